What follows belongs to an exercise in optimizing a design on an open flow for small area and a short achievable clock period; a production flow would make more cautious choices. Where RTL was checked, it was by simulation tests only, not by an equivalence proof against the original. Runs are listed by start time; runs that overlapped did not see each other's results, and the first one shown may already differ from the original design. The series may have gaps, and a smaller design here may also do less where the tests do not look. The RTL of run 2 was laid out without a check of its function. Power is estimated from default activity; no workload was simulated.

`flow/run.sh`:
```
#!/bin/bash
# synth_recipe.tcl (not shown) runs the flow's synth.tcl, then flattens the netlist and writes it again
# the make line also repeats each setting of config.mk as NAME=value (left out here)
make -C /OpenROAD-flow-scripts/flow DESIGN_CONFIG=/design/flow/config.mk WORK_HOME=/design/flow/orfs CLKGATE_MAP_FILE= SYNTH_SCRIPT=/design/flow/synth_recipe.tcl finish
```
`flow/config.mk`:
```
export PLATFORM = sky130hd
export DESIGN_NAME = btu
export DESIGN_NICKNAME = btu
export VERILOG_FILES = /design/flow/design.v
export SDC_FILE = /design/flow/constraint.sdc
export NUM_CORES = 4
export LEC_CHECK = 0
export CAP_MARGIN = 20
export CORE_MARGIN = 2
export CORE_UTILIZATION = 40
export SLEW_MARGIN = 20
```
`flow/constraint.sdc`:
```
create_clock -name core_clock -period 12.0 [get_ports {clk}]
set_input_delay 2.4000 -clock core_clock [delete_from_list [all_inputs] [get_ports {clk}]]
set_output_delay 2.4000 -clock core_clock [all_outputs]
set_load 0.01 [all_outputs]
```
`flow/design.v`:
```
module btu (
    input  wire        clk,
    input  wire        rst,
    input  wire        req_valid,
    input  wire [4:0]  op,
    input  wire [31:0] a,
    input  wire [31:0] b,
    input  wire [31:0] c,
    output wire        resp_valid,
    output reg  [31:0] r
);
    localparam [4:0] OP_BCOMPL   = 5'h00;
    localparam [4:0] OP_SIGN     = 5'h01;
    localparam [4:0] OP_ABS      = 5'h02;
    localparam [4:0] OP_MIN      = 5'h03;
    localparam [4:0] OP_MAX      = 5'h04;
    localparam [4:0] OP_ISPOW2   = 5'h05;
    localparam [4:0] OP_LOG2     = 5'h06;
    localparam [4:0] OP_LOG10    = 5'h07;
    localparam [4:0] OP_POPCNT   = 5'h08;
    localparam [4:0] OP_CTZ      = 5'h09;
    localparam [4:0] OP_NEXTPOW2 = 5'h0A;
    localparam [4:0] OP_PREVPOW2 = 5'h0B;
    localparam [4:0] OP_PARITY   = 5'h0C;
    localparam [4:0] OP_BITREV   = 5'h0D;
    localparam [4:0] OP_ILV2     = 5'h0E;
    localparam [4:0] OP_DILV2    = 5'h0F;
    localparam [4:0] OP_ILV3     = 5'h10;
    localparam [4:0] OP_DILV3    = 5'h11;
    localparam [4:0] OP_NEXTCOMB = 5'h12;
    integer i;
    wire        a_neg    = a[31];
    wire        a_lt_b   = $signed(a) < $signed(b);
    wire [31:0] r_bcompl = ~a;
    wire [31:0] r_sign   = a_neg ? 32'hFFFFFFFF : (a != 32'd0 ? 32'd1 : 32'd0);
    wire [31:0] r_abs    = a_neg ? (32'd0 - a) : a;
    wire [31:0] r_min    = a_lt_b ? a : b;
    wire [31:0] r_max    = a_lt_b ? b : a;
    wire [31:0] r_ispow2 = {31'd0, (a != 32'd0) && ((a & (a - 32'd1)) == 32'd0)};
    reg [4:0] log2_v;
    always @(*) begin
        log2_v = 5'd0;
        for (i = 0; i < 32; i = i + 1)
            if (a[i]) log2_v = i[4:0];
    end
    wire [31:0] r_log2 = {27'd0, log2_v};
    reg [3:0] log10_v;
    always @(*) begin
        log10_v = 4'd0;
        if ($signed(a) >= 32'sd10)         log10_v = log10_v + 4'd1;
        if ($signed(a) >= 32'sd100)        log10_v = log10_v + 4'd1;
        if ($signed(a) >= 32'sd1000)       log10_v = log10_v + 4'd1;
        if ($signed(a) >= 32'sd10000)      log10_v = log10_v + 4'd1;
        if ($signed(a) >= 32'sd100000)     log10_v = log10_v + 4'd1;
        if ($signed(a) >= 32'sd1000000)    log10_v = log10_v + 4'd1;
        if ($signed(a) >= 32'sd10000000)   log10_v = log10_v + 4'd1;
        if ($signed(a) >= 32'sd100000000)  log10_v = log10_v + 4'd1;
        if ($signed(a) >= 32'sd1000000000) log10_v = log10_v + 4'd1;
    end
    wire [31:0] r_log10 = {28'd0, log10_v};
    reg [5:0] popc_v;
    always @(*) begin
        popc_v = 6'd0;
        for (i = 0; i < 32; i = i + 1)
            popc_v = popc_v + {5'd0, a[i]};
    end
    wire [31:0] r_popcnt = {26'd0, popc_v};
    reg [5:0] ctz_v;
    always @(*) begin
        ctz_v = 6'd32;
        for (i = 31; i >= 0; i = i - 1)
            if (a[i]) ctz_v = i[5:0];
    end
    wire [31:0] r_ctz = {26'd0, ctz_v};
    function [31:0] fill;
        input [31:0] v;
        reg   [31:0] t;
        begin
            t = v;
            t = t | (t >> 1);
            t = t | (t >> 2);
            t = t | (t >> 4);
            t = t | (t >> 8);
            t = t | (t >> 16);
            fill = t;
        end
    endfunction
    wire [31:0] np2_in     = (a == 32'd0) ? 32'd1 : a;
    wire [31:0] r_nextpow2 = fill(np2_in - 32'd1) + 32'd1;
    wire [31:0] pp2_fill   = fill(a);
    wire [31:0] r_prevpow2 = pp2_fill - (pp2_fill >> 1);
    wire [31:0] r_parity = {31'd0, ^a};
    reg [31:0] r_bitrev;
    always @(*) begin
        for (i = 0; i < 32; i = i + 1)
            r_bitrev[i] = a[31 - i];
    end
    reg [31:0] r_ilv2;
    always @(*) begin
        for (i = 0; i < 16; i = i + 1) begin
            r_ilv2[2*i]     = a[i];
            r_ilv2[2*i + 1] = b[i];
        end
    end
    reg [31:0] r_ilv3;
    always @(*) begin
        r_ilv3 = 32'd0;
        for (i = 0; i < 10; i = i + 1) begin
            r_ilv3[3*i]     = a[i];
            r_ilv3[3*i + 1] = b[i];
            r_ilv3[3*i + 2] = c[i];
        end
    end
    wire [31:0] dilv_w = a >> b[4:0];
    reg [31:0] r_dilv2;
    always @(*) begin
        r_dilv2 = 32'd0;
        for (i = 0; i < 16; i = i + 1)
            r_dilv2[i] = dilv_w[2*i];
    end
    reg [31:0] r_dilv3;
    always @(*) begin
        r_dilv3 = 32'd0;
        for (i = 0; i < 10; i = i + 1)
            r_dilv3[i] = dilv_w[3*i];
    end
    wire [31:0] nc_t = a | (a - 32'd1);
    wire [31:0] nc_n = ~nc_t;
    wire [31:0] nc_g = (nc_n & (32'd0 - nc_n)) - 32'd1;
    wire [5:0]  nc_k = ctz_v + 6'd1;
    wire [31:0] r_nextcomb = (nc_t + 32'd1) | (nc_g >> nc_k[4:0]);
    reg [31:0] result;
    always @(*) begin
        case (op)
            OP_BCOMPL:   result = r_bcompl;
            OP_SIGN:     result = r_sign;
            OP_ABS:      result = r_abs;
            OP_MIN:      result = r_min;
            OP_MAX:      result = r_max;
            OP_ISPOW2:   result = r_ispow2;
            OP_LOG2:     result = r_log2;
            OP_LOG10:    result = r_log10;
            OP_POPCNT:   result = r_popcnt;
            OP_CTZ:      result = r_ctz;
            OP_NEXTPOW2: result = r_nextpow2;
            OP_PREVPOW2: result = r_prevpow2;
            OP_PARITY:   result = r_parity;
            OP_BITREV:   result = r_bitrev;
            OP_ILV2:     result = r_ilv2;
            OP_DILV2:    result = r_dilv2;
            OP_ILV3:     result = r_ilv3;
            OP_DILV3:    result = r_dilv3;
            OP_NEXTCOMB: result = r_nextcomb;
            default:     result = 32'd0;    
        endcase
    end
    reg valid_q;
    always @(posedge clk) begin
        if (rst)
            valid_q <= 1'b0;
        else
            valid_q <= req_valid;
        r <= result;
    end
    assign resp_valid = valid_q & ~rst;
endmodule
```
==> results.toml, run 1 <==
[critical_path]
path_class = "in -> reg"
crit_path_max_incr_delay_ns = 0.68
endpoint_kind = "flop"
crit_path_top_delay_cell = "or4_1"
crit_path_end = "r[1]$_DFF_P_"
critical_path.startpoint = "a[27]"
arrival_ns = 10.45
critPathRequiredTime_ns = 12.16
critPathMaxFanout = 5
critPathLaunchType = "primary input"

[timing]
slew_viol_final = 0
max-slew-margin-rel_pct = 21.0
setup_violations = 0
fin_setup_tns_ns = 0
fmax_ghz = 0.0972
finalHoldViolCount = 0
finalCritPeriodShare_pct = 85.7
worst_pin_slew_ns = 1.15
finalCriticalPeriod_ns = 10.29
rsz0062_at_grt = "no"

[status]
status = "no timing/DRC/antenna violations"

[global_routing]
grt.total_usage_pct = 47.3
grt_max_degree = 47
grt-ovfl-total = 0
antenna_found_initial = 7
grt_pass1_vias = 21077
grt_pass1_wl_mm = 150

[route]
vias = 22172
drt_iter0_drc = 3781
drc = 0
vias_per_cell = 7.26
routed_wl_mm = 106
ant_nets = 0
post_drt_wl_per_cell_um = 34.9
firstDrtPassIters = 7

[die]
die_area_um2 = 42900
rows = 74
start_util_pct = 40.5
pin_count = 137
die-height_um = 207
placeableCoreArea_um2 = 40800
die_x_um = 207

[pwr]
p_int_w = 0.000641
ir_worst_vdd_mv = 0.198
power.share.clock_pct = 8.5
finalPower_w = 0.00143
switching_share_pct = 55.1
switching_power_w = 0.000785
pwr-share-seq_pct = 9.0
p_leak_nw = 7.78
power_frac_comb_pct = 82.5
powerDensity_nw_per_um2 = 76.4

[synthesis]
yosys.area.top_type = "ha_1"
synthesis.nets = 2760
synth_ff_type = "dfxtp_1"
netlist_instances = 2459
synthDistinctLibCells = 98
synth_top_area_share_pct = 13.0
seq_area_frac_synth_pct = 4.00
ys_warn_count = 1
synth.area.top_cells = "ha_1 13%, nand2_1 6.2%, a21oi_1 6.1%, o21ai_0 5.1%, nor2_1 5.0%"
ys_async_sr_fraction_pct = 0
syn_area_um2 = 16500
synth_seq_cells = 33
syn_area_per_cell_um2 = 6.72
synth_edf_count = 0

[finish]
mostFrequentLayoutCells = "275 x nand2_1, 217 x nor2_1, 200 x a21oi_1, 172 x ha_1, 168 x o21ai_0"
syn_to_final_growth_pct = 13.0
utilization_pct = 45.7
drive_gt1_share_pct = 8.31
final_common_cell = "nand2_1"
final_nets = 2815
fillers = 4284

[clocking]
cts.reportedPaths.clkPinSlew_ns = 0.05
cts_sinks = 33
cts-resized-gates = 0
h-tree-depth = 2
numCtsBuffers = 5
cts_tree = "done"
clockBufferDepth = 2
postCtsSetupBuffers = 0
cts-root-buf = "clkbuf_16"
cts_hold_buf = 0

[job]
maxCapViolCount = 0

[worst_hold_path]
hold_class = "in -> reg"

[place]
dp_hpwl_mm = 80.8
gp_congestion = 1.09
io_buffers = 114
==> critical path: cells and delay by family <==
kind	cells	cell delay [ns]
muxes	2	0.47
buffers and inverters	9	1.47
xor gates and xnor gates	1	0.23
and+or+nand+nor	13	2.60
adders and majority gates	7	2.09
AOI/OAI and AO/OA	6	1.20
==> layout make-up <==
| type | instances | area (µm²) | share of cell area (%) |
|---|---|---|---|
| inverters | 155 | 582 | 3.12 |
| diodes | 6 | 15.0 | 0.0805 |
| flip-flops and latches | 33 | 661 | 3.54 |
| multi-input cells | 2099 | 14700 | 78.6 |
| well taps | 532 | 666 | 3.57 |
| clock buffers | 7 | 143 | 0.764 |
| repair buffers | 220 | 1920 | 10.3 |
==> logic make-up (layout without fill, tap and decap cells) <==
| group | after synthesis | in the layout | share of synthesized area, % |
|---|---|---|---|
| compound gates | 781 | 781 | 31.4 |
| xor+xnor | 94 | 94 | 5.25 |
| fa+ha+maj | 197 | 197 | 16.1 |
| buf+inv | 327 | 382 | 7.66 |
| flops | 33 | 33 | 4.00 |
| mux | 111 | 111 | 8.56 |
| other cells | 0 | 6 | 0 |
| simple gates | 916 | 916 | 27.1 |
==> per-stage QoR <==
stage,setup WS (ns),hold slack (ns),instance area (µm²),instances
final,1.71,2.69,18700,3052
after global placement,1.76,2.95,18500,3039
after global routing,1.09,2.71,18600,3046
after floorplan,3.09,2.47,16500,2459
after detailed placement,1.58,2.98,18500,3039
after CTS,1.82,2.69,18600,3046
==> flip-flops by register name, summed over array words and instances, names as in the netlist <==
signal and cells:
r 32, valid_q 1
==> power groups by stage <==
stage          Sequential, W  Clock [W]  Combinational (W)
5_1_grt             0.000130   0.000130            0.00124
3_3_place_gp        0.000130          0            0.00110
2_1_floorplan       0.000137          0           0.000667
4_1_cts             0.000129   0.000123            0.00112
3_5_place_dp        0.000131          0            0.00112
6_report            0.000128   0.000121            0.00118
==> synth_stat cells, drive strengths merged (25+ instances only) <==
| master | instances |
|---|---|
| nand2 | 275 |
| nor2 | 219 |
| a21oi | 200 |
| o21ai | 175 |
| ha | 172 |
| inv | 150 |
| clkbuf | 129 |
| nor3 | 89 |
| nand3 | 77 |
| mux2i | 76 |
| xnor2 | 63 |
| nand4 | 45 |
| buf | 43 |
| nor4 | 42 |
| o211ai | 40 |
| a221oi | 35 |
| a211oi | 33 |
| dfxtp | 33 |
| or3 | 33 |
| a21o | 32 |
| a31oi | 29 |
| xor2 | 28 |
| a22oi | 25 |
| fa | 25 |
==> metal layers <==
layer | vias to the layer above | global-route usage [%] | part of all wire (%)
li1 | 9317 | - | -
met1 | 10523 | 58.9 | 37
met2 | 1809 | 69.2 | 40
met3 | 517 | 15.8 | 13
met4 | 6 | 31.9 | 8.7
met5 | - | 0 | 0.039
==> worst min-delay path by stage <==
| stage | from | endpoint | slack (ns) | cells after the start |
|---|---|---|---|---|
| 2_1_floorplan | rst | valid_q$_SDFF_PP0_ | 2.47 | 1 |
| 3_3_place_gp | rst | valid_q$_SDFF_PP0_ | 2.95 | 2 |
| 4_1_cts | req_valid | valid_q$_SDFF_PP0_ | 2.69 | 2 |
| 6_report | req_valid | valid_q$_SDFF_PP0_ | 2.69 | 2 |
| 5_1_grt | req_valid | valid_q$_SDFF_PP0_ | 2.71 | 2 |
| 3_5_place_dp | req_valid | valid_q$_SDFF_PP0_ | 2.98 | 2 |
==> run 2: changes to the inputs <==
==> flow/design.v (replaced) <==
module btu (
    input  wire        clk,
    input  wire        rst,
    input  wire        req_valid,
    input  wire [4:0]  op,
    input  wire [31:0] a,
    input  wire [31:0] b,
    input  wire [31:0] c,
    output wire        resp_valid,
    output reg  [31:0] r
);
    integer i;
    reg [31:0] lo, hi;
    always @(*) begin
        lo[0] = a[0];
        for (i = 1; i < 32; i = i + 1) lo[i] = lo[i-1] | a[i];
        hi[31] = a[31];
        for (i = 30; i >= 0; i = i - 1) hi[i] = hi[i+1] | a[i];
    end
    wire a_nz = lo[31];
    wire [31:0] hbit = hi & ~{1'b0, hi[31:1]};
    wire [31:0] lbit = lo & ~{lo[30:0], 1'b0};
    reg [4:0] log2_v, ctz_v;
    always @(*) begin
        log2_v = 5'd0;
        ctz_v  = 5'd0;
        for (i = 0; i < 32; i = i + 1) begin
            log2_v = log2_v | ({5{hbit[i]}} & i[4:0]);
            ctz_v  = ctz_v  | ({5{lbit[i]}} & i[4:0]);
        end
    end
    reg [5:0] popc;
    always @(*) begin
        popc = 6'd0;
        for (i = 0; i < 32; i = i + 1)
            popc = popc + {5'd0, a[i]};
    end
    wire is_pow2 = (popc == 6'd1);
    wire        a_neg  = a[31];
    wire        a_lt_b = $signed(a) < $signed(b);
    wire [31:0] r_abs  = a ^ ({lo[30:0], 1'b0} & {32{a_neg}});
    reg [3:0] log10_v;
    always @(*) begin
        log10_v = 4'd0;
        if ($signed(a) >= 32'sd10)         log10_v = log10_v + 4'd1;
        if ($signed(a) >= 32'sd100)        log10_v = log10_v + 4'd1;
        if ($signed(a) >= 32'sd1000)       log10_v = log10_v + 4'd1;
        if ($signed(a) >= 32'sd10000)      log10_v = log10_v + 4'd1;
        if ($signed(a) >= 32'sd100000)     log10_v = log10_v + 4'd1;
        if ($signed(a) >= 32'sd1000000)    log10_v = log10_v + 4'd1;
        if ($signed(a) >= 32'sd10000000)   log10_v = log10_v + 4'd1;
        if ($signed(a) >= 32'sd100000000)  log10_v = log10_v + 4'd1;
        if ($signed(a) >= 32'sd1000000000) log10_v = log10_v + 4'd1;
    end
    wire [31:0] nc_t = a | ~lo;
    reg  [31:0] nc_p;                        
    always @(*) begin
        nc_p[0] = nc_t[0];
        for (i = 1; i < 32; i = i + 1) nc_p[i] = nc_p[i-1] & nc_t[i];
    end
    wire [31:0] nc_inc = nc_t ^ {nc_p[30:0], 1'b1};
    wire        a_msb_only = hbit[31] & lbit[31];
    wire        is_nc   = (op == 5'h12);
    wire [31:0] sh_in   = is_nc ? {1'b0, nc_p[31:1]} : a;
    wire [4:0]  sh_amt  = is_nc ? ctz_v : b[4:0];
    wire [31:0] w       = sh_in >> sh_amt;
    reg [31:0] r_dilv2, r_dilv3, r_ilv2, r_ilv3, r_bitrev;
    always @(*) begin
        r_dilv2 = 32'd0;
        r_dilv3 = 32'd0;
        r_ilv3  = 32'd0;
        for (i = 0; i < 16; i = i + 1) r_dilv2[i] = w[2*i];
        for (i = 0; i < 10; i = i + 1) r_dilv3[i] = w[3*i];
        for (i = 0; i < 16; i = i + 1) begin
            r_ilv2[2*i]     = a[i];
            r_ilv2[2*i + 1] = b[i];
        end
        for (i = 0; i < 10; i = i + 1) begin
            r_ilv3[3*i]     = a[i];
            r_ilv3[3*i + 1] = b[i];
            r_ilv3[3*i + 2] = c[i];
        end
        for (i = 0; i < 32; i = i + 1) r_bitrev[i] = a[31 - i];
    end
    wire [31:0] r_nextcomb = a_msb_only ? 32'hFFFFFFFF : (nc_inc | w);
    wire [31:0] r_nextpow2 = is_pow2 ? a : {hbit[30:0], ~a_nz};
    reg [31:0] result;
    always @(*) begin
        case (op)
            5'h00: result = ~a;
            5'h01: result = a_neg ? 32'hFFFFFFFF : {31'd0, a_nz};
            5'h02: result = r_abs;
            5'h03: result = a_lt_b ? a : b;
            5'h04: result = a_lt_b ? b : a;
            5'h05: result = {31'd0, is_pow2};
            5'h06: result = {27'd0, log2_v};
            5'h07: result = {28'd0, log10_v};
            5'h08: result = {26'd0, popc};
            5'h09: result = {26'd0, ~a_nz, ctz_v};
            5'h0A: result = r_nextpow2;
            5'h0B: result = hbit;
            5'h0C: result = {31'd0, popc[0]};
            5'h0D: result = r_bitrev;
            5'h0E: result = r_ilv2;
            5'h0F: result = r_dilv2;
            5'h10: result = r_ilv3;
            5'h11: result = r_dilv3;
            5'h12: result = r_nextcomb;
            default: result = 32'd0;
        endcase
    end
    reg valid_q;
    always @(posedge clk) begin
        if (rst)
            valid_q <= 1'b0;
        else
            valid_q <= req_valid;
        r <= result;
    end
    assign resp_valid = valid_q & ~rst;
endmodule
==> results.toml, run 2 <==
[finish]
multi_input_area_um2 = 9320
fillers = 2795
final_common_cell = "nand2_1"
final_nets = 1908
drive_gt1_share_pct = 10.6
syn_to_final_growth_pct = 19.4
largest_register = "r"
antenna_cells = 0
utilization_pct = 48.2
biggestRegsByFlops = "r: 32 flops, valid_q: 1 flops"
largest_reg_flops = 32
final_area_um2 = 12900
regArea_um2 = 661
mostFrequentLayoutCells = "158 x nand2_1, 146 x a21oi_1, 121 x nor2_1, 118 x buf_4, 113 x clkdlybuf4s50_1"

[synthesis]
syn_area_per_cell_um2 = 6.72
netlist_instances = 1611
synth_seq_cells = 33
ys_async_sr_fraction_pct = 0
synthMostInstantiatedCell = "nand2_1"
syn_area_um2 = 10800
synth_ff_type = "dfxtp_1"
synth_compound_area_share_pct = 38.1
synth-simple-area-share_pct = 24.9
synthDistinctLibCells = 89
synth_common_cells = "159 x nand2_1, 147 x a21oi_1, 124 x nor2_1, 120 x clkbuf_1, 96 x o21ai_0"
synth_xor_area_share_pct = 2.82
synthesis.nets = 1818
ys_warn_count = 1
yosys.area.top_type = "ha_1"
synthAdderAreaFrac_pct = 13.6
synth_top_area_share_pct = 9.13
synth.area.top_cells = "ha_1 9.1%, a21oi_1 6.8%, dfxtp_1 6.1%, nand2_1 5.5%, mux2i_1 4.7%"
synth_comb_area_leader = "compound AO/OA/AOI/OAI gates"
synth_mux_area_share_pct = 5.96
seq_area_frac_synth_pct = 6.10
synth_edf_count = 0

[critical_path]
crit_path_top_delay_cell = "clkdlybuf4s50_1"
endpoint_kind = "flop"
critical_path.startpoint = "a[0]"
critPathRequiredTime_ns = 12.06
path_class = "in -> reg"
critPathLaunchType = "primary input"
cp_common_cell = "ha_1"
arrival_ns = 11.79
critPathMaxFanout = 4
crit_path_end = "r[10]$_DFF_P_"
crit_path_max_incr_delay_ns = 0.47

[global_routing]
antenna_found_initial = 1
grt_pass1_wl_mm = 92.6
met1_usage_pct = 59.3
busiest_layer = "met2"
grt_use_met2_pct = 64.1
grt_pass1_vias = 13496
grt_use_met3_pct = 11.7
grt_max_degree = 63
grt-ovfl-total = 0
grt.total_usage_pct = 43.9

[die]
start_util_pct = 40.4
die_area_um2 = 28400
pin_count = 137
die-height_um = 169
placeableCoreArea_um2 = 26800
die_x_um = 169
rows = 60

[pwr]
finalPower_w = 0.00126
powerDensity_nw_per_um2 = 97.8
ir_worst_vdd_mv = 0.328
p_leak_nw = 5.19

[place]
dp_slack_ns = 0.0507
dp_hpwl_mm = 48.7
io_buffers = 114
gp_congestion = 1.07
place_area_um2 = 12700

[timing]
slew_viol_final = 0
fin_ws_ns = 0.270
finalCritPeriodShare_pct = 97.8
max-slew-margin-rel_pct = 18.8
finalCriticalPeriod_ns = 11.73
finalHoldViolCount = 0
worst_pin_slew_ns = 1.21
fmax_ghz = 0.0852
fin_setup_tns_ns = 0
setup_violations = 0

[job]
maxCapViolCount = 0

[clocking]
cts.reportedPaths.clkPinSlew_ns = 0.06
cts_tree = "done"
cts-root-buf = "clkbuf_16"
h-tree-depth = 2
clockBufferDepth = 2
numCtsBuffers = 5
cts_sinks = 33

[route]
firstDrtPassIters = 7
drt_iter0_drc = 2595
post_drt_wl_per_cell_um = 31.1
ant_nets = 0
routed_wl_mm = 63.6
vias_per_cell = 7.22
vias = 14744
drc = 0

[status]
status = "no timing/DRC/antenna violations"

[worst_hold_path]
hold_depth = 2
hold_class = "in -> reg"
hp-start = "rst"
## run 2: cell type report
class | count | area share, %
timing repair buffer | 232 | 15.6
clock inverter | 3 | 0.358
sequential | 33 | 5.11
multi-input combinational | 1342 | 72.1
inverter | 87 | 2.53
clock buffer | 5 | 0.968
tap | 341 | 3.30
## run 2: worst min-delay path by stage
| stage | end | slack (ns) |
|---|---|---|
| 2_1_floorplan | valid_q$_SDFF_PP0_ | 2.47 |
| 3_3_place_gp | valid_q$_SDFF_PP0_ | 2.96 |
| 3_5_place_dp | valid_q$_SDFF_PP0_ | 2.98 |
| 4_1_cts | valid_q$_SDFF_PP0_ | 2.67 |
| 5_1_grt | valid_q$_SDFF_PP0_ | 2.67 |
| 6_report | valid_q$_SDFF_PP0_ | 2.67 |
## run 2: cell families (layout without fill, tap and decap cells)
group           count (synthesis)  in the layout
compound gates                600            600
simple gates                  547            547
buf+inv                       236            327
xor+xnor                       30             30
fa+ha+maj                     103            103
mux                            62             62
flops                          33             33
## run 2: through the flow
step	instances	hold WS, ns
floorplan	1611	2.47
global placement	2034	2.96
detailed placement	2034	2.98
CTS	2042	2.67
global route	2043	2.67
finish	2043	2.67
## run 2: per-layer routing
metal  up-vias  routed length (µm)
li1       6317                   -
met1      6944               25100
met2      1222               25700
met3       261                8590
met4         0                4230
met5         -                   0
## run 2: critical path, delay by kind of cell
family / cells / cell delay, ns
fa+ha+maj: 29 / 6.66
compound gates: 6 / 1.46
buf+inv: 2 / 0.52
simple gates: 5 / 0.76
## run 2: where the power goes
part           switching (W)  internal, W
clock              0.0000571    0.0000984
sequential        0.00000360     0.000125
combinational       0.000596     0.000384
total               0.000657     0.000608
## run 2: repair_timing
action                     CTS  global route
hold buffers                 0             0
setup buffers                0             1
setup endpoints to repair    0             5
resized for setup            0             1
==> run 3: changes to the inputs <==
==> flow/design.v (replaced) <==
module btu (
    input  wire        clk,
    input  wire        rst,
    input  wire        req_valid,
    input  wire [4:0]  op,
    input  wire [31:0] a,
    input  wire [31:0] b,
    input  wire [31:0] c,
    output wire        resp_valid,
    output wire [31:0] r
);
    integer i, l;
    wire [31:0] e = ~a & {a[30:0], 1'b0};
    reg [31:0] lo, hi, eo;
    always @(*) begin
        lo = a;
        hi = a;
        eo = e;
        for (l = 0; l < 5; l = l + 1)
            for (i = 0; i < 32; i = i + 1)
                if (i & (1 << l)) begin
                    lo[i]      = lo[i]      | lo[((i >> l) << l) - 1];
                    eo[i]      = eo[i]      | eo[((i >> l) << l) - 1];
                    hi[31 - i] = hi[31 - i] | hi[32 - ((i >> l) << l)];
                end
    end
    wire a_nz  = lo[31];
    wire a_neg = a[31];
    wire [31:0] hbit = hi & ~{1'b0, hi[31:1]};
    wire [31:0] lbit = lo & ~{lo[30:0], 1'b0};
    wire [31:0] ebit = eo & ~{eo[30:0], 1'b0};
    reg [4:0] log2_v, ctz_v, ctze_v;
    always @(*) begin
        log2_v = 5'd0;
        ctz_v  = 5'd0;
        ctze_v = 5'd0;
        for (i = 0; i < 32; i = i + 1) begin
            log2_v = log2_v | ({5{hbit[i]}} & i[4:0]);
            ctz_v  = ctz_v  | ({5{lbit[i]}} & i[4:0]);
            ctze_v = ctze_v | ({5{ebit[i]}} & i[4:0]);
        end
    end
    wire is_pow2 = a_nz & ~|(hi[31:1] & lo[30:0]);
    wire [3:0] pc0, pc1, pc2, pc3;
    btu_popc8 u_pc0 (.x(a[7:0]),   .y(pc0));
    btu_popc8 u_pc1 (.x(a[15:8]),  .y(pc1));
    btu_popc8 u_pc2 (.x(a[23:16]), .y(pc2));
    btu_popc8 u_pc3 (.x(a[31:24]), .y(pc3));
    wire g1 = hi[4]  | (a[3]  & (a[2:0]  >= 3'd2));
    wire g2 = hi[7]  | (a[6]  & (a[5:0]  >= 6'd36));
    wire g3 = hi[10] | (a[9]  & (a[8:0]  >= 9'd488));
    wire g4 = hi[14] | (a[13] & (a[12:0] >= 13'd1808));
    wire g5 = hi[17] | (a[16] & (a[15:0] >= 16'd34464));
    wire g6 = hi[20] | (a[19] & (a[18:0] >= 19'd475712));
    wire g7 = hi[24] | (a[23] & (a[22:0] >= 23'd1611392));
    wire g8 = hi[27] | (a[26] & (a[25:0] >= 26'd32891136));
    wire g9 = hi[30] | (a[29] & (a[28:0] >= 29'd463129088));
    wire [8:0] l10t = {g9, g8, g7, g6, g5, g4, g3, g2, g1} & {9{~a_neg}};
    wire [3:0] log10_v;
    assign log10_v[3] = l10t[7];
    assign log10_v[2] = l10t[3] & ~l10t[7];
    assign log10_v[1] = (l10t[1] & ~l10t[3]) | (l10t[5] & ~l10t[7]);
    assign log10_v[0] = (l10t[0] & ~l10t[1]) | (l10t[2] & ~l10t[3]) |
                        (l10t[4] & ~l10t[5]) | (l10t[6] & ~l10t[7]) | l10t[8];
    wire [31:0] r_nextcomb = (a & eo) | ebit | {32{lbit[31]}};
    wire [31:0] w = a >> b[4:0];
    wire [31:0] ua = {~a[31], a[30:0]};
    wire [31:0] ub = {~b[31], b[30:0]};
    reg  [31:0] cg, cp;
    always @(*) begin
        cg = ~ua & ub;
        cp = ~ua | ub;
        for (l = 0; l < 5; l = l + 1)
            for (i = 0; i < 32; i = i + 1)
                if ((i & ((2 << l) - 1)) == ((2 << l) - 1)) begin
                    cg[i] = cg[i] | (cp[i] & cg[i - (1 << l)]);
                    cp[i] = cp[i] & cp[i - (1 << l)];
                end
    end
    wire a_lt_b = cg[31];
    wire [18:0] d;
    genvar gi;
    generate
        for (gi = 0; gi < 19; gi = gi + 1) begin : g_dec
            assign d[gi] = (op == gi);
        end
    endgenerate
    wire        sel_b = (d[3] & ~a_lt_b) | (d[4] & a_lt_b);
    wire        use_a = d[0] | d[2] | ((d[3] | d[4]) & ~sel_b);
    wire [31:0] am    = {32{d[0]}} | ({lo[30:0], 1'b0} & {32{d[2] & a_neg}});
    wire [31:0] x_ab  = ({32{use_a}} & (a ^ am)) | ({32{sel_b}} & b);
    wire [31:0] x_pw   = ({32{d[10] | d[11]}} & hbit) | {31'd0, d[10] & ~a_nz};
    wire        pw_sh  = d[10] & a_nz & ~is_pow2;
    wire [31:0] x_nc   = {32{d[18]}} & r_nextcomb;
    reg [31:0] x_w;
    reg [31:0] x_wire;
    always @(*) begin
        x_w = 32'd0;
        for (i = 0; i < 16; i = i + 1) x_w[i] = x_w[i] | (d[15] & w[2*i]);
        for (i = 0; i < 10; i = i + 1) x_w[i] = x_w[i] | (d[17] & w[3*i]);
        x_wire = 32'd0;
        for (i = 0; i < 32; i = i + 1) x_wire[i] = d[13] & a[31 - i];
        for (i = 0; i < 16; i = i + 1) begin
            x_wire[2*i]     = x_wire[2*i]     | (d[14] & a[i]);
            x_wire[2*i + 1] = x_wire[2*i + 1] | (d[14] & b[i]);
        end
        for (i = 0; i < 10; i = i + 1) begin
            x_wire[3*i]     = x_wire[3*i]     | (d[16] & a[i]);
            x_wire[3*i + 1] = x_wire[3*i + 1] | (d[16] & b[i]);
            x_wire[3*i + 2] = x_wire[3*i + 2] | (d[16] & c[i]);
        end
    end
    wire [31:0] x_small =
          ({32{d[1]}} & {{31{a_neg}}, a_nz})
        | {27'd0, {5{d[6]}} & log2_v}
        | {28'd0, {4{d[7]}} & log10_v}
        | {16'd0, {16{d[5] | d[8] | d[12]}} & {pc3, pc2, pc1, pc0}}
        | {26'd0, {6{d[9]}} & {~a_nz, ctz_v}}
;
    wire [31:0] result = x_ab | x_pw | x_nc | x_w | x_wire | x_small;
    reg [31:0] r_q;
    reg        pc_q, par_q, ip_q, bc_q, sh_q;
    reg        nc_q;
    reg [4:0]  nc_s_q, nc_z_q;
    reg        valid_q;
    always @(posedge clk) begin
        if (rst)
            valid_q <= 1'b0;
        else
            valid_q <= req_valid;
        r_q  <= result;
        pc_q  <= d[8];
        par_q <= d[12];
        ip_q  <= d[5];
        bc_q  <= d[5] | d[8] | d[12];
        sh_q  <= pw_sh;
        nc_q <= d[18];
        nc_s_q <= ctze_v;
        nc_z_q <= ctz_v;
    end
    wire [5:0] pc_sum = {2'd0, r_q[3:0]} + {2'd0, r_q[7:4]} +
                        {2'd0, r_q[11:8]} + {2'd0, r_q[15:12]};
    wire [4:0]  nc_m1 = nc_s_q + ~nc_z_q;
    reg  [31:0] nc_low;
    always @(*) begin
        for (i = 0; i < 32; i = i + 1) nc_low[i] = nc_q & (nc_m1 > i);
    end
    wire [31:0] r_sh = sh_q ? {r_q[30:0], 1'b0} : r_q;
    wire        bc0  = (pc_q | par_q) ? pc_sum[0] : (pc_sum == 6'd1);
    assign r[31:16] = r_sh[31:16] | nc_low[31:16];
    assign r[15:6]  = (r_sh[15:6] & {10{~bc_q}}) | nc_low[15:6];
    assign r[5:1]   = (pc_q ? pc_sum[5:1] : (r_sh[5:1] & {5{~bc_q}})) | nc_low[5:1];
    assign r[0]     = (bc_q ? bc0 : r_sh[0]) | nc_low[0];
    assign resp_valid = valid_q & ~rst;
endmodule
module btu_popc8 (input wire [7:0] x, output wire [3:0] y);
    wire pc_w1;
    wire pc_w2;
    wire pc_w3;
    wire pc_w4;
    wire pc_w5;
    wire pc_w6;
    wire pc_w7;
    wire pc_w8;
    wire pc_w9;
    wire pc_w10;
    wire pc_w11;
    wire pc_w12;
    wire pc_w13;
    wire pc_w14;
    assign pc_w1 = x[0] ^ x[1] ^ x[2];
    assign pc_w2 = (x[0] & x[1]) | (x[0] & x[2]) | (x[1] & x[2]);
    assign pc_w3 = x[3] ^ x[4] ^ x[5];
    assign pc_w4 = (x[3] & x[4]) | (x[3] & x[5]) | (x[4] & x[5]);
    assign pc_w5 = x[6] ^ x[7] ^ pc_w1;
    assign pc_w6 = (x[6] & x[7]) | (x[6] & pc_w1) | (x[7] & pc_w1);
    assign pc_w7 = pc_w3 ^ pc_w5;
    assign pc_w8 = pc_w3 & pc_w5;
    assign pc_w9 = pc_w2 ^ pc_w4 ^ pc_w6;
    assign pc_w10 = (pc_w2 & pc_w4) | (pc_w2 & pc_w6) | (pc_w4 & pc_w6);
    assign pc_w11 = pc_w8 ^ pc_w9;
    assign pc_w12 = pc_w8 & pc_w9;
    assign pc_w13 = pc_w10 ^ pc_w12;
    assign pc_w14 = pc_w10 & pc_w12;
    assign y = {pc_w14, pc_w13, pc_w11, pc_w7};
endmodule
--- a/flow/config.mk
+++ b/flow/config.mk
@@ -8,4 +8,5 @@
 export CAP_MARGIN = 20
 export CORE_MARGIN = 2
 export CORE_UTILIZATION = 40
+export SETUP_SLACK_MARGIN = 5
 export SLEW_MARGIN = 20
==> results.toml, run 3 <==
[synthesis]
ys_warn_count = 1
seq_area_frac_synth_pct = 9.17
synthMostInstantiatedCell = "nand2_1"
syn_area_um2 = 10500
synth_edf_count = 0
netlist_instances = 1431
synth_seq_cells = 48
yosys.area.top_type = "dfxtp_1"
synthesis.nets = 1618
synthDistinctLibCells = 93
synth_top_area_share_pct = 9.17
ys_async_sr_fraction_pct = 0
synth.area.top_cells = "dfxtp_1 9.2%, ha_1 6.9%, mux4_2 5.4%, mux2i_1 5.0%, fa_1 4.8%"
syn_area_per_cell_um2 = 7.33
synth_ff_type = "dfxtp_1"
synth_common_cells = "121 x nand2_1, 96 x clkbuf_1, 96 x nor2_1, 95 x o21ai_0, 82 x inv_1"

[critical_path]
crit_path_max_incr_delay_ns = 0.71
path_depth = 11
path_buf_inv = 3
arrival_ns = 7.07
critPathLaunchType = "primary input"
crit_family = "simple AND/OR/NAND/NOR gates"
worstPathCellList = "clkdlybuf4s50_1 > buf_4 > inv_1 > ha_1 > nor3b_2 > nand4_1 > nor4_2 > o2111ai_1 > or4_1 > nor4_1 > a21oi_1"
path_class = "in -> reg"
critPathMaxFanout = 17
crit_path_end = "sh_q$_DFF_P_"
crit_path_top_delay_cell = "nor4_2"
critical_path.startpoint = "a[17]"
endpoint_kind = "flop"
critPathRequiredTime_ns = 12.15

[clocking]
clockBufferDepth = 2
cts-resized-gates = 0
cts-root-buf = "clkbuf_16"
cts.reportedPaths.clkPinSlew_ns = 0.07
cts_tree = "done"
h-tree-depth = 2
postCtsSetupBuffers = 0
numCtsBuffers = 5
cts_hold_buf = 0
cts_sinks = 48

[global_routing]
grt.total_usage_pct = 42.8
grt_max_degree = 40
grt-ovfl-total = 0
grt_pass1_wl_mm = 87.8
antenna_found_initial = 2
grt_pass1_vias = 12229

[finish]
biggestRegsByFlops = "r_q: 32 flops, nc_s_q: 5 flops, nc_z_q: 5 flops"
final_common_cell = "nand2_1"
largest_register = "r_q"
final_cells = 1816
final_nets = 1665
largest_reg_flops = 32
fillers = 2654
syn_to_final_growth_pct = 15.8
mostFrequentLayoutCells = "121 x nand2_1, 112 x clkdlybuf4s50_1, 95 x o21ai_0, 94 x nor2_1, 82 x inv_1"
drive_gt1_share_pct = 9.47

[place]
dp_hpwl_mm = 45.9
io_buffers = 114
gp_congestion = 1.05
dp_slack_ns = 4.82
dp_cells = 1803

[timing]
finalCritPeriodShare_pct = 57.7
max-slew-margin-rel_pct = 19.4
fin_ws_ns = 5.08
finalCriticalPeriod_ns = 6.92
slew_viol_final = 0
finalHoldViolCount = 0
rsz0062_at_grt = "no"
setup_violations = 0
fmax_ghz = 0.144
fin_setup_tns_ns = 0
worst_pin_slew_ns = 1.20

[die]
die_x_um = 166
start_util_pct = 40.5
die_area_um2 = 27500
pin_count = 137
rows = 59
placeableCoreArea_um2 = 25900
die-height_um = 166

[status]
status = "no timing/DRC/antenna violations"

[pwr]
powerDensity_nw_per_um2 = 74.8
p_leak_nw = 4.43
ir_worst_vdd_mv = 0.109

[route]
firstDrtPassIters = 7
drc = 0
ant_nets = 0
routed_wl_mm = 61.6
post_drt_wl_per_cell_um = 33.9
vias_per_cell = 7.28
drt_iter0_drc = 2272
vias = 13221

[worst_hold_path]
hold_class = "in -> reg"

[job]
maxCapViolCount = 0
run 3: logic make-up (layout without fill, tap and decap cells):
group	after synthesis	count (layout)	share of synthesized area [%]
compound gates	455	455	30.9
buf+inv	214	262	7.95
xor+xnor	40	40	3.34
simple gates	500	500	25.1
mux	88	88	11.6
fa+ha+maj	86	86	12.0
flops	48	48	9.17
other cells	0	2	0
run 3: metrics by stage:
step	area, µm²	util [%]	total power [W]	hold WS, ns
2_1_floorplan	10500	-	0.000485	2.47
3_3_place_gp	11900	46.0	0.000702	2.96
3_5_place_dp	11900	46.0	0.000709	3.00
4_1_cts	12100	46.7	0.000890	2.68
5_1_grt	12100	46.8	0.000945	2.70
6_report	12100	46.8	0.000908	2.68
run 3: how the worst min path moves through the flow:
stage	end	startpoint	slack, ns	depth (start not counted)
2_1_floorplan	valid_q$_SDFF_PP0_	rst	2.47	1
3_3_place_gp	valid_q$_SDFF_PP0_	rst	2.96	2
3_5_place_dp	valid_q$_SDFF_PP0_	req_valid	3.00	2
4_1_cts	valid_q$_SDFF_PP0_	req_valid	2.68	2
5_1_grt	valid_q$_SDFF_PP0_	req_valid	2.70	2
6_report	valid_q$_SDFF_PP0_	req_valid	2.68	2
run 3: cell type report:
type                       count  area (µm²)  area share [%]
timing repair buffer         165        1510            12.5
inverter                      89         334            2.75
antenna                        2        5.00          0.0412
multi-input combinational   1169        8710            71.8
sequential                    48         962            7.93
tap                          335         419            3.45
clock inverter                 3        68.8           0.567
clock buffer                   5         125            1.03
run 3: where the power goes:
part	switching (W)	internal [W]
Combinational	0.000328	0.000206
Sequential	0.0000171	0.000176
Clock	0.0000614	0.000120
run 3: per-layer routing:
metal | up-vias | wire length (µm) | share of wire [%] | track usage [%]
li1 | 5543 | - | - | -
met1 | 6425 | 24000 | 39 | 56.7
met2 | 1065 | 26200 | 43 | 65.0
met3 | 188 | 8000 | 13 | 11.7
met4 | 0 | 3360 | 5.4 | 19.3
met5 | - | 0 | 0 | 0
==> run 4: changes to the inputs <==
==> flow/flow/run.sh (new file) <==
#!/bin/bash
# Layout flow: the standard flow (standard.sh, the ORFS steps from
# synthesis to the final layout) with three changes:
#  - half-adder cells are not used (Yosys then leaves those XOR/AND pairs to
#    ABC, which maps them smaller and faster);
#  - the port buffers are buf_2 cells instead of the delay-buffer cells that
#    buffer_ports picks on its own;
#  - timing repair aims for a setup slack margin.
# Each tool's output stays in the ORFS logs under orfs/logs; the output of
# standard.sh itself goes to standard.log here.
set -e
cp standard.sh standard.sh.txt
export DONT_USE_CELLS="sky130_fd_sc_hd__ha_1 sky130_fd_sc_hd__ha_2 sky130_fd_sc_hd__ha_4"
export BUFFER_PORTS_ARGS="-buffer_cell sky130_fd_sc_hd__buf_2"
export SETUP_SLACK_MARGIN=6
bash standard.sh > standard.log 2>&1
==> flow/standard.sh (new file) <==
#!/bin/bash
# synth_recipe.tcl (not shown) runs the flow's synth.tcl, then flattens the netlist and writes it again
# the make line also repeats each setting of config.mk as NAME=value (left out here)
make -C /OpenROAD-flow-scripts/flow DESIGN_CONFIG=/design/flow/config.mk WORK_HOME=/design/flow/orfs CLKGATE_MAP_FILE= SYNTH_SCRIPT=/design/flow/synth_recipe.tcl "${@:-finish}"
--- a/flow/config.mk
+++ b/flow/config.mk
@@ -8,5 +8,4 @@
 export CAP_MARGIN = 20
 export CORE_MARGIN = 2
 export CORE_UTILIZATION = 40
-export SETUP_SLACK_MARGIN = 5
 export SLEW_MARGIN = 20
removed: flow/run.sh
==> results.toml, run 4 <==
[global_routing]
met1_usage_pct = 57.1
grt_max_degree = 40
grt_pass1_wl_mm = 88.1
grt_use_met2_pct = 64.8
grt_use_met3_pct = 14.1
busiest_layer = "met2"
grt.total_usage_pct = 43.0
grt_pass1_vias = 12213
grt-ovfl-total = 0
antenna_found_initial = 5

[finish]
biggestRegsByFlops = "r_q: 32 flops, nc_s_q: 5 flops, nc_z_q: 5 flops"
antenna_cells = 0
final_nets = 1646
final_common_cell = "nand2_1"
largest_reg_flops = 32
largest_register = "r_q"
syn_to_final_growth_pct = 10.1
mostFrequentLayoutCells = "121 x nand2_1, 112 x buf_2, 93 x o21ai_0, 91 x nor2_1, 77 x a21oi_1"
drive_gt1_share_pct = 18.2

[synthesis]
yosys.area.top_type = "dfxtp_1"
synth_edf_count = 0
synth_ff_type = "dfxtp_1"
synthesis.nets = 1618
synth_top_area_share_pct = 9.17
netlist_instances = 1431
synth_seq_cells = 48
syn_area_um2 = 10500
ys_warn_count = 1
synthDistinctLibCells = 93
synth.area.top_cells = "dfxtp_1 9.2%, ha_1 6.9%, mux4_2 5.4%, mux2i_1 5.0%, fa_1 4.8%"
ys_async_sr_fraction_pct = 0
seq_area_frac_synth_pct = 9.17
synthMostInstantiatedCell = "nand2_1"
synth_common_cells = "121 x nand2_1, 96 x clkbuf_1, 96 x nor2_1, 95 x o21ai_0, 82 x inv_1"
syn_area_per_cell_um2 = 7.33

[route]
vias_per_cell = 7.34
ant_nets = 0
drc = 0
firstDrtPassIters = 9
post_drt_wl_per_cell_um = 34.2
routed_wl_mm = 61.4
vias = 13179
drt_iter0_drc = 2002

[pwr]
p_leak_nw = 4.38
finalPower_w = 0.000859
powerDensity_nw_per_um2 = 74.5
ir_worst_vdd_mv = 0.108

[critical_path]
critPathMaxFanout = 23
arrival_ns = 6.18
critical_path.startpoint = "a[2]"
critPathRequiredTime_ns = 12.16
endpoint_kind = "flop"
path_class = "in -> reg"
critPathLaunchType = "primary input"

[timing]
finalCriticalPeriod_ns = 6.02
finalCritPeriodShare_pct = 50.2
slew_viol_final = 0
rsz0062_at_grt = "yes"
fmax_ghz = 0.166
finalHoldViolCount = 0
fin_setup_tns_ns = 0
setup_violations = 0
worst_pin_slew_ns = 1.10
max-slew-margin-rel_pct = 26.6

[die]
rows = 59
placeableCoreArea_um2 = 25900
pin_count = 137
die_area_um2 = 27500
die_x_um = 166
die-height_um = 166
start_util_pct = 40.5

[clocking]
cts.reportedPaths.clkPinSlew_ns = 0.06
cts-root-buf = "clkbuf_16"
h-tree-depth = 2
cts_tree = "done"
cts_hold_buf = 0
cts_sinks = 48
clockBufferDepth = 2
numCtsBuffers = 5

[place]
io_buffers = 114
dp_hpwl_mm = 45.8
gp_congestion = 1.06

[worst_hold_path]
hold_class = "in -> reg"
hp-start = "rst"

[status]
status = "no timing/DRC/antenna violations"

[job]
maxCapViolCount = 0
run 4: logic make-up after synthesis:
logic type               count (synthesis)  synth area share, %
AO/OA/AOI/OAI                          455                 30.9
XOR/XNOR                                40                 3.34
adder cells (fa/ha/maj)                 86                 12.0
buffers and inverters                  214                 7.95
flip-flops                              48                 9.17
multiplexers                            88                 11.6
AND/OR/NAND/NOR                        500                 25.1
run 4: cell type report:
| cell class | instances | area [µm²] |
|---|---|---|
| sequential | 48 | 971 |
| clock inverter | 2 | 13.8 |
| tap | 335 | 419 |
| timing repair buffer | 146 | 820 |
| multi-input combinational | 1169 | 8820 |
| inverter | 89 | 362 |
| clock buffer | 6 | 139 |
| fill | 2765 | 14400 |
run 4: where the power goes:
part           internal [W]  total (W)  leakage, nW  switching [W]
combinational      0.000188   0.000526         3.90       0.000338
sequential         0.000176   0.000193        0.398      0.0000167
clock             0.0000832   0.000140       0.0772      0.0000571
run 4: repair_timing:
item | 4_1_cts | 5_1_grt
setup buffers | 7 | 2
pin swaps | 8 | 7
resized for setup | 22 | 22
gates cloned | 0 | 0
setup endpoints to repair | 32 | 10
run 4: worst max-delay path, stage by stage:
cell	delay, ns
buf_2	0.31
fa_1	0.57
inv_1	0.05
fa_1	0.38
fa_1	0.49
inv_1	0.04
ha_1	0.18
ha_1	0.34
a22o_1	0.22
a2111oi_0	0.41
nor4bb_1	0.34
nand3_1	0.14
a221o_1	0.31
run 4: through the flow:
step | hold WS (ns) | worst slack [ns] | instances | area [µm²] | utilization, %
floorplan | 2.47 | 6.54 | 1431 | 10500 | -
global placement | 2.57 | 5.02 | 1777 | 11200 | 43.1
detailed placement | 2.58 | 5.12 | 1778 | 11200 | 43.1
CTS | 2.27 | 6.00 | 1793 | 11500 | 44.2
global route | 2.30 | 5.91 | 1795 | 11500 | 44.5
finish | 2.28 | 5.98 | 1795 | 11500 | 44.5
run 4: worst paths after layout:
check | end | slack [ns] | cells after the start
setup / recovery | r_q[2]$_DFF_P_ | 5.98 | 13
hold / removal | valid_q$_SDFF_PP0_ | 2.28 | 2
run 4: per-layer routing:
layer  up-vias  share of wire [%]
met2      1091                 42
met4         2                4.7
met5         -              0.021
li1       5508                  -
met1      6396                 39
met3       182                 14
==> run 5: changes to the inputs <==
--- a/flow/design.v
+++ b/flow/design.v
@@ -63,6 +63,7 @@
     assign log10_v[0] = (l10t[0] & ~l10t[1]) | (l10t[2] & ~l10t[3]) |
                         (l10t[4] & ~l10t[5]) | (l10t[6] & ~l10t[7]) | l10t[8];
     wire [31:0] r_nextcomb = (a & eo) | ebit | {32{lbit[31]}};
+    wire [4:0]  nc_m1 = ctze_v + ~ctz_v;
     wire [31:0] w = a >> b[4:0];
     wire [31:0] ua = {~a[31], a[30:0]};
     wire [31:0] ub = {~b[31], b[30:0]};
@@ -111,17 +112,18 @@
         end
     end
     wire [31:0] x_small =
+          {31'd0, d[5] & is_pow2} |
           ({32{d[1]}} & {{31{a_neg}}, a_nz})
         | {27'd0, {5{d[6]}} & log2_v}
         | {28'd0, {4{d[7]}} & log10_v}
-        | {16'd0, {16{d[5] | d[8] | d[12]}} & {pc3, pc2, pc1, pc0}}
+        | {16'd0, {16{d[8] | d[12]}} & {pc3, pc2, pc1, pc0}}
         | {26'd0, {6{d[9]}} & {~a_nz, ctz_v}}
 ;
     wire [31:0] result = x_ab | x_pw | x_nc | x_w | x_wire | x_small;
     reg [31:0] r_q;
-    reg        pc_q, par_q, ip_q, bc_q, sh_q;
+    reg        pc_q, par_q, sh_q;
     reg        nc_q;
-    reg [4:0]  nc_s_q, nc_z_q;
+    reg [4:0]  nc_m1_q;
     reg        valid_q;
     always @(posedge clk) begin
         if (rst)
@@ -131,26 +133,23 @@
         r_q  <= result;
         pc_q  <= d[8];
         par_q <= d[12];
-        ip_q  <= d[5];
-        bc_q  <= d[5] | d[8] | d[12];
         sh_q  <= pw_sh;
         nc_q <= d[18];
-        nc_s_q <= ctze_v;
-        nc_z_q <= ctz_v;
+        nc_m1_q <= nc_m1;
     end
     wire [5:0] pc_sum = {2'd0, r_q[3:0]} + {2'd0, r_q[7:4]} +
                         {2'd0, r_q[11:8]} + {2'd0, r_q[15:12]};
-    wire [4:0]  nc_m1 = nc_s_q + ~nc_z_q;
     reg  [31:0] nc_low;
     always @(*) begin
-        for (i = 0; i < 32; i = i + 1) nc_low[i] = nc_q & (nc_m1 > i);
+        for (i = 0; i < 32; i = i + 1) nc_low[i] = nc_q & (nc_m1_q > i);
     end
+    wire        bc_q = pc_q | par_q;
     wire [31:0] r_sh = sh_q ? {r_q[30:0], 1'b0} : r_q;
-    wire        bc0  = (pc_q | par_q) ? pc_sum[0] : (pc_sum == 6'd1);
+    wire        par  = r_q[0] ^ r_q[4] ^ r_q[8] ^ r_q[12];
     assign r[31:16] = r_sh[31:16] | nc_low[31:16];
     assign r[15:6]  = (r_sh[15:6] & {10{~bc_q}}) | nc_low[15:6];
     assign r[5:1]   = (pc_q ? pc_sum[5:1] : (r_sh[5:1] & {5{~bc_q}})) | nc_low[5:1];
-    assign r[0]     = (bc_q ? bc0 : r_sh[0]) | nc_low[0];
+    assign r[0]     = (bc_q ? par : r_sh[0]) | nc_low[0];
     assign resp_valid = valid_q & ~rst;
 endmodule
 module btu_popc8 (input wire [7:0] x, output wire [3:0] y);
==> flow/flow/run.sh (replaced) <==
#!/bin/bash
# Layout flow: the standard flow (standard.sh, the ORFS steps from
# synthesis to the final layout) with these changes:
#  - half-adder cells are not used (Yosys then leaves those XOR/AND pairs to
#    ABC, which maps them smaller and faster);
#  - ABC maps with its area script (ABC_AREA=1);
#  - the port buffers are buf_2 cells instead of the delay-buffer cells that
#    buffer_ports picks on its own;
#  - the clock tree is built from clkbuf_4 cells;
#  - timing repair aims for a setup slack margin.
# Each tool's output stays in the ORFS logs under orfs/logs; the output of
# standard.sh itself goes to standard.log here.
set -e
cp standard.sh standard.sh.txt
export DONT_USE_CELLS="sky130_fd_sc_hd__ha_1 sky130_fd_sc_hd__ha_2 sky130_fd_sc_hd__ha_4"
export BUFFER_PORTS_ARGS="-buffer_cell sky130_fd_sc_hd__buf_2"
export ABC_AREA=1
export CTS_BUF_LIST="sky130_fd_sc_hd__clkbuf_4"
export SETUP_SLACK_MARGIN=6.5
bash standard.sh > standard.log 2>&1
==> results.toml, run 5 <==
[synthesis]
synthDistinctLibCells = 59
synth_edf_count = 0
synth_mux_area_share_pct = 0
synth_seq_cells = 42
synthMostInstantiatedCell = "nand2_1"
netlist_instances = 1963
syn_area_per_cell_um2 = 5.54
synth_xor_area_share_pct = 2.74
synthesis.nets = 2150
synth_common_cells = "529 x nand2_1, 227 x nor2_1, 205 x inv_1, 178 x nand3_1, 119 x o21ai_0"
seq_area_frac_synth_pct = 7.73
synth_compound_area_share_pct = 20.5
ys_warn_count = 1
synth_comb_area_leader = "simple AND/OR/NAND/NOR gates"
synth_top_area_share_pct = 18.3
synth.area.top_cells = "nand2_1 18%, nand3_1 8.2%, nor2_1 7.8%, dfxtp_1 7.7%, inv_1 7.1%"
ys_async_sr_fraction_pct = 0
synth_ff_type = "dfxtp_1"
syn_area_um2 = 10900
synthAdderAreaFrac_pct = 11.3
yosys.area.top_type = "nand2_1"
synth-simple-area-share_pct = 45.2

[route]
drc = 0
post_drt_wl_per_cell_um = 27.2
routed_wl_mm = 64.7
firstDrtPassIters = 6
ant_nets = 0
drt_iter0_drc = 2002
vias = 14997
vias_per_cell = 6.32

[finish]
largest_reg_flops = 32
final_area_um2 = 12100
utilization_pct = 45.2
syn_to_final_growth_pct = 11.4
largest_register = "r_q"
final_common_cell = "nand2_1"
drive_gt1_share_pct = 15.4
final_cells = 2374
mostFrequentLayoutCells = "522 x nand2_1, 217 x nor2_1, 195 x inv_1, 176 x nand3_1, 117 x o21ai_0"
biggestRegsByFlops = "r_q: 32 flops, nc_m1_q: 5 flops"
final_nets = 2217
fillers = 3049

[clocking]
cts-root-buf = "clkbuf_4"
numCtsBuffers = 5
h-tree-depth = 2
cts_tree = "done"
clockBufferDepth = 2
cts.reportedPaths.clkPinSlew_ns = 0.11
cts_sinks = 42

[worst_hold_path]
hold_depth = 2
hp-start = "rst"
hold_path_end = "valid_q$_SDFF_PP0_"
hold_class = "in -> reg"

[timing]
slew_viol_final = 0
fin_setup_tns_ns = 0
finalCritPeriodShare_pct = 46.1
setup_violations = 0
fin_ws_ns = 6.46
rsz0062_at_grt = "yes"
finalHoldViolCount = 0
fmax_ghz = 0.181
finalCriticalPeriod_ns = 5.54
max-slew-margin-rel_pct = 23.3
worst_pin_slew_ns = 1.12

[global_routing]
grt-ovfl-total = 0
grt_max_degree = 47
grt_pass1_vias = 13613
grt_pass1_wl_mm = 91.3
antenna_found_initial = 1
grt.total_usage_pct = 44.0

[die]
die-height_um = 169
placeableCoreArea_um2 = 26800
die_area_um2 = 28500
pin_count = 137
die_x_um = 169
start_util_pct = 40.6
rows = 60

[place]
dp_cells = 2339
dp_hpwl_mm = 49.7
dp_slack_ns = 5.32
place_area_um2 = 11500
io_buffers = 114
gp_congestion = 1.10

[critical_path]
critPathMaxFanout = 12
arrival_ns = 5.78
path_class = "in -> reg"
critPathLaunchType = "primary input"
critPathRequiredTime_ns = 12.25
endpoint_kind = "flop"

[pwr]
ir_worst_vdd_mv = 0.0453
powerDensity_nw_per_um2 = 65.6
p_leak_nw = 5.86

[status]
status = "no timing/DRC/antenna violations"

[job]
maxCapViolCount = 0
## run 5: metrics by stage
| stage | hold WS (ns) | power (W) |
|---|---|---|
| final | 2.21 | 0.000795 |
| after global routing | 2.20 | 0.000848 |
| after CTS | 2.19 | 0.000769 |
| after detailed placement | 2.58 | 0.000688 |
| after global placement | 2.57 | 0.000682 |
| after floorplan | 2.47 | 0.000495 |
## run 5: critical path: stages
cell       delay [ns]
buf_2            0.42
inv_6            0.14
nor2_2           0.41
nor3_4           0.12
nand2_1          0.16
nor2_4           0.08
nand2_4          0.13
nor2_2           0.06
nand2_2          0.13
o2111ai_1        0.21
nor2_1           0.21
nand4_1          0.17
ha_1             0.26
inv_1            0.07
fa_2             0.21
inv_1            0.05
a31oi_2          0.18
inv_1            0.07
nand4_1          0.12
nand2_1          0.07
nand2_1          0.05
nand2_1          0.05
## run 5: power breakdown
group,total (W),switching (W),internal (W)
Sequential,0.000196,0.0000317,0.000164
Combinational,0.000532,0.000365,0.000167
Clock,0.0000667,0.0000424,0.0000243
Total,0.000795,0.000439,0.000356
## run 5: timing repair
action | 4_1_cts | 5_1_grt
resized for setup | 43 | 72
setup endpoints to repair | 13 | 32
setup buffers | 10 | 14
cloned | 0 | 1
hold buffers | 0 | 0
pin swaps | 5 | 13
## run 5: final cells by class
| cell class | count | area (µm²) | share of cell area [%] |
|---|---|---|---|
| multi-input cells | 1581 | 8850 | 73.1 |
| inverters | 246 | 1010 | 8.32 |
| repair buffers | 153 | 917 | 7.57 |
| flip-flops and latches | 42 | 850 | 7.01 |
| well taps | 341 | 427 | 3.52 |
| clock buffers | 6 | 45.0 | 0.372 |
| clock inverters | 2 | 8.76 | 0.0723 |
| repair inverters | 1 | 5.00 | 0.0413 |
| diodes | 2 | 5.00 | 0.0413 |
## run 5: worst max path at each step
stage	depth (start not counted)	from	endpoint
2_1_floorplan	22	a[31]	nc_m1_q[4]$_DFF_P_
4_1_cts	19	a[25]	nc_m1_q[4]$_DFF_P_
6_report	22	a[10]	nc_m1_q[4]$_DFF_P_
5_1_grt	26	a[0]	nc_m1_q[4]$_DFF_P_
3_5_place_dp	24	a[7]	nc_m1_q[4]$_DFF_P_
3_3_place_gp	24	a[7]	nc_m1_q[4]$_DFF_P_
## run 5: kinds of logic (layout without fill, tap and decap cells)
| family | count (synthesis) | in the layout |
|---|---|---|
| compound gates | 371 | 371 |
| xor+xnor | 34 | 34 |
| fa+ha+maj | 83 | 83 |
| buf+inv | 340 | 408 |
| flops | 42 | 42 |
| other cells | 0 | 2 |
| simple gates | 1093 | 1093 |
## run 5: layer usage
metal | share of wire, % | global-route usage [%]
met5 | 0 | 0
met2 | 42 | 68.0
met1 | 39 | 57.6
met4 | 7.4 | 26.2
met3 | 11 | 7.08
==> run 6: changes to the inputs <==
--- a/flow/design.v
+++ b/flow/design.v
@@ -122,7 +122,6 @@
     wire [31:0] result = x_ab | x_pw | x_nc | x_w | x_wire | x_small;
     reg [31:0] r_q;
     reg        pc_q, par_q, sh_q;
-    reg        nc_q;
     reg [4:0]  nc_m1_q;
     reg        valid_q;
     always @(posedge clk) begin
@@ -134,14 +133,14 @@
         pc_q  <= d[8];
         par_q <= d[12];
         sh_q  <= pw_sh;
-        nc_q <= d[18];
-        nc_m1_q <= nc_m1;
+        nc_m1_q <= nc_m1 & {5{d[18]}};
     end
-    wire [5:0] pc_sum = {2'd0, r_q[3:0]} + {2'd0, r_q[7:4]} +
-                        {2'd0, r_q[11:8]} + {2'd0, r_q[15:12]};
+    wire [4:0] pc_s01 = {1'b0, r_q[3:0]} + {1'b0, r_q[7:4]};
+    wire [4:0] pc_s23 = {1'b0, r_q[11:8]} + {1'b0, r_q[15:12]};
+    wire [5:0] pc_sum = {1'b0, pc_s01} + {1'b0, pc_s23};
     reg  [31:0] nc_low;
     always @(*) begin
-        for (i = 0; i < 32; i = i + 1) nc_low[i] = nc_q & (nc_m1_q > i);
+        for (i = 0; i < 32; i = i + 1) nc_low[i] = (nc_m1_q > i);
     end
     wire        bc_q = pc_q | par_q;
     wire [31:0] r_sh = sh_q ? {r_q[30:0], 1'b0} : r_q;
==> flow/flow/run.sh (replaced) <==
#!/bin/bash
# Layout flow: the standard flow (standard.sh, the ORFS steps from
# synthesis to the final layout) with these changes, given to make:
#  - half-adder cells are added to the platform's don't-use list (Yosys then
#    leaves those XOR/AND pairs to ABC, which maps them smaller and faster);
#  - ABC maps with its area script (ABC_AREA=1);
#  - the port buffers are buf_2 cells instead of the delay-buffer cells that
#    buffer_ports picks on its own;
#  - core utilisation 55 %;
#  - timing repair aims for a setup slack margin of 6.5 ns.
# Each tool's output stays in the ORFS logs under orfs/logs; the output of
# standard.sh itself goes to standard.log here.
set -e
cp standard.sh standard.sh.txt
bash standard.sh finish \
  "DONT_USE_CELLS=sky130_fd_sc_hd__probe_p_8 sky130_fd_sc_hd__probec_p_8 sky130_fd_sc_hd__lpflow_bleeder_1 sky130_fd_sc_hd__lpflow_clkbufkapwr_1 sky130_fd_sc_hd__lpflow_clkbufkapwr_16 sky130_fd_sc_hd__lpflow_clkbufkapwr_2 sky130_fd_sc_hd__lpflow_clkbufkapwr_4 sky130_fd_sc_hd__lpflow_clkbufkapwr_8 sky130_fd_sc_hd__lpflow_clkinvkapwr_1 sky130_fd_sc_hd__lpflow_clkinvkapwr_16 sky130_fd_sc_hd__lpflow_clkinvkapwr_2 sky130_fd_sc_hd__lpflow_clkinvkapwr_4 sky130_fd_sc_hd__lpflow_clkinvkapwr_8 sky130_fd_sc_hd__lpflow_decapkapwr_12 sky130_fd_sc_hd__lpflow_decapkapwr_3 sky130_fd_sc_hd__lpflow_decapkapwr_4 sky130_fd_sc_hd__lpflow_decapkapwr_6 sky130_fd_sc_hd__lpflow_decapkapwr_8 sky130_fd_sc_hd__lpflow_inputiso0n_1 sky130_fd_sc_hd__lpflow_inputiso0p_1 sky130_fd_sc_hd__lpflow_inputiso1n_1 sky130_fd_sc_hd__lpflow_inputiso1p_1 sky130_fd_sc_hd__lpflow_inputisolatch_1 sky130_fd_sc_hd__lpflow_isobufsrc_1 sky130_fd_sc_hd__lpflow_isobufsrc_16 sky130_fd_sc_hd__lpflow_isobufsrc_2 sky130_fd_sc_hd__lpflow_isobufsrc_4 sky130_fd_sc_hd__lpflow_isobufsrc_8 sky130_fd_sc_hd__lpflow_isobufsrckapwr_16 sky130_fd_sc_hd__lpflow_lsbuf_lh_hl_isowell_tap_1 sky130_fd_sc_hd__lpflow_lsbuf_lh_hl_isowell_tap_2 sky130_fd_sc_hd__lpflow_lsbuf_lh_hl_isowell_tap_4 sky130_fd_sc_hd__lpflow_lsbuf_lh_isowell_4 sky130_fd_sc_hd__lpflow_lsbuf_lh_isowell_tap_1 sky130_fd_sc_hd__lpflow_lsbuf_lh_isowell_tap_2 sky130_fd_sc_hd__lpflow_lsbuf_lh_isowell_tap_4 sky130_fd_sc_hd__ha_1 sky130_fd_sc_hd__ha_2 sky130_fd_sc_hd__ha_4" \
  "BUFFER_PORTS_ARGS=-buffer_cell sky130_fd_sc_hd__buf_2" \
  ABC_AREA=1 \
  CORE_UTILIZATION=55 \
  SETUP_SLACK_MARGIN=6.5 \
  > standard.log 2>&1
==> results.toml, run 6 <==
[finish]
antenna_cells = 0
mostFrequentLayoutCells = "461 x nand2_1, 203 x nor2_1, 182 x inv_1, 166 x o21ai_0, 138 x nand3_1"
biggestRegsByFlops = "r_q: 32 flops, nc_m1_q: 5 flops"
final_common_cell = "nand2_1"
syn_to_final_growth_pct = 7.52
largest_register = "r_q"
final_nets = 1954
largest_reg_flops = 32
drive_gt1_share_pct = 13.7
fillers = 1815

[route]
ant_nets = 0
post_drt_wl_per_cell_um = 23.3
drt_iter0_drc = 2119
drc = 0
firstDrtPassIters = 8
vias = 13493
vias_per_cell = 6.58
routed_wl_mm = 47.8

[synthesis]
synthDistinctLibCells = 57
ys_async_sr_fraction_pct = 0
synth_top_area_share_pct = 17.8
syn_area_per_cell_um2 = 5.48
netlist_instances = 1778
synth_common_cells = "462 x nand2_1, 205 x nor2_1, 185 x inv_1, 166 x o21ai_0, 138 x nand3_1"
synthMostInstantiatedCell = "nand2_1"
yosys.area.top_type = "nand2_1"
seq_area_frac_synth_pct = 8.43
ys_warn_count = 1
syn_area_um2 = 9740
synth_ff_type = "dfxtp_1"
synth_seq_cells = 41
synth_edf_count = 0
synth.area.top_cells = "nand2_1 18%, o21ai_0 8.5%, dfxtp_1 8.4%, nor2_1 7.9%, inv_1 7.1%"
synthesis.nets = 1907

[global_routing]
grt_max_degree = 62
grt_pass1_vias = 11616
antenna_found_initial = 1
grt.total_usage_pct = 49.8
grt-ovfl-total = 0
grt_pass1_wl_mm = 69.5

[critical_path]
critPathLaunchType = "primary input"
critPathMaxFanout = 19
critPathRequiredTime_ns = 12.19
arrival_ns = 5.76
endpoint_kind = "flop"
path_class = "in -> reg"

[timing]
fmax_ghz = 0.180
finalCritPeriodShare_pct = 46.4
finalCriticalPeriod_ns = 5.57
setup_violations = 0
worst_pin_slew_ns = 1.19
finalHoldViolCount = 0
rsz0062_at_grt = "yes"
fin_setup_tns_ns = 0
slew_viol_final = 0
max-slew-margin-rel_pct = 20.3

[clocking]
cts_tree = "done"
numCtsBuffers = 5
clockBufferDepth = 2
cts.reportedPaths.clkPinSlew_ns = 0.06
h-tree-depth = 2
cts-root-buf = "clkbuf_16"
cts_hold_buf = 0
cts_sinks = 41

[die]
start_util_pct = 56.3
rows = 48
placeableCoreArea_um2 = 17300
pin_count = 137
die_x_um = 137
die-height_um = 137
die_area_um2 = 18800

[pwr]
ir_worst_vdd_mv = 0.113
p_leak_nw = 5.03
finalPower_w = 0.000723
powerDensity_nw_per_um2 = 69.0

[place]
io_buffers = 114
gp_congestion = 1.09
dp_hpwl_mm = 37.5

[worst_hold_path]
hold_class = "in -> reg"

[status]
status = "no timing/DRC/antenna violations"

[job]
maxCapViolCount = 0
## run 6: layer usage
| metal | up-vias | global-route usage (%) | wire length, µm |
|---|---|---|---|
| met4 | 2 | 27.0 | 3250 |
| li1 | 6053 | - | - |
| met2 | 1185 | 74.1 | 19600 |
| met5 | - | 0 | 17 |
| met1 | 6001 | 64.5 | 17400 |
| met3 | 252 | 14.6 | 7460 |
## run 6: area by class of cell
cell class | count | area [µm²] | share of cell area (%)
flip-flops and latches | 41 | 821 | 7.84
multi-input cells | 1431 | 7670 | 73.3
clock buffers | 6 | 139 | 1.33
repair inverters | 1 | 5.00 | 0.0478
inverters | 215 | 833 | 7.96
repair buffers | 130 | 703 | 6.72
well taps | 225 | 282 | 2.69
clock inverters | 2 | 13.8 | 0.131
## run 6: power breakdown
part,switching [W],internal (W)
Combinational,0.000283,0.000135
Sequential,0.0000164,0.000155
Clock,0.0000509,0.0000825
## run 6: worst max-delay path, stage by stage
cell,delay (ns)
buf_2,0.37
clkinvlp_4,0.38
nand2_1,0.17
nand2_1,0.18
inv_1,0.13
nor2_1,0.06
nand2_2,0.11
nor2_8,0.10
nand2_4,0.13
nor2_2,0.06
inv_2,0.07
nand3_1,0.07
nor2_1,0.42
nand2_1,0.12
nand2_1,0.15
fa_1,0.22
inv_1,0.05
nand3_1,0.09
nand3_1,0.10
nand3_1,0.09
nand2_1,0.05
nor2_1,0.22
## run 6: timing repair
action | 4_1_cts | 5_1_grt
setup endpoints to repair | 1 | 9
pin swaps | 0 | 1
gates cloned | 0 | 1
resized for setup | 1 | 7
setup buffers | 0 | 4
## run 6: cells by family after synthesis
family	count (synthesis)	synth area share, %
and+or+nand+nor	968	45.0
muxes	1	0.103
adders and majority gates	25	5.14
AOI/OAI and AO/OA	402	25.3
xor gates and xnor gates	35	3.15
DFF	41	8.43
buffers and inverters	306	12.9
## run 6: per-stage QoR
stage | hold WS, ns | area (µm²) | std cells | setup WS, ns | util (%)
floorplan | 2.47 | 9740 | 1778 | 6.90 | -
global placement | 2.57 | 10200 | 2038 | 6.17 | 59.2
detailed placement | 2.58 | 10200 | 2038 | 6.17 | 59.2
CTS | 2.28 | 10400 | 2046 | 6.56 | 60.1
global route | 2.28 | 10500 | 2051 | 6.39 | 60.5
finish | 2.28 | 10500 | 2051 | 6.43 | 60.5
## run 6: worst paths after layout
path,cells after the start,from,slack [ns],end
setup / recovery,22,a[7],6.43,nc_m1_q[4]$_DFF_P_
hold / removal,2,rst,2.28,valid_q$_SDFF_PP0_
==> run 7: changes to the inputs <==
--- a/flow/flow/run.sh
+++ b/flow/flow/run.sh
@@ -7,7 +7,7 @@
 #  - the port buffers are buf_2 cells instead of the delay-buffer cells that
 #    buffer_ports picks on its own;
 #  - core utilisation 55 %;
-#  - timing repair aims for a setup slack margin of 6.5 ns.
+#  - timing repair aims for a setup slack margin of 6.0 ns.
 # Each tool's output stays in the ORFS logs under orfs/logs; the output of
 # standard.sh itself goes to standard.log here.
 set -e
@@ -17,5 +17,5 @@
   "BUFFER_PORTS_ARGS=-buffer_cell sky130_fd_sc_hd__buf_2" \
   ABC_AREA=1 \
   CORE_UTILIZATION=55 \
-  SETUP_SLACK_MARGIN=6.5 \
+  SETUP_SLACK_MARGIN=6.0 \
   > standard.log 2>&1
==> results.toml, run 7 <==
[status]
status = "no timing/DRC/antenna violations"

[timing]
fin_ws_ns = 6.27
finalCriticalPeriod_ns = 5.73
setup_violations = 0
worst_pin_slew_ns = 1.16
fmax_ghz = 0.175
finalCritPeriodShare_pct = 47.7
slew_viol_final = 0
fin_setup_tns_ns = 0
rsz0062_at_grt = "no"
max-slew-margin-rel_pct = 22.8
finalHoldViolCount = 0

[finish]
final_nets = 1949
utilization_pct = 60.1
mostFrequentLayoutCells = "461 x nand2_1, 203 x nor2_1, 185 x inv_1, 166 x o21ai_0, 138 x nand3_1"
final_common_cell = "nand2_1"
syn_to_final_growth_pct = 6.76
drive_gt1_share_pct = 13.1
largest_register = "r_q"
largest_reg_flops = 32
fillers = 1823
antenna_cells = 0
final_area_um2 = 10400
biggestRegsByFlops = "r_q: 32 flops, nc_m1_q: 5 flops"

[route]
routed_wl_mm = 47.7
post_drt_wl_per_cell_um = 23.3
wl_met2_mm = 19.7
vias = 13502
dr.max_layer_used = "met5"
vias_per_cell = 6.60
drc = 0
met1_length_mm = 17.5
met3_length_mm = 7.31
firstDrtPassIters = 7
drt_iter0_drc = 2033
ant_nets = 0

[clocking]
numCtsBuffers = 5
h-tree-depth = 2
cts-root-buf = "clkbuf_16"
postCtsSetupBuffers = 0
cts_tree = "done"
cts-resized-gates = 0
cts_hold_buf = 0
cts_sinks = 41
cts.reportedPaths.clkPinSlew_ns = 0.06
clockBufferDepth = 2

[critical_path]
critPathLaunchType = "primary input"
critPathRequiredTime_ns = 12.09
path_class = "in -> reg"
endpoint_kind = "flop"
arrival_ns = 5.81
critPathMaxFanout = 14

[place]
place_area_um2 = 10200
dp_hpwl_mm = 37.5
io_buffers = 114
gp_congestion = 1.09
dp_slack_ns = 6.17

[die]
die_x_um = 137
rows = 48
die_area_um2 = 18800
die-height_um = 137
placeableCoreArea_um2 = 17300
pin_count = 137
start_util_pct = 56.3

[synthesis]
synth_top_area_share_pct = 17.8
synth_seq_cells = 41
netlist_instances = 1778
yosys.area.top_type = "nand2_1"
syn_area_um2 = 9740
ys_warn_count = 1
synth.area.top_cells = "nand2_1 18%, o21ai_0 8.5%, dfxtp_1 8.4%, nor2_1 7.9%, inv_1 7.1%"
synth_common_cells = "462 x nand2_1, 205 x nor2_1, 185 x inv_1, 166 x o21ai_0, 138 x nand3_1"
seq_area_frac_synth_pct = 8.43
synthesis.nets = 1907
synthMostInstantiatedCell = "nand2_1"
synthDistinctLibCells = 57
synth_ff_type = "dfxtp_1"
synth_edf_count = 0
syn_area_per_cell_um2 = 5.48
ys_async_sr_fraction_pct = 0

[global_routing]
grt_pass1_wl_mm = 69.5
grt-ovfl-total = 0
grt_pass1_vias = 11616
antenna_found_initial = 1
grt.total_usage_pct = 49.8
grt_max_degree = 62

[worst_hold_path]
hold_class = "in -> reg"
hold_depth = 2
hp-start = "rst"
hold_path_end = "valid_q$_SDFF_PP0_"

[pwr]
finalPower_w = 0.000719
powerDensity_nw_per_um2 = 69.2
ir_worst_vdd_mv = 0.113
p_leak_nw = 5.02

[job]
maxCapViolCount = 0
-- run 7: per-stage QoR --
stage | instances | hold slack [ns]
2_1_floorplan | 1778 | 2.47
6_report | 2046 | 2.28
3_3_place_gp | 2038 | 2.57
5_1_grt | 2046 | 2.28
3_5_place_dp | 2038 | 2.58
4_1_cts | 2046 | 2.28
-- run 7: per-layer routing --
layer  vias up  global-route usage, %
li1       6044                      -
met1      6035                   64.5
met2      1167                   74.1
met3       254                   14.6
met4         2                   27.0
met5         -                      0
-- run 7: report_power, final --
part	switching [W]	leakage (nW)	total, W	internal, W
clock	0.0000510	0.0768	0.000134	0.0000825
sequential	0.0000164	0.340	0.000171	0.000155
combinational	0.000281	4.60	0.000415	0.000134
-- run 7: cell families (layout without fill, tap and decap cells) --
logic type               Yosys count  after routing  synth area share [%]
XOR/XNOR                          35             35                  3.15
AO/OA/AOI/OAI                    402            402                  25.3
buffers and inverters            306            349                  12.9
flip-flops                        41             41                  8.43
multiplexers                       1              1                 0.103
adder cells (fa/ha/maj)           25             25                  5.14
AND/OR/NAND/NOR                  968            968                  45.0
-- run 7: worst max-delay path, cell delays in order --
cell	delay, ns
buf_2	0.31
clkinv_1	0.43
fa_1	0.59
fa_1	0.38
inv_1	0.08
fa_1	0.40
inv_1	0.07
nor2_1	0.04
inv_1	0.08
nand2_1	0.07
nor3b_1	0.15
nor4_1	0.29
nand3_1	0.11
a21oi_1	0.19
nand4_1	0.22
-- run 7: area by class of cell --
type                    instances  area (µm²)  area share, %
inverters                     215         812           7.81
well taps                     225         282           2.71
clock inverters                 2        13.8          0.132
clock buffers                   6         139           1.34
flip-flops and latches         41         821           7.90
multi-input cells            1431        7670           73.8
repair buffers                126         661           6.36
-- run 7: worst max path at each step --
stage | from | to | slack (ns)
6_report | a[9] | r_q[6]$_DFF_P_ | 6.27
2_1_floorplan | a[0] | r_q[2]$_DFF_P_ | 6.90
3_5_place_dp | a[9] | r_q[6]$_DFF_P_ | 6.17
3_3_place_gp | a[9] | r_q[6]$_DFF_P_ | 6.17
4_1_cts | a[9] | r_q[6]$_DFF_P_ | 6.45
5_1_grt | a[9] | r_q[6]$_DFF_P_ | 6.13
==> run 8: changes to the inputs <==
--- a/flow/flow/run.sh
+++ b/flow/flow/run.sh
@@ -7,7 +7,7 @@
 #  - the port buffers are buf_2 cells instead of the delay-buffer cells that
 #    buffer_ports picks on its own;
 #  - core utilisation 55 %;
-#  - timing repair aims for a setup slack margin of 6.0 ns.
+#  - timing repair aims for a setup slack margin of 7 ns.
 # Each tool's output stays in the ORFS logs under orfs/logs; the output of
 # standard.sh itself goes to standard.log here.
 set -e
@@ -17,5 +17,5 @@
   "BUFFER_PORTS_ARGS=-buffer_cell sky130_fd_sc_hd__buf_2" \
   ABC_AREA=1 \
   CORE_UTILIZATION=55 \
-  SETUP_SLACK_MARGIN=6.0 \
+  SETUP_SLACK_MARGIN=7 \
   > standard.log 2>&1
==> results.toml, run 8 <==
[synthesis]
synth_edf_count = 0
synthesis.nets = 1907
synthDistinctLibCells = 57
ys_async_sr_fraction_pct = 0
synthMostInstantiatedCell = "nand2_1"
seq_area_frac_synth_pct = 8.43
synth_common_cells = "462 x nand2_1, 205 x nor2_1, 185 x inv_1, 166 x o21ai_0, 138 x nand3_1"
netlist_instances = 1778
syn_area_per_cell_um2 = 5.48
synth_top_area_share_pct = 17.8
synth.area.top_cells = "nand2_1 18%, o21ai_0 8.5%, dfxtp_1 8.4%, nor2_1 7.9%, inv_1 7.1%"
yosys.area.top_type = "nand2_1"
synth_ff_type = "dfxtp_1"
syn_area_um2 = 9740
synth_seq_cells = 41
ys_warn_count = 1

[place]
dp_slack_ns = 6.22
io_buffers = 114
dp_hpwl_mm = 37.2
gp_congestion = 1.14
dp_cells = 2038

[timing]
rsz0062_at_grt = "yes"
finalHoldViolCount = 0
setup_violations = 0
worst_pin_slew_ns = 0.950
fin_ws_ns = 6.89
fmax_ghz = 0.196
fin_setup_tns_ns = 0
max-slew-margin-rel_pct = 36.5
slew_viol_final = 0
finalCriticalPeriod_ns = 5.11
finalCritPeriodShare_pct = 42.6

[die]
die_area_um2 = 18800
placeableCoreArea_um2 = 17300
die_x_um = 137
rows = 48
pin_count = 137
start_util_pct = 56.3
die-height_um = 137

[route]
vias = 13835
drc = 0
firstDrtPassIters = 9
post_drt_wl_per_cell_um = 23.4
ant_nets = 0
drt_iter0_drc = 2135
vias_per_cell = 6.64
routed_wl_mm = 48.7

[clocking]
h-tree-depth = 2
clockBufferDepth = 2
cts-root-buf = "clkbuf_16"
numCtsBuffers = 5
cts_hold_buf = 0
cts_tree = "done"
cts.reportedPaths.clkPinSlew_ns = 0.06
cts_sinks = 41

[pwr]
powerDensity_nw_per_um2 = 73.9
p_leak_nw = 5.31
ir_worst_vdd_mv = 0.133

[global_routing]
grt-ovfl-total = 0
grt_max_degree = 62
grt.total_usage_pct = 50.2
grt_pass1_wl_mm = 70.5
grt_pass1_vias = 12082
antenna_found_initial = 0

[job]
maxCapViolCount = 0

[critical_path]
critPathLaunchType = "flop"
endpoint_kind = "output pin"
arrival_ns = 2.71
critPathRequiredTime_ns = 9.60
path_class = "reg -> out"
critPathMaxFanout = 3

[status]
status = "no timing/DRC/antenna violations"

[finish]
final_nets = 1986
largest_reg_flops = 32
largest_register = "r_q"
drive_gt1_share_pct = 18.8
syn_to_final_growth_pct = 15.8
utilization_pct = 65.2
biggestRegsByFlops = "r_q: 32 flops, nc_m1_q: 5 flops"
final_common_cell = "nand2_1"
final_cells = 2083
antenna_cells = 0
fillers = 1700
mostFrequentLayoutCells = "460 x nand2_1, 188 x nor2_1, 172 x inv_1, 163 x o21ai_0, 133 x nand3_1"

[worst_hold_path]
hold_class = "in -> reg"
hp-start = "rst"
hold_depth = 2
hold_path_end = "valid_q$_SDFF_PP0_"
## run 8: cell counts after synthesis
Identical to the previous run, type by type.
## run 8: cells by family (layout without fill, tap and decap cells)
logic type | count (synthesis) | in the layout | share of synthesized area, %
AO/OA/AOI/OAI | 402 | 402 | 25.3
buffers and inverters | 306 | 385 | 12.9
AND/OR/NAND/NOR | 968 | 969 | 45.0
flip-flops | 41 | 41 | 8.43
XOR/XNOR | 35 | 35 | 3.15
multiplexers | 1 | 1 | 0.103
adder cells (fa/ha/maj) | 25 | 25 | 5.14
## run 8: worst max-delay path by stage
| stage | depth (start not counted) | to | start | slack [ns] |
|---|---|---|---|---|
| floorplan | 14 | r_q[2]$_DFF_P_ | a[0] | 6.98 |
| global placement | 12 | r_q[17]$_DFF_P_ | a[7] | 6.26 |
| detailed placement | 15 | r_q[6]$_DFF_P_ | a[8] | 6.22 |
| CTS | 15 | r_q[6]$_DFF_P_ | a[9] | 6.86 |
| global route | 19 | nc_m1_q[4]$_DFF_P_ | a[21] | 6.78 |
| finish | 10 | r[5] | r_q[9]$_DFF_P_ | 6.89 |
## run 8: critical path, stage by stage, from the launching register on
cell and delay (ns):
dfxtp_2 0.34, fa_1 0.48, fa_1 0.53, inv_2 0.07, nor2_4 0.09, inv_2 0.05, fa_2 0.36, o211ai_1 0.18
nand2_1 0.12, nand4_1 0.09, buf_2 0.14
## run 8: final cells by class
type | count | area, µm² | area share (%)
Inverter | 215 | 862 | 7.65
Clock inverter | 3 | 43.8 | 0.388
Timing Repair inverter | 1 | 5.00 | 0.0444
Tap cell | 225 | 282 | 2.50
Timing Repair Buffer | 161 | 1170 | 10.4
Multi-Input combinational cell | 1432 | 7960 | 70.6
Sequential cell | 41 | 826 | 7.33
Clock buffer | 5 | 125 | 1.11
## run 8: report_power, final
group	leakage, nW	total (W)	switching, W	internal (W)
logic	4.88	0.000513	0.000319	0.000194
clock network	0.0842	0.000148	0.0000501	0.0000982
registers	0.341	0.000172	0.0000166	0.000155
total	5.31	0.000834	0.000386	0.000448
## run 8: per-stage QoR
stage	power (W)	hold slack, ns	cell area [µm²]
after detailed placement	0.000569	2.58	10200
after CTS	0.000756	2.26	10800
after floorplan	0.000437	2.47	9740
after global placement	0.000558	2.57	10200
final	0.000834	2.27	11300
after global routing	0.000876	2.28	11300
## run 8: timing repair
| action | CTS | global route |
|---|---|---|
| endpoints found under the setup margin | 39 | 42 |
| setup buffers | 19 | 15 |
| gates resized for setup | 64 | 92 |
| gates cloned | 2 | 1 |
| pin swaps | 33 | 49 |
## run 8: routing by layer
| metal | routed length, µm | track usage [%] | share of wire (%) |
|---|---|---|---|
| met5 | 0 | 0 | 0 |
| met4 | 3750 | 27.9 | 7.7 |
| met3 | 7880 | 16.3 | 16 |
| met2 | 19900 | 75.2 | 41 |
| met1 | 17200 | 63.3 | 35 |
==> run 9: changes to the inputs <==
--- a/flow/design.v
+++ b/flow/design.v
@@ -62,7 +62,7 @@
     assign log10_v[1] = (l10t[1] & ~l10t[3]) | (l10t[5] & ~l10t[7]);
     assign log10_v[0] = (l10t[0] & ~l10t[1]) | (l10t[2] & ~l10t[3]) |
                         (l10t[4] & ~l10t[5]) | (l10t[6] & ~l10t[7]) | l10t[8];
-    wire [31:0] r_nextcomb = (a & eo) | ebit | {32{lbit[31]}};
+    wire [31:0] r_nextcomb = (a & eo) | ebit;
     wire [4:0]  nc_m1 = ctze_v + ~ctz_v;
     wire [31:0] w = a >> b[4:0];
     wire [31:0] ua = {~a[31], a[30:0]};
@@ -92,7 +92,8 @@
     wire [31:0] x_ab  = ({32{use_a}} & (a ^ am)) | ({32{sel_b}} & b);
     wire [31:0] x_pw   = ({32{d[10] | d[11]}} & hbit) | {31'd0, d[10] & ~a_nz};
     wire        pw_sh  = d[10] & a_nz & ~is_pow2;
-    wire [31:0] x_nc   = {32{d[18]}} & r_nextcomb;
+    wire        ones   = (d[18] & lbit[31]) | (d[1] & a_neg);
+    wire [31:0] x_nc   = ({32{d[18]}} & r_nextcomb) | {32{ones}};
     reg [31:0] x_w;
     reg [31:0] x_wire;
     always @(*) begin
@@ -113,7 +114,7 @@
     end
     wire [31:0] x_small =
           {31'd0, d[5] & is_pow2} |
-          ({32{d[1]}} & {{31{a_neg}}, a_nz})
+          {31'd0, d[1] & a_nz}
         | {27'd0, {5{d[6]}} & log2_v}
         | {28'd0, {4{d[7]}} & log10_v}
         | {16'd0, {16{d[8] | d[12]}} & {pc3, pc2, pc1, pc0}}
--- a/flow/flow/run.sh
+++ b/flow/flow/run.sh
@@ -6,6 +6,7 @@
 #  - ABC maps with its area script (ABC_AREA=1);
 #  - the port buffers are buf_2 cells instead of the delay-buffer cells that
 #    buffer_ports picks on its own;
+#  - the clock tree is built from clkbuf_8 cells;
 #  - core utilisation 55 %;
 #  - timing repair aims for a setup slack margin of 7 ns.
 # Each tool's output stays in the ORFS logs under orfs/logs; the output of
@@ -16,6 +17,7 @@
   "DONT_USE_CELLS=sky130_fd_sc_hd__probe_p_8 sky130_fd_sc_hd__probec_p_8 sky130_fd_sc_hd__lpflow_bleeder_1 sky130_fd_sc_hd__lpflow_clkbufkapwr_1 sky130_fd_sc_hd__lpflow_clkbufkapwr_16 sky130_fd_sc_hd__lpflow_clkbufkapwr_2 sky130_fd_sc_hd__lpflow_clkbufkapwr_4 sky130_fd_sc_hd__lpflow_clkbufkapwr_8 sky130_fd_sc_hd__lpflow_clkinvkapwr_1 sky130_fd_sc_hd__lpflow_clkinvkapwr_16 sky130_fd_sc_hd__lpflow_clkinvkapwr_2 sky130_fd_sc_hd__lpflow_clkinvkapwr_4 sky130_fd_sc_hd__lpflow_clkinvkapwr_8 sky130_fd_sc_hd__lpflow_decapkapwr_12 sky130_fd_sc_hd__lpflow_decapkapwr_3 sky130_fd_sc_hd__lpflow_decapkapwr_4 sky130_fd_sc_hd__lpflow_decapkapwr_6 sky130_fd_sc_hd__lpflow_decapkapwr_8 sky130_fd_sc_hd__lpflow_inputiso0n_1 sky130_fd_sc_hd__lpflow_inputiso0p_1 sky130_fd_sc_hd__lpflow_inputiso1n_1 sky130_fd_sc_hd__lpflow_inputiso1p_1 sky130_fd_sc_hd__lpflow_inputisolatch_1 sky130_fd_sc_hd__lpflow_isobufsrc_1 sky130_fd_sc_hd__lpflow_isobufsrc_16 sky130_fd_sc_hd__lpflow_isobufsrc_2 sky130_fd_sc_hd__lpflow_isobufsrc_4 sky130_fd_sc_hd__lpflow_isobufsrc_8 sky130_fd_sc_hd__lpflow_isobufsrckapwr_16 sky130_fd_sc_hd__lpflow_lsbuf_lh_hl_isowell_tap_1 sky130_fd_sc_hd__lpflow_lsbuf_lh_hl_isowell_tap_2 sky130_fd_sc_hd__lpflow_lsbuf_lh_hl_isowell_tap_4 sky130_fd_sc_hd__lpflow_lsbuf_lh_isowell_4 sky130_fd_sc_hd__lpflow_lsbuf_lh_isowell_tap_1 sky130_fd_sc_hd__lpflow_lsbuf_lh_isowell_tap_2 sky130_fd_sc_hd__lpflow_lsbuf_lh_isowell_tap_4 sky130_fd_sc_hd__ha_1 sky130_fd_sc_hd__ha_2 sky130_fd_sc_hd__ha_4" \
   "BUFFER_PORTS_ARGS=-buffer_cell sky130_fd_sc_hd__buf_2" \
   ABC_AREA=1 \
+  CTS_BUF_LIST=sky130_fd_sc_hd__clkbuf_8 \
   CORE_UTILIZATION=55 \
   SETUP_SLACK_MARGIN=7 \
   > standard.log 2>&1
==> results.toml, run 9 <==
[clocking]
cts.reportedPaths.clkPinSlew_ns = 0.09
cts-root-buf = "clkbuf_8"
cts_hold_buf = 0
numCtsBuffers = 5
h-tree-depth = 2
clockBufferDepth = 2
cts_sinks = 41
cts_tree = "done"

[timing]
setup_violations = 0
finalCriticalPeriod_ns = 5.09
worst_pin_slew_ns = 0.950
finalHoldViolCount = 0
fmax_ghz = 0.197
fin_setup_tns_ns = 0
slew_viol_final = 0
fin_ws_ns = 6.91
max-slew-margin-rel_pct = 36.6
rsz0062_at_grt = "yes"
finalCritPeriodShare_pct = 42.4

[worst_hold_path]
hold_depth = 3
hold_class = "in -> reg"

[synthesis]
yosys.area.top_type = "nand2_1"
syn_area_per_cell_um2 = 5.38
netlist_instances = 1781
synth_ff_type = "dfxtp_1"
synthesis.nets = 1910
synth_top_area_share_pct = 19.1
synth.area.top_cells = "nand2_1 19%, nor2_1 8.6%, dfxtp_1 8.6%, nand3_1 7.9%, o21ai_0 7.8%"
synth_seq_cells = 41
seq_area_frac_synth_pct = 8.57
synthMostInstantiatedCell = "nand2_1"
ys_async_sr_fraction_pct = 0
synth_edf_count = 0
ys_warn_count = 1
synth_common_cells = "488 x nand2_1, 220 x nor2_1, 184 x inv_1, 152 x nand3_1, 149 x o21ai_0"
syn_area_um2 = 9570
synthDistinctLibCells = 56

[route]
drc = 0
firstDrtPassIters = 13
ant_nets = 0
vias_per_cell = 6.93
routed_wl_mm = 52.6
vias = 14490
drt_iter0_drc = 2744
post_drt_wl_per_cell_um = 25.2

[critical_path]
endpoint_kind = "output pin"
crit_path_end = "r[2]"
critical_path.startpoint = "r_q[10]$_DFF_P_"
crit_path_max_incr_delay_ns = 0.57
cp_common_cell = "fa_1"
worstPathCellList = "fa_1 > fa_1 > inv_2 > fa_2 > inv_1 > a21oi_2 > nand4_1 > buf_2"
path_depth = 8
path_buf_inv = 3
critPathRequiredTime_ns = 9.60
arrival_ns = 2.69
critPathLaunchType = "flop"
crit_family = "adder cells"
critPathMaxFanout = 3
crit_path_top_delay_cell = "fa_1"
path_class = "reg -> out"

[place]
place_area_um2 = 10000
gp_congestion = 1.23
dp_hpwl_mm = 38.3
dp_slack_ns = 5.97
io_buffers = 114

[pwr]
ir_worst_vdd_mv = 0.0973
powerDensity_nw_per_um2 = 64.9
p_leak_nw = 5.14
pwr-share-seq_pct = 22.4
power.share.clock_pct = 18.3
switching_power_w = 0.000346
power_frac_comb_pct = 59.2
switching_share_pct = 48.3
finalPower_w = 0.000716
p_int_w = 0.000370

[finish]
final_common_cell = "nand2_1"
largest_reg_flops = 32
syn_to_final_growth_pct = 15.2
mostFrequentLayoutCells = "474 x nand2_1, 199 x nor2_1, 167 x inv_1, 148 x o21ai_0, 148 x nand3_1"
largest_register = "r_q"
antenna_cells = 0
biggestRegsByFlops = "r_q: 32 flops, nc_m1_q: 5 flops"
drive_gt1_share_pct = 17.3
utilization_pct = 64.2
final_nets = 1995
final_area_um2 = 11000

[die]
die-height_um = 136
start_util_pct = 55.7
rows = 48
placeableCoreArea_um2 = 17200
die_x_um = 136
die_area_um2 = 18500
pin_count = 137

[status]
status = "no timing/DRC/antenna violations"

[global_routing]
grt_max_degree = 60
grt.total_usage_pct = 55.1
antenna_found_initial = 3
grt_pass1_vias = 12983
grt_pass1_wl_mm = 76.1
grt-ovfl-total = 0

[job]
maxCapViolCount = 0
-- run 9: cell types whose count changed after synthesis, moves of 7 or more --
cell       previous run  this run
nand3_1             138       152
a22oi_1               3        11
nor2_2               19        12
nor2_1              205       220
o21ai_0             166       149
nor3_1               32        24
nand2_1             462       488
a2111oi_0             7         0
-- run 9: repair_timing --
| action | CTS | global route |
|---|---|---|
| endpoints found under the setup margin | 40 | 40 |
| pin swaps | 18 | 30 |
| setup buffers | 30 | 18 |
| cloned | 2 | 0 |
| resized for setup | 58 | 104 |
-- run 9: power by group through the flow --
stage / combinational, W / sequential [W] / clock (W)
finish: 0.000424 / 0.000161 / 0.000131
CTS: 0.000370 / 0.000160 / 0.000132
global route: 0.000446 / 0.000162 / 0.000138
floorplan: 0.000232 / 0.000158 / 0
global placement: 0.000343 / 0.000163 / 0
detailed placement: 0.000350 / 0.000163 / 0
-- run 9: final cells by class --
type	instances	area, µm²
inverters	205	857
well taps	225	282
multi-input cells	1444	7770
repair buffers	169	1150
fillers	1697	6150
flip-flops and latches	41	833
clock inverters	3	68.8
clock buffers	5	68.8
-- run 9: metal layers --
| layer | GRT usage, % | share of wire (%) | vias to the layer above |
|---|---|---|---|
| met4 | 37.8 | 10 | 2 |
| met3 | 24.3 | 18 | 482 |
| met1 | 67.3 | 34 | 6375 |
| met2 | 77.2 | 38 | 1474 |
| met5 | 0 | 0.032 | - |
| li1 | - | - | 6157 |
-- run 9: worst min path at each step --
stage                    from  slack, ns            endpoint
floorplan                 rst       2.47  valid_q$_SDFF_PP0_
global placement          rst       2.57  valid_q$_SDFF_PP0_
detailed placement        rst       2.58  valid_q$_SDFF_PP0_
CTS                 req_valid       2.30  valid_q$_SDFF_PP0_
global route        req_valid       2.30  valid_q$_SDFF_PP0_
finish              req_valid       2.31  valid_q$_SDFF_PP0_
-- run 9: through the flow --
stage | hold slack, ns | instances
3_5_place_dp | 2.58 | 2034
2_1_floorplan | 2.47 | 1781
4_1_cts | 2.30 | 2074
5_1_grt | 2.30 | 2092
3_3_place_gp | 2.57 | 2034
6_report | 2.31 | 2092
-- run 9: logic make-up (layout without fill, tap and decap cells) --
kind of cell	count (synthesis)	in the layout	share of synthesized area (%)
mux	6	6	0.627
compound gates	380	381	24.1
flops	41	41	8.57
xor+xnor	34	34	3.11
fa+ha+maj	26	26	5.33
buf+inv	298	382	12.8
simple gates	996	997	45.5
==> run 10: changes to the inputs <==
--- a/flow/flow/run.sh
+++ b/flow/flow/run.sh
@@ -7,8 +7,8 @@
 #  - the port buffers are buf_2 cells instead of the delay-buffer cells that
 #    buffer_ports picks on its own;
 #  - the clock tree is built from clkbuf_8 cells;
-#  - core utilisation 55 %;
-#  - timing repair aims for a setup slack margin of 7 ns.
+#  - core utilisation 50 %;
+#  - timing repair aims for a setup slack margin of 6.8 ns.
 # Each tool's output stays in the ORFS logs under orfs/logs; the output of
 # standard.sh itself goes to standard.log here.
 set -e
@@ -18,6 +18,6 @@
   "BUFFER_PORTS_ARGS=-buffer_cell sky130_fd_sc_hd__buf_2" \
   ABC_AREA=1 \
   CTS_BUF_LIST=sky130_fd_sc_hd__clkbuf_8 \
-  CORE_UTILIZATION=55 \
-  SETUP_SLACK_MARGIN=7 \
+  CORE_UTILIZATION=50 \
+  SETUP_SLACK_MARGIN=6.8 \
   > standard.log 2>&1
==> results.toml, run 10 <==
[critical_path]
critPathMaxFanout = 9
worstPathCellList = "buf_2 > nor2_4 > nand2_1 > nor2_4 > nand2_4 > nor2_4 > inv_2 > nand2_2 > nand4_1 > nor2_1 > inv_1 > fa_1 > inv_1 > nand3_1 > nand2_1 > nand2_1 > nand2_1 > nand2_1 > nor2_2"
endpoint_kind = "flop"
crit_path_max_incr_delay_ns = 0.39
critPathRequiredTime_ns = 12.21
arrival_ns = 5.45
critPathLaunchType = "primary input"
path_class = "in -> reg"
crit_family = "simple AND/OR/NAND/NOR gates"
path_buf_inv = 4
crit_path_top_delay_cell = "fa_1"
cp_common_cell = "nand2_1"

[pwr]
ir_worst_vdd_mv = 0.0631
switching_power_w = 0.000335
switching_share_pct = 48.2
finalPower_w = 0.000695
power_frac_comb_pct = 58.0
power.share.clock_pct = 19.0
p_leak_nw = 5.07
powerDensity_nw_per_um2 = 64.2
p_int_w = 0.000360
pwr-share-seq_pct = 23.1

[synthesis]
synth_seq_cells = 41
synthMostInstantiatedCell = "nand2_1"
synthesis.nets = 1910
synth_common_cells = "488 x nand2_1, 220 x nor2_1, 184 x inv_1, 152 x nand3_1, 149 x o21ai_0"
synth_edf_count = 0
ys_warn_count = 1
synth_top_area_share_pct = 19.1
netlist_instances = 1781
yosys.area.top_type = "nand2_1"
synth_ff_type = "dfxtp_1"
ys_async_sr_fraction_pct = 0
seq_area_frac_synth_pct = 8.57
syn_area_per_cell_um2 = 5.38
syn_area_um2 = 9570
synthDistinctLibCells = 56
synth.area.top_cells = "nand2_1 19%, nor2_1 8.6%, dfxtp_1 8.6%, nand3_1 7.9%, o21ai_0 7.8%"

[die]
pin_count = 137
placeableCoreArea_um2 = 18800
rows = 50
die_area_um2 = 20300
die-height_um = 142
start_util_pct = 51.0
die_x_um = 142

[finish]
final_nets = 1988
mostFrequentLayoutCells = "480 x nand2_1, 211 x nor2_1, 169 x inv_1, 149 x o21ai_0, 148 x nand3_1"
biggestRegsByFlops = "r_q: 32 flops, nc_m1_q: 5 flops"
final_common_cell = "nand2_1"
antenna_cells = 0
largest_reg_flops = 32
syn_to_final_growth_pct = 13.1
final_area_um2 = 10800
final_cells = 2094
drive_gt1_share_pct = 15.6
largest_register = "r_q"

[timing]
finalCritPeriodShare_pct = 43.7
slew_viol_final = 0
finalHoldViolCount = 0
max-slew-margin-rel_pct = 22.6
fmax_ghz = 0.191
worst_pin_slew_ns = 1.15
finalCriticalPeriod_ns = 5.24
rsz0062_at_grt = "yes"
setup_violations = 0
fin_setup_tns_ns = 0

[clocking]
h-tree-depth = 2
cts.reportedPaths.clkPinSlew_ns = 0.08
clockBufferDepth = 2
cts_tree = "done"
cts_sinks = 41
numCtsBuffers = 5
cts-root-buf = "clkbuf_8"

[place]
dp_hpwl_mm = 40.0
gp_congestion = 1.14
dp_cells = 2046
place_area_um2 = 10100
io_buffers = 114

[global_routing]
grt_max_degree = 60
grt-ovfl-total = 0
grt.total_usage_pct = 51.6
antenna_found_initial = 1
grt_pass1_wl_mm = 77.5
grt_pass1_vias = 12558

[route]
drc = 0
ant_nets = 0
vias = 14059
vias_per_cell = 6.71
firstDrtPassIters = 12
routed_wl_mm = 54.1
post_drt_wl_per_cell_um = 25.8
drt_iter0_drc = 2384

[job]
maxCapViolCount = 0

[status]
status = "no timing/DRC/antenna violations"

[worst_hold_path]
hold_class = "in -> reg"
-- run 10: power groups by stage --
stage                     logic (W)  clock network (W)  registers [W]
after detailed placement   0.000354                  0       0.000162
after global routing       0.000427           0.000138       0.000162
final                      0.000403           0.000132       0.000160
after floorplan            0.000232                  0       0.000158
after CTS                  0.000363           0.000133       0.000159
after global placement     0.000347                  0       0.000162
-- run 10: cell families (layout without fill, tap and decap cells) --
group                      after synthesis  count (layout)  share of synthesized area, %
xor gates and xnor gates                34              34                          3.11
and+or+nand+nor                        996             997                          45.5
AOI/OAI and AO/OA                      380             381                          24.1
buffers and inverters                  298             375                          12.8
DFF                                     41              41                          8.57
muxes                                    6               6                         0.627
adders and majority gates               26              26                          5.33
-- run 10: area by class of cell --
cell class	count	area [µm²]
clock buffers	5	68.8
clock inverters	3	68.8
fillers	2055	7940
inverters	205	850
multi-input cells	1444	7690
flip-flops and latches	41	827
well taps	234	293
repair buffers	160	1010
repair inverters	2	12.5
-- run 10: routing by layer --
metal / track usage [%] / share of wire [%] / vias up
met2: 73.5 / 39 / 1368
met4: 31.6 / 8.4 / 0
met3: 18.0 / 17 / 330
li1: - / - / 6145
met5: 0 / 0 / -
met1: 66.4 / 36 / 6216
-- run 10: repair_timing --
| item | in CTS | in global routing |
|---|---|---|
| pin swaps | 2 | 13 |
| gates cloned | 2 | 2 |
| gates resized for setup | 26 | 80 |
| endpoints found under the hold margin | 0 | 0 |
| endpoints found under the setup margin | 36 | 25 |
| hold buffers | 0 | 0 |
| setup buffers | 15 | 21 |
-- run 10: worst paths after layout --
kind	from	end	slack, ns	cells after the start
max	a[31]	nc_m1_q[4]$_DFF_P_	6.76	19
min	rst	valid_q$_SDFF_PP0_	2.26	2
-- run 10: through the flow --
| stage | hold slack [ns] | setup slack [ns] | utilization, % |
|---|---|---|---|
| after floorplan | 2.47 | 7.03 | - |
| after global placement | 2.57 | 6.03 | 53.6 |
| final | 2.26 | 6.76 | 57.7 |
| after global routing | 2.28 | 6.71 | 57.7 |
| after CTS | 2.26 | 6.77 | 55.5 |
| after detailed placement | 2.58 | 6.00 | 53.6 |
==> run 11: changes to the inputs <==
--- a/flow/design.v
+++ b/flow/design.v
@@ -117,12 +117,13 @@
           {31'd0, d[1] & a_nz}
         | {27'd0, {5{d[6]}} & log2_v}
         | {28'd0, {4{d[7]}} & log10_v}
-        | {16'd0, {16{d[8] | d[12]}} & {pc3, pc2, pc1, pc0}}
+        | {16'd0, {16{d[8]}} & {pc3, pc2, pc1, pc0}}
+        | {31'd0, d[12] & (pc0[0] ^ pc1[0] ^ pc2[0] ^ pc3[0])}
         | {26'd0, {6{d[9]}} & {~a_nz, ctz_v}}
 ;
     wire [31:0] result = x_ab | x_pw | x_nc | x_w | x_wire | x_small;
     reg [31:0] r_q;
-    reg        pc_q, par_q, sh_q;
+    reg        pc_q, sh_q;
     reg [4:0]  nc_m1_q;
     reg        valid_q;
     always @(posedge clk) begin
@@ -132,7 +133,6 @@
             valid_q <= req_valid;
         r_q  <= result;
         pc_q  <= d[8];
-        par_q <= d[12];
         sh_q  <= pw_sh;
         nc_m1_q <= nc_m1 & {5{d[18]}};
     end
@@ -143,13 +143,12 @@
     always @(*) begin
         for (i = 0; i < 32; i = i + 1) nc_low[i] = (nc_m1_q > i);
     end
-    wire        bc_q = pc_q | par_q;
+    wire        bc_q = pc_q;
     wire [31:0] r_sh = sh_q ? {r_q[30:0], 1'b0} : r_q;
-    wire        par  = r_q[0] ^ r_q[4] ^ r_q[8] ^ r_q[12];
     assign r[31:16] = r_sh[31:16] | nc_low[31:16];
     assign r[15:6]  = (r_sh[15:6] & {10{~bc_q}}) | nc_low[15:6];
     assign r[5:1]   = (pc_q ? pc_sum[5:1] : (r_sh[5:1] & {5{~bc_q}})) | nc_low[5:1];
-    assign r[0]     = (bc_q ? par : r_sh[0]) | nc_low[0];
+    assign r[0]     = (bc_q ? pc_sum[0] : r_sh[0]) | nc_low[0];
     assign resp_valid = valid_q & ~rst;
 endmodule
 module btu_popc8 (input wire [7:0] x, output wire [3:0] y);
==> results.toml, run 11 <==
[status]
status = "no timing/DRC/antenna violations"

[worst_hold_path]
hp-start = "rst"
hold_depth = 2
hold_path_end = "valid_q$_SDFF_PP0_"
hold_class = "in -> reg"

[finish]
final_area_um2 = 10900
drive_gt1_share_pct = 15.2
final_common_cell = "nand2_1"
syn_to_final_growth_pct = 11.8
largest_reg_flops = 32
biggestRegsByFlops = "r_q: 32 flops, nc_m1_q: 5 flops"
mostFrequentLayoutCells = "496 x nand2_1, 218 x nor2_1, 178 x inv_1, 156 x nand3_1, 145 x o21ai_0"
largest_register = "r_q"
final_nets = 2028

[timing]
finalCritPeriodShare_pct = 44.4
rsz0062_at_grt = "yes"
slew_viol_final = 0
fin_setup_tns_ns = 0
finalHoldViolCount = 0
finalCriticalPeriod_ns = 5.33
fmax_ghz = 0.188
setup_violations = 0
worst_pin_slew_ns = 1.03
max-slew-margin-rel_pct = 31.2

[route]
post_drt_wl_per_cell_um = 25.9
vias_per_cell = 6.73
drc = 0
vias = 14587
drt_iter0_drc = 2686
firstDrtPassIters = 10
ant_nets = 0
routed_wl_mm = 56.2

[die]
pin_count = 137
start_util_pct = 50.5
placeableCoreArea_um2 = 19300
die_x_um = 144
die_area_um2 = 20700
die-height_um = 144
rows = 51

[synthesis]
synth.area.top_cells = "nand2_1 19%, nor2_1 8.7%, dfxtp_1 8.2%, nand3_1 8.2%, o21ai_0 7.4%"
synthMostInstantiatedCell = "nand2_1"
syn_area_per_cell_um2 = 5.34
ys_warn_count = 1
synth_top_area_share_pct = 19.1
synth_ff_type = "dfxtp_1"
synthesis.nets = 1959
synth_edf_count = 0
netlist_instances = 1830
syn_area_um2 = 9770
ys_async_sr_fraction_pct = 0
synth_common_cells = "498 x nand2_1, 226 x nor2_1, 187 x inv_1, 160 x nand3_1, 145 x o21ai_0"
yosys.area.top_type = "nand2_1"
synthDistinctLibCells = 57
seq_area_frac_synth_pct = 8.20
synth_seq_cells = 40

[global_routing]
grt.total_usage_pct = 51.6
grt-ovfl-total = 0
grt_pass1_vias = 12425
grt_pass1_wl_mm = 78.2
antenna_found_initial = 2
grt_max_degree = 63

[critical_path]
arrival_ns = 5.48
path_class = "in -> reg"
critPathMaxFanout = 24
endpoint_kind = "flop"
critPathLaunchType = "primary input"
critPathRequiredTime_ns = 12.15

[clocking]
cts_tree = "done"
cts-root-buf = "clkbuf_8"
numCtsBuffers = 5
cts_hold_buf = 0
clockBufferDepth = 2
cts.reportedPaths.clkPinSlew_ns = 0.08
h-tree-depth = 2
cts_sinks = 40

[place]
place_area_um2 = 10300
gp_congestion = 1.15
dp_hpwl_mm = 42.7
io_buffers = 114

[pwr]
ir_worst_vdd_mv = 0.0428
finalPower_w = 0.000689
powerDensity_nw_per_um2 = 63.1
p_leak_nw = 5.14

[job]
maxCapViolCount = 0
[run 11: changes by cell type after synthesis, sizes merged, moves of 8 or more]
cell | before | now
clkbuf | 55 | 47
inv | 199 | 207
nand2 | 501 | 513
nand3 | 153 | 164
nor2 | 244 | 252
[run 11: critical path, stage by stage]
cell      delay (ns)
buf_2           0.11
inv_1           0.10
nand3_1         0.16
nor2_1          0.83
inv_1           0.78
o21ai_0         0.67
nor4_1          0.14
o211ai_1        0.28
[run 11: report_power, final]
| part | leakage, nW | switching [W] | internal [W] | total, W |
|---|---|---|---|---|
| registers | 0.330 | 0.0000116 | 0.000145 | 0.000156 |
| clock network | 0.0583 | 0.0000505 | 0.0000626 | 0.000113 |
| logic | 4.75 | 0.000289 | 0.000131 | 0.000420 |
[run 11: how the worst max path moves through the flow]
stage	slack (ns)	from	end	cells past startpoint
floorplan	7.01	a[0]	r_q[2]$_DFF_P_	14
global placement	6.10	a[30]	r_q[14]$_DFF_P_	11
detailed placement	6.11	a[24]	r_q[14]$_DFF_P_	12
CTS	6.65	a[24]	r_q[14]$_DFF_P_	12
global route	6.69	a[1]	r_q[2]$_DFF_P_	15
finish	6.67	op[4]	r_q[20]$_DFF_P_	8
[run 11: logic make-up after synthesis]
| family | Yosys count | share of synthesized area [%] |
|---|---|---|
| compound gates | 376 | 23.0 |
| fa+ha+maj | 25 | 5.12 |
| buf+inv | 312 | 13.2 |
| xor+xnor | 39 | 3.50 |
| flops | 40 | 8.20 |
| mux | 2 | 0.205 |
| simple gates | 1036 | 46.8 |
[run 11: per-layer routing]
metal,up-vias,GRT usage (%),part of all wire (%)
li1,6266,-,-
met1,6516,65.3,36
met2,1436,74.0,39
met3,369,19.0,17
met4,0,31.5,8.3
met5,-,0,0
[run 11: what timing repair did]
item | CTS | global route
setup endpoints to repair | 11 | 22
endpoints found under the hold margin | 0 | 0
gates resized for setup | 18 | 72
gates cloned | 0 | 3
pin swaps | 2 | 21
setup buffers | 2 | 23
[run 11: per-stage QoR]
step           setup WS (ns)  hold WS (ns)  util [%]  instances
3_5_place_dp            6.11          2.58      53.3       2129
3_3_place_gp            6.10          2.57      53.3       2129
5_1_grt                 6.69          2.27      56.5       2165
4_1_cts                 6.65          2.26      54.3       2139
2_1_floorplan           7.01          2.47         -       1830
6_report                6.67          2.25      56.5       2167
[run 11: layout make-up]
cell class	instances	area, µm²
repair buffers	151	915
inverters	220	885
flip-flops and latches	40	805
multi-input cells	1480	7860
diodes	2	5.00
fillers	2081	8410
well taps	265	332
clock buffers	5	68.8
repair inverters	1	5.00
clock inverters	3	47.5
==> run 12: changes to the inputs <==
--- a/flow/design.v
+++ b/flow/design.v
@@ -117,13 +117,12 @@
           {31'd0, d[1] & a_nz}
         | {27'd0, {5{d[6]}} & log2_v}
         | {28'd0, {4{d[7]}} & log10_v}
-        | {16'd0, {16{d[8]}} & {pc3, pc2, pc1, pc0}}
-        | {31'd0, d[12] & (pc0[0] ^ pc1[0] ^ pc2[0] ^ pc3[0])}
+        | {16'd0, {16{d[8] | d[12]}} & {pc3, pc2, pc1, pc0}}
         | {26'd0, {6{d[9]}} & {~a_nz, ctz_v}}
 ;
     wire [31:0] result = x_ab | x_pw | x_nc | x_w | x_wire | x_small;
     reg [31:0] r_q;
-    reg        pc_q, sh_q;
+    reg        pc_q, par_q, sh_q;
     reg [4:0]  nc_m1_q;
     reg        valid_q;
     always @(posedge clk) begin
@@ -133,6 +132,7 @@
             valid_q <= req_valid;
         r_q  <= result;
         pc_q  <= d[8];
+        par_q <= d[12];
         sh_q  <= pw_sh;
         nc_m1_q <= nc_m1 & {5{d[18]}};
     end
@@ -143,12 +143,13 @@
     always @(*) begin
         for (i = 0; i < 32; i = i + 1) nc_low[i] = (nc_m1_q > i);
     end
-    wire        bc_q = pc_q;
+    wire        bc_q = pc_q | par_q;
     wire [31:0] r_sh = sh_q ? {r_q[30:0], 1'b0} : r_q;
+    wire        par  = r_q[0] ^ r_q[4] ^ r_q[8] ^ r_q[12];
     assign r[31:16] = r_sh[31:16] | nc_low[31:16];
     assign r[15:6]  = (r_sh[15:6] & {10{~bc_q}}) | nc_low[15:6];
     assign r[5:1]   = (pc_q ? pc_sum[5:1] : (r_sh[5:1] & {5{~bc_q}})) | nc_low[5:1];
-    assign r[0]     = (bc_q ? pc_sum[0] : r_sh[0]) | nc_low[0];
+    assign r[0]     = (bc_q ? par : r_sh[0]) | nc_low[0];
     assign resp_valid = valid_q & ~rst;
 endmodule
 module btu_popc8 (input wire [7:0] x, output wire [3:0] y);
--- a/flow/flow/run.sh
+++ b/flow/flow/run.sh
@@ -8,7 +8,7 @@
 #    buffer_ports picks on its own;
 #  - the clock tree is built from clkbuf_8 cells;
 #  - core utilisation 50 %;
-#  - timing repair aims for a setup slack margin of 6.8 ns.
+#  - timing repair aims for a setup slack margin of 7 ns.
 # Each tool's output stays in the ORFS logs under orfs/logs; the output of
 # standard.sh itself goes to standard.log here.
 set -e
@@ -19,5 +19,5 @@
   ABC_AREA=1 \
   CTS_BUF_LIST=sky130_fd_sc_hd__clkbuf_8 \
   CORE_UTILIZATION=50 \
-  SETUP_SLACK_MARGIN=6.8 \
+  SETUP_SLACK_MARGIN=7 \
   > standard.log 2>&1
==> results.toml, run 12 <==
[status]
status = "no timing/DRC/antenna violations"

[clocking]
h-tree-depth = 2
clockBufferDepth = 2
cts-root-buf = "clkbuf_8"
cts_sinks = 41
cts_tree = "done"
cts.reportedPaths.clkPinSlew_ns = 0.08
numCtsBuffers = 5

[die]
die-height_um = 142
die_x_um = 142
rows = 50
pin_count = 137
die_area_um2 = 20300
start_util_pct = 51.0
placeableCoreArea_um2 = 18800

[finish]
biggestRegsByFlops = "r_q: 32 flops, nc_m1_q: 5 flops"
mostFrequentLayoutCells = "477 x nand2_1, 199 x nor2_1, 166 x inv_1, 148 x o21ai_0, 146 x nand3_1"
fillers = 2007
largest_reg_flops = 32
syn_to_final_growth_pct = 16.9
largest_register = "r_q"
final_nets = 2004
regArea_um2 = 833
final_common_cell = "nand2_1"
multi_input_area_um2 = 7850
drive_gt1_share_pct = 18.1

[critical_path]
arrival_ns = 5.34
path_class = "in -> reg"
critical_path.startpoint = "op[0]"
endpoint_kind = "flop"
critPathRequiredTime_ns = 12.15
critPathLaunchType = "primary input"
crit_path_end = "r_q[3]$_DFF_P_"
critPathMaxFanout = 16

[global_routing]
grt-ovfl-total = 0
grt_pass1_wl_mm = 78.8
grt_max_degree = 60
grt.total_usage_pct = 52.4
grt_pass1_vias = 12819
antenna_found_initial = 2

[synthesis]
yosys.area.top_type = "nand2_1"
synthMostInstantiatedCell = "nand2_1"
synth.area.top_cells = "nand2_1 19%, nor2_1 8.6%, dfxtp_1 8.6%, nand3_1 7.9%, o21ai_0 7.8%"
seq_area_frac_synth_pct = 8.57
syn_area_um2 = 9570
synth_top_area_share_pct = 19.1
synth_edf_count = 0
synthDistinctLibCells = 56
synth_seq_cells = 41
synth_ff_type = "dfxtp_1"
netlist_instances = 1781
syn_area_per_cell_um2 = 5.38
synthesis.nets = 1910
synth_common_cells = "488 x nand2_1, 220 x nor2_1, 184 x inv_1, 152 x nand3_1, 149 x o21ai_0"
ys_async_sr_fraction_pct = 0
ys_warn_count = 1

[worst_hold_path]
hold_depth = 2
hold_class = "in -> reg"

[timing]
worst_pin_slew_ns = 1.03
fin_setup_tns_ns = 0
finalCritPeriodShare_pct = 43.3
finalHoldViolCount = 0
setup_violations = 0
max-slew-margin-rel_pct = 31.2
fmax_ghz = 0.193
slew_viol_final = 0
rsz0062_at_grt = "yes"
finalCriticalPeriod_ns = 5.19

[place]
io_buffers = 114
gp_congestion = 1.14
dp_hpwl_mm = 40.0

[route]
drc = 0
firstDrtPassIters = 11
drt_iter0_drc = 2441
vias = 14373
routed_wl_mm = 55.0
post_drt_wl_per_cell_um = 26.1
vias_per_cell = 6.81
ant_nets = 0

[pwr]
ir_worst_vdd_mv = 0.0630
finalPower_w = 0.000722
p_leak_nw = 5.25
powerDensity_nw_per_um2 = 64.5

[job]
maxCapViolCount = 0
-- run 12: cell families after synthesis --
kind of cell    Yosys count  synth area share [%]
simple gates            996                  45.5
xor+xnor                 34                  3.11
fa+ha+maj                26                  5.33
flops                    41                  8.57
buf+inv                 298                  12.8
compound gates          380                  24.1
mux                       6                 0.627
-- run 12: report_power, final --
part / switching (W) / internal [W]
Combinational: 0.000289 / 0.000141
Clock: 0.0000482 / 0.0000837
Sequential: 0.0000108 / 0.000149
-- run 12: through the flow --
step           cell area [µm²]  std cells  util, %  setup WS [ns]  hold slack [ns]
5_1_grt                  11200       2110     59.6           6.78             2.25
3_5_place_dp             10100       2046     53.6           6.00             2.58
2_1_floorplan             9570       1781        -           7.03             2.47
6_report                 11200       2111     59.7           6.81             2.24
4_1_cts                  10700       2087     57.3           6.91             2.24
3_3_place_gp             10100       2046     53.6           6.03             2.57
-- run 12: cell type report --
cell class              count  share of cell area (%)
multi-input cells        1444                    70.1
repair buffers            177                    11.0
inverters                 205                    7.55
flip-flops and latches     41                    7.44
well taps                 234                    2.62
clock buffers               5                   0.615
clock inverters             3                   0.615
repair inverters            1                  0.0447
diodes                      1                  0.0224
-- run 12: worst min path at each step --
stage,start,to,slack [ns]
after floorplan,rst,valid_q$_SDFF_PP0_,2.47
after global placement,rst,valid_q$_SDFF_PP0_,2.57
after detailed placement,rst,valid_q$_SDFF_PP0_,2.58
after CTS,rst,valid_q$_SDFF_PP0_,2.24
after global routing,rst,valid_q$_SDFF_PP0_,2.25
final,rst,valid_q$_SDFF_PP0_,2.24
-- run 12: metal layers --
metal,share of wire [%],global-route usage [%]
met1,35,66.2
met5,0.020,0
met3,17,20.5
met2,38,73.8
met4,9.4,33.9
-- run 12: what timing repair did --
item / in CTS / in global routing
gates cloned: 3 / 0
gates resized for setup: 97 / 73
setup buffers: 30 / 23
hold buffers: 0 / 0
pin swaps: 28 / 29
endpoints found under the setup margin: 40 / 41
-- run 12: worst max-delay path: stages --
cell	delay (ns)
buf_2	0.12
nor2_1	0.07
nand3_1	0.71
inv_1	0.65
a22oi_1	0.38
o2111ai_2	0.21
a21oi_1	0.18
nand2_1	0.12
nor2_1	0.16
nand4_1	0.11
nor2_1	0.12
nand3_1	0.10
==> run 13: changes to the inputs <==
--- a/flow/flow/run.sh
+++ b/flow/flow/run.sh
@@ -7,7 +7,7 @@
 #  - the port buffers are buf_2 cells instead of the delay-buffer cells that
 #    buffer_ports picks on its own;
 #  - the clock tree is built from clkbuf_8 cells;
-#  - core utilisation 50 %;
+#  - core utilisation 45 %;
 #  - timing repair aims for a setup slack margin of 7 ns.
 # Each tool's output stays in the ORFS logs under orfs/logs; the output of
 # standard.sh itself goes to standard.log here.
@@ -18,6 +18,6 @@
   "BUFFER_PORTS_ARGS=-buffer_cell sky130_fd_sc_hd__buf_2" \
   ABC_AREA=1 \
   CTS_BUF_LIST=sky130_fd_sc_hd__clkbuf_8 \
-  CORE_UTILIZATION=50 \
+  CORE_UTILIZATION=45 \
   SETUP_SLACK_MARGIN=7 \
   > standard.log 2>&1
==> results.toml, run 13 <==
[die]
rows = 53
die-height_um = 150
pin_count = 137
placeableCoreArea_um2 = 21000
die_x_um = 150
start_util_pct = 45.7
die_area_um2 = 22500

[global_routing]
grt-ovfl-total = 0
antenna_found_initial = 3
grt_max_degree = 60
grt_pass1_wl_mm = 79.7
grt.total_usage_pct = 48.1
grt_pass1_vias = 12461

[route]
vias_per_cell = 6.55
firstDrtPassIters = 9
wl_met2_mm = 22.2
vias = 14034
routed_wl_mm = 55.4
drc = 0
ant_nets = 0
met1_length_mm = 20.1
post_drt_wl_per_cell_um = 25.9
met3_length_mm = 8.33
drt_iter0_drc = 2289
dr.max_layer_used = "met4"

[status]
status = "no timing/DRC/antenna violations"

[critical_path]
critPathRequiredTime_ns = 12.00
path_class = "in -> reg"
endpoint_kind = "flop"
path_buf_inv = 3
critPathMaxFanout = 7
crit_path_max_incr_delay_ns = 0.48
worstPathCellList = "buf_2 > inv_1 > fa_2 > fa_1 > nor2_1 > inv_2 > nor2_4 > nor2_2 > a221oi_4 > nand2_1 > a21oi_2 > nand4_1"
crit_path_top_delay_cell = "fa_2"
crit_family = "adder cells"
arrival_ns = 5.39
critPathLaunchType = "primary input"

[clocking]
cts.reportedPaths.clkPinSlew_ns = 0.08
cts_hold_buf = 0
h-tree-depth = 2
cts_tree = "done"
cts-root-buf = "clkbuf_8"
numCtsBuffers = 5
clockBufferDepth = 2
cts_sinks = 41

[timing]
finalHoldViolCount = 0
fin_setup_tns_ns = 0
fmax_ghz = 0.185
finalCriticalPeriod_ns = 5.39
worst_pin_slew_ns = 0.989
max-slew-margin-rel_pct = 34.0
fin_ws_ns = 6.61
rsz0062_at_grt = "yes"
finalCritPeriodShare_pct = 44.9
setup_violations = 0
slew_viol_final = 0

[finish]
final_common_cell = "nand2_1"
mostFrequentLayoutCells = "477 x nand2_1, 203 x nor2_1, 168 x inv_1, 148 x o21ai_0, 147 x nand3_1"
syn_to_final_growth_pct = 15.6
utilization_pct = 52.8
biggestRegsByFlops = "r_q: 32 flops, nc_m1_q: 5 flops"
final_nets = 1992
largest_register = "r_q"
drive_gt1_share_pct = 17.0
largest_reg_flops = 32

[synthesis]
synth_top_area_share_pct = 19.1
syn_area_um2 = 9570
synth.area.top_cells = "nand2_1 19%, nor2_1 8.6%, dfxtp_1 8.6%, nand3_1 7.9%, o21ai_0 7.8%"
synthesis.nets = 1910
seq_area_frac_synth_pct = 8.57
synth_edf_count = 0
ys_warn_count = 1
synth_ff_type = "dfxtp_1"
synth_seq_cells = 41
syn_area_per_cell_um2 = 5.38
synthDistinctLibCells = 56
netlist_instances = 1781
yosys.area.top_type = "nand2_1"
ys_async_sr_fraction_pct = 0
synth_common_cells = "488 x nand2_1, 220 x nor2_1, 184 x inv_1, 152 x nand3_1, 149 x o21ai_0"
synthMostInstantiatedCell = "nand2_1"

[place]
dp_hpwl_mm = 41.6
gp_congestion = 1.16
io_buffers = 114
dp_slack_ns = 5.94

[pwr]
ir_worst_vdd_mv = 0.0395
powerDensity_nw_per_um2 = 60.6
p_leak_nw = 5.15

[job]
maxCapViolCount = 0

[worst_hold_path]
hold_class = "in -> reg"
run 13: cell count changes in the layout (fill, tap and decap cells not counted), sizes merged:
cell,delta
buf,-12
diode,+2
bufinv,-2
clkinvlp,+1
inv,+3
clkinv,-2
run 13: layout make-up:
| class | instances | area [µm²] |
|---|---|---|
| repair inverters | 1 | 5.00 |
| fillers | 2335 | 9880 |
| diodes | 3 | 7.51 |
| clock inverters | 3 | 25.0 |
| flip-flops and latches | 41 | 827 |
| multi-input cells | 1444 | 7810 |
| repair buffers | 165 | 1150 |
| inverters | 205 | 840 |
| well taps | 275 | 344 |
| clock buffers | 5 | 68.8 |
run 13: kinds of logic after synthesis:
family                     Yosys count  share of synthesized area (%)
AOI/OAI and AO/OA                  380                           24.1
xor gates and xnor gates            34                           3.11
adders and majority gates           26                           5.33
buffers and inverters              298                           12.8
DFF                                 41                           8.57
muxes                                6                          0.627
and+or+nand+nor                    996                           45.5
run 13: report_power, final:
| group | switching, W | internal [W] | leakage, nW |
|---|---|---|---|
| sequential | 0.0000116 | 0.000149 | 0.339 |
| combinational | 0.000285 | 0.000136 | 4.77 |
| clock | 0.0000481 | 0.0000419 | 0.0448 |
run 13: metrics by stage:
step | total power (W) | hold slack, ns | std cells | instance area (µm²)
2_1_floorplan | 0.000391 | 2.47 | 1781 | 9570
3_3_place_gp | 0.000516 | 2.57 | 2088 | 10100
3_5_place_dp | 0.000521 | 2.58 | 2088 | 10100
4_1_cts | 0.000637 | 2.24 | 2130 | 10800
5_1_grt | 0.000707 | 2.26 | 2139 | 11100
6_report | 0.000671 | 2.26 | 2142 | 11100
run 13: path summary, 6_finish.rpt:
kind	slack [ns]	cells past startpoint	startpoint	endpoint
worst min-delay path	2.26	2	rst	valid_q$_SDFF_PP0_
worst max-delay path	6.61	12	a[30]	r_q[14]$_DFF_P_
run 13: routing by layer:
metal / vias to the layer above / GRT usage, %
met1: 6346 / 60.6
met5: - / 0
li1: 6168 / -
met4: 0 / 30.5
met2: 1219 / 70.8
met3: 301 / 15.1
run 13: timing repair:
action	CTS	global route
gates cloned	3	0
resized for setup	86	65
setup endpoints to repair	40	29
pin swaps	25	29
setup buffers	31	9

-- afterwards: timing with drivers on the ports --
Ports are ideal in the flow. The routed layouts listed here were re-timed in OpenROAD. Step 1 assumes that a clkbuf_16 drives the clock port and a buf_2 every other input. Step 2 times the ports against the registers' clock, not the clock port: input delays grow and output delays shrink by t, the midpoint of the rising clock arrivals with the driver on. Three values: ideal, step 1, step 2; two values: the first two.
| run | shift t [ns] | setup WS [ns] | latest minus earliest clock arrival (ns) | pins driven straight from the clock port |
|---|---|---|---|---|
| run 1 | 0.296 | 1.713 / 1.717 / 1.421 | 0.004 / 0.005 | 1 |
| run 2 | 0.340 | 0.270 / 0.296 / -0.044 | 0.010 / 0.010 | 1 |
| run 3 | 0.321 | 5.077 / 5.086 / 4.765 | 0.009 / 0.010 | 1 |
| run 4 | 0.317 | 5.981 / 5.995 / 5.678 | 0.006 / 0.006 | 1 |
| run 5 | 0.367 | 6.463 / 6.473 / 6.105 | 0.010 / 0.011 | 1 |
| run 6 | 0.317 | 6.430 / 6.443 / 6.126 | 0.006 / 0.007 | 1 |
| run 7 | 0.317 | 6.274 / 6.284 / 5.967 | 0.008 / 0.007 | 1 |
| run 8 | 0.316 | 6.888 / 6.849 / 6.604 | 0.007 / 0.007 | 1 |
| run 9 | 0.314 | 6.911 / 6.879 / 6.605 | 0.016 / 0.016 | 1 |
| run 10 | 0.319 | 6.757 / 6.767 / 6.448 | 0.007 / 0.008 | 1 |
| run 11 | 0.327 | 6.675 / 6.673 / 6.346 | 0.008 / 0.008 | 1 |
| run 12 | 0.321 | 6.809 / 6.786 / 6.465 | 0.007 / 0.007 | 1 |
| run 13 | 0.324 | 6.609 / 6.583 / 6.259 | 0.007 / 0.007 | 1 |
With both steps, setup timing fails in run 2, where it was met with ideal ports. The setup slack of run 5, which loses most, moves by +0.010 ns with the drivers and by -0.358 ns with both steps.
